What follows belongs to an exercise in optimizing a design on an open flow for a short achievable clock period and few clock cycles per item; a production flow would make more cautious choices.
Function was checked by simulation only, so behaviour that the tests miss may differ from the original.
Runs are listed by start time; runs that overlapped did not see each other's results, and the first one shown may already differ from the original design.
Not every run is shown, and edits may drop behaviour that the tests do not exercise.
Power is estimated from default activity; no workload was simulated.

$ cat design/flow/design.v
module ref8_core (
    input  wire        clk,
    input  wire        rst,           
    input  wire        cmd_valid,
    input  wire        cmd_op,        
    output wire        cmd_ready,
    output reg         mem_req,
    output reg         mem_we,
    output reg  [15:0] mem_addr,
    output reg  [7:0]  mem_wdata,
    input  wire        mem_ready,
    input  wire [7:0]  mem_rdata,
    output reg  [1:0]  phase,
    output reg         halted,
    output reg  [1:0]  halt_cause,
    output reg  [63:0] cycle_count,
    output reg  [15:0] pc,
    output reg  [15:0] sp,
    output wire [7:0]  flags,
    output wire [7:0]  r0,
    output wire [7:0]  r1,
    output wire [7:0]  r2,
    output wire [7:0]  r3
);
    localparam PH_UNINIT  = 2'd0;
    localparam PH_RESET   = 2'd1;
    localparam PH_RUNNING = 2'd2;
    localparam PH_HALTED  = 2'd3;
    localparam HC_NONE    = 2'd0;
    localparam HC_HALT    = 2'd1;
    localparam HC_ILLEGAL = 2'd2;
    localparam CB = 6;                
    localparam NC = 1 << CB;          
    localparam TW = 16 - CB;          
    localparam LA = 24;               
    integer i;
    reg        rdy;                   
    reg        wlast;                 
    reg        pend;                  
    reg [7:0]  regs [0:3];
    reg        fc, fz, fv, fn;
    reg [7:0]  ib0, ib1, ib2;         
    reg        iv0, iv1, iv2;
    reg [NC-1:0] cv;
    reg [TW-1:0] ctag [0:NC-1];
    reg [7:0]    cdat [0:NC-1];
    reg        infl_v;
    reg [15:0] infl_a;
    reg        sv;
    reg [15:0] sa0, sa1;
    reg        wq_v;
    reg [15:0] wq_a;
    reg [7:0]  wq_d;
    reg        dp;
    reg [1:0]  dk;                    
    reg [1:0]  dd;                    
    reg [15:0] da, da1;
    reg        dv0, dv1;
    reg [7:0]  dq0, dq1;
    reg [15:0] fp;
    reg [15:0] pc1, pc2;              
    assign cmd_ready = rdy || (wlast && mem_ready);
    assign flags = {4'b0000, fn, fv, fz, fc};
    assign r0 = regs[0];
    assign r1 = regs[1];
    assign r2 = regs[2];
    assign r3 = regs[3];
    wire run = (phase == PH_RUNNING) || (phase == PH_RESET);
    wire [7:0] ir = ib0;
    wire illegal = (ir >= 8'h12 && ir <= 8'h17) || (ir >= 8'h5C && ir <= 8'h5F);
    reg [1:0] ilen;
    always @(*) begin
        if (ir <= 8'h06)                       ilen = 2'd1;
        else if (ir <= 8'h0F)                  ilen = 2'd2;
        else if (ir <= 8'h11)                  ilen = 2'd3;
        else if (ir <= 8'h17)                  ilen = 2'd1;
        else if (ir <= 8'h1F)                  ilen = 2'd3;
        else if (ir <= 8'h3F)                  ilen = 2'd2;
        else if (ir <= 8'h4F)                  ilen = 2'd1;
        else if (ir <= 8'h53)                  ilen = 2'd2;
        else if (ir <= 8'h5B)                  ilen = 2'd3;
        else                                   ilen = 2'd1;
    end
    wire is_halt  = (ir == 8'h01);
    wire is_ret   = (ir == 8'h02);
    wire is_clc   = (ir == 8'h03);
    wire is_sec   = (ir == 8'h04);
    wire is_pushf = (ir == 8'h05);
    wire is_popf  = (ir == 8'h06);
    wire is_bra   = (ir == 8'h07);
    wire is_bcc   = (ir[7:3] == 5'b00001);
    wire is_jmp   = (ir == 8'h10);
    wire is_call  = (ir == 8'h11);
    wire is_ldx   = (ir[7:2] == 6'b000110);
    wire is_stx   = (ir[7:2] == 6'b000111);
    wire is_alui  = (ir[7:5] == 3'b001);
    wire is_mov   = (ir[7:4] == 4'b0100);
    wire is_ldi   = (ir[7:2] == 6'b010100);
    wire is_ld    = (ir[7:2] == 6'b010101);
    wire is_st    = (ir[7:2] == 6'b010110);
    wire is_unary = (ir[7:5] == 3'b011) && (ir[4:3] != 2'b11);
    wire is_push  = (ir[7:2] == 6'b011110);
    wire is_pop   = (ir[7:2] == 6'b011111);
    wire is_alur  = ir[7];
    wire is_write = is_st || is_stx || is_push || is_pushf || is_call;
    wire is_read  = is_ld || is_ldx || is_pop || is_popf || is_ret;
    wire ir_ok = iv0 && (illegal || ((ilen == 2'd1) || iv1) && ((ilen != 2'd3) || iv2));
    wire [15:0] abs16  = {ib2, ib1};
    wire [15:0] pc_ret = pc + 16'd3;    
    wire [1:0] alu_rd  = is_alur ? ir[3:2] : ir[1:0];
    wire [2:0] alu_op  = is_alur ? ir[6:4] : ir[4:2];
    wire [7:0] alu_a   = regs[alu_rd];
    wire [7:0] alu_b   = is_alur ? regs[ir[1:0]] : ib1;
    reg  [7:0] alu_r;
    reg        alu_c, alu_v, alu_z, alu_n;
    reg        alu_wr;
    reg        alu_wc;
    reg  [8:0] t9;
    always @(*) begin
        t9 = 9'd0;
        alu_r = 8'd0;
        alu_c = fc;
        alu_v = 1'b0;
        alu_wr = 1'b1;
        alu_wc = 1'b1;
        case (alu_op)
            3'd0: t9 = {1'b0, alu_a} + {1'b0, alu_b};
            3'd1: t9 = {1'b0, alu_a} + {1'b0, alu_b} + {8'd0, fc};
            3'd2: t9 = {1'b0, alu_a} - {1'b0, alu_b};
            3'd3: t9 = {1'b0, alu_a} - {1'b0, alu_b} - {8'd0, fc};
            3'd7: t9 = {1'b0, alu_a} - {1'b0, alu_b};
            default: t9 = 9'd0;
        endcase
        case (alu_op)
            3'd0, 3'd1: begin
                alu_r = t9[7:0];
                alu_c = t9[8];
                alu_v = (alu_a[7] == alu_b[7]) && (alu_r[7] != alu_a[7]);
            end
            3'd2, 3'd3, 3'd7: begin
                alu_r = t9[7:0];
                alu_c = t9[8];
                alu_v = (alu_a[7] != alu_b[7]) && (alu_r[7] != alu_a[7]);
                alu_wr = (alu_op != 3'd7);
            end
            3'd4: begin alu_r = alu_a & alu_b; alu_wc = 1'b0; end
            3'd5: begin alu_r = alu_a | alu_b; alu_wc = 1'b0; end
            default: begin alu_r = alu_a ^ alu_b; alu_wc = 1'b0; end
        endcase
        alu_z = (alu_r == 8'd0);
        alu_n = alu_r[7];
    end
    wire [7:0] un_a = regs[ir[1:0]];
    reg  [7:0] un_r;
    reg        un_c, un_v;
    always @(*) begin
        un_r = un_a;
        un_c = fc;
        un_v = 1'b0;
        case (ir[4:2])
            3'd0: begin un_r = un_a + 8'd1; un_v = (un_a == 8'h7F); end
            3'd1: begin un_r = un_a - 8'd1; un_v = (un_a == 8'h80); end
            3'd2: begin un_r = {un_a[6:0], 1'b0}; un_c = un_a[7]; end
            3'd3: begin un_r = {1'b0, un_a[7:1]}; un_c = un_a[0]; end
            3'd4: begin un_r = {un_a[6:0], fc};   un_c = un_a[7]; end
            3'd5: begin un_r = {fc, un_a[7:1]};   un_c = un_a[0]; end
            default: ;
        endcase
    end
    reg cond;
    always @(*) begin
        case (ir[2:1])
            2'd0: cond = fz;
            2'd1: cond = fc;
            2'd2: cond = fn;
            default: cond = fv;
        endcase
        if (ir[0]) cond = ~cond;
    end
    wire [15:0] sx = {{8{ib1[7]}}, ib1};
    wire [15:0] pcp3 = pc + 16'd3;
    wire [15:0] pcp4 = pc + 16'd4;
    wire [15:0] pcp5 = pc + 16'd5;
    wire [15:0] bt0 = pc + 16'd2 + sx;
    wire [15:0] bt1 = pc + 16'd3 + sx;
    wire [15:0] bt2 = pc + 16'd4 + sx;
    wire [15:0] ab1 = abs16 + 16'd1;
    wire [15:0] ab2 = abs16 + 16'd2;
    wire sel_br = is_bra || (is_bcc && cond);
    wire sel_ab = is_jmp || is_call;
    reg [15:0] npc, npc1, npc2;
    always @(*) begin
        if (sel_br) begin
            npc = bt0; npc1 = bt1; npc2 = bt2;
        end else if (sel_ab) begin
            npc = abs16; npc1 = ab1; npc2 = ab2;
        end else if (illegal) begin
            npc = pc; npc1 = pc1; npc2 = pc2;
        end else if (ilen == 2'd1) begin
            npc = pc1; npc1 = pc2; npc2 = pcp3;
        end else if (ilen == 2'd2) begin
            npc = pc2; npc1 = pcp3; npc2 = pcp4;
        end else begin
            npc = pcp3; npc1 = pcp4; npc2 = pcp5;
        end
    end
    wire [15:0] sp_m1 = sp - 16'd1;
    wire [15:0] sp_m2 = sp - 16'd2;
    wire [15:0] sp_p1 = sp + 16'd1;
    wire [15:0] idx_addr = abs16 + {8'd0, regs[3]};
    wire [15:0] rd_a0 = is_ld ? abs16 : is_ldx ? idx_addr : sp;
    localparam NP = 9;
    wire [15:0] pa [0:NP-1];
    wire        ph [0:NP-1];
    wire [7:0]  pd [0:NP-1];
    assign pa[0]  = npc;
    assign pa[1]  = npc1;
    assign pa[2]  = npc2;
    assign pa[3]  = pc;
    assign pa[4]  = pc1;
    assign pa[5]  = pc2;
    assign pa[6]  = rd_a0;
    assign pa[7]  = sp_p1;
    assign pa[8]  = fp;
    genvar g;
    generate
        for (g = 0; g < NP; g = g + 1) begin : rp
            wire [CB-1:0] ix = pa[g][CB-1:0];
            assign ph[g] = cv[ix] && (ctag[ix] == pa[g][15:CB]);
            assign pd[g] = cdat[ix];
        end
    endgenerate
    wire cur_rd = mem_req && !mem_we;
    wire fill_ok = infl_v && !(sv && (infl_a == sa0 || infl_a == sa1));
    wire acc_step  = cmd_ready && cmd_valid && !cmd_op;
    wire acc_reset = cmd_ready && cmd_valid && cmd_op;
    wire go   = (acc_step && run) || pend;
    wire fire = go && ir_ok;
    wire rd_hit = ph[6] && (!is_ret || ph[7]);
    reg [15:0] w0a;
    reg [7:0]  w0d;
    always @(*) begin
        w0a = sp_m1;
        w0d = regs[ir[1:0]];
        if (is_st)         w0a = abs16;
        else if (is_stx)   w0a = idx_addr;
        if (is_pushf)      w0d = flags;
        else if (is_call)  w0d = pc_ret[15:8];
    end
    wire dm0 = fill_ok && (infl_a == da);
    wire dm1 = fill_ok && (infl_a == da1);
    wire [7:0] dbyte0 = dv0 ? dq0 : mem_rdata;
    wire [7:0] dbyte1 = dv1 ? dq1 : mem_rdata;
    wire d_done = dp && (dv0 || dm0) && (dv1 || dm1);
    wire d_need0 = dp && !dv0 && !((infl_v && infl_a == (da)) || (cur_rd && mem_addr == (da)));
    wire d_need1 = dp && !dv1 && !((infl_v && infl_a == (da1)) || (cur_rd && mem_addr == (da1)));
    wire dm_req  = d_need0 || d_need1;
    wire [15:0] dm_addr = d_need0 ? da : da1;
    wire byp0 = fill_ok && (infl_a == pa[3]);
    wire byp1 = fill_ok && (infl_a == pa[4]);
    wire byp2 = fill_ok && (infl_a == pa[5]);
    wire need1 = iv0 && !illegal && (ilen != 2'd1);
    wire need2 = iv0 && !illegal && (ilen == 2'd3);
    wire im0 = !iv0 && !ph[3] && !((infl_v && infl_a == (pa[3])) || (cur_rd && mem_addr == (pa[3])));
    wire im1 = need1 && !iv1 && !ph[4] && !((infl_v && infl_a == (pa[4])) || (cur_rd && mem_addr == (pa[4])));
    wire im2 = need2 && !iv2 && !ph[5] && !((infl_v && infl_a == (pa[5])) || (cur_rd && mem_addr == (pa[5])));
    wire ir_dem = !(dk == 2'd2 && dp) && (im0 || im1 || im2);
    wire [15:0] ir_dem_addr = im0 ? pa[3] : im1 ? pa[4] : pa[5];
    wire [15:0] ahead = fp - pc;
    wire pf_win = (ahead < LA);
    wire pf_req = pf_win && !ph[8] && !((infl_v && infl_a == (fp)) || (cur_rd && mem_addr == (fp)));
    wire bus_busy = (fire && (is_read || is_write)) || (mem_req && !mem_ready) ||
                    (mem_req && mem_we && wq_v) || dm_req || ir_dem;
    wire pf_go = pf_req && !bus_busy;
    always @(posedge clk) begin
        if (rst) begin
            rdy <= 1'b1;
            wlast <= 1'b0;
            pend <= 1'b0;
            phase <= PH_UNINIT;
            halted <= 1'b0;
            halt_cause <= HC_NONE;
            cycle_count <= 64'd0;
            pc <= 16'd0;
            pc1 <= 16'd1;
            pc2 <= 16'd2;
            sp <= 16'd0;
            {fn, fv, fz, fc} <= 4'd0;
            for (i = 0; i < 4; i = i + 1) regs[i] <= 8'd0;
            mem_req <= 1'b0;
            mem_we <= 1'b0;
            mem_addr <= 16'd0;
            mem_wdata <= 8'd0;
            iv0 <= 1'b0; iv1 <= 1'b0; iv2 <= 1'b0;
            cv <= {NC{1'b0}};
            infl_v <= 1'b0;
            sv <= 1'b0;
            wq_v <= 1'b0;
            dp <= 1'b0;
            fp <= 16'd0;
        end else begin
            infl_v <= mem_req && mem_ready && !mem_we;
            infl_a <= mem_addr;
            sv <= 1'b0;
            if (fire && is_read) begin
                mem_req <= 1'b1;
                mem_we <= 1'b0;
                mem_addr <= rd_a0;
            end else if (fire && is_write) begin
                mem_req <= 1'b1;
                mem_we <= 1'b1;
                mem_addr <= w0a;
                mem_wdata <= w0d;
                wq_v <= is_call;
                wq_a <= sp_m2;
                wq_d <= pc_ret[7:0];
                sv <= 1'b1;
                sa0 <= w0a;
                sa1 <= is_call ? sp_m2 : w0a;
            end else if (mem_req && mem_we && !mem_ready) begin
            end else if (mem_req && mem_we && wq_v) begin
                mem_addr <= wq_a;
                mem_wdata <= wq_d;
                wq_v <= 1'b0;
            end else if (dm_req) begin
                mem_req <= 1'b1;
                mem_we <= 1'b0;
                mem_addr <= dm_addr;
            end else if (ir_dem) begin
                mem_req <= 1'b1;
                mem_we <= 1'b0;
                mem_addr <= ir_dem_addr;
            end else if (mem_req && !mem_we && !mem_ready) begin
            end else if (pf_go) begin
                mem_req <= 1'b1;
                mem_we <= 1'b0;
                mem_addr <= fp;
            end else begin
                mem_req <= 1'b0;
                mem_we <= 1'b0;
            end
            if (!pf_win)
                fp <= pc;
            else if (!pf_req || pf_go)
                fp <= fp + 16'd1;
            if (mem_req && mem_we && mem_ready && !wq_v) begin
                rdy <= 1'b1;
                wlast <= 1'b0;
            end
            if (mem_req && mem_we && mem_ready && wq_v)
                wlast <= 1'b1;
            if (fill_ok) begin
                cv[infl_a[CB-1:0]] <= 1'b1;
                ctag[infl_a[CB-1:0]] <= infl_a[15:CB];
                cdat[infl_a[CB-1:0]] <= mem_rdata;
            end
            if (dp) begin
                if (dm0) begin dv0 <= 1'b1; dq0 <= mem_rdata; end
                if (dm1) begin dv1 <= 1'b1; dq1 <= mem_rdata; end
                if (d_done) begin
                    dp <= 1'b0;
                    rdy <= 1'b1;
                    case (dk)
                        2'd0: regs[dd] <= dbyte0;
                        2'd1: {fn, fv, fz, fc} <= dbyte0[3:0];
                        default: begin
                            pc <= {dbyte1, dbyte0};
                            pc1 <= {dbyte1, dbyte0} + 16'd1;
                            pc2 <= {dbyte1, dbyte0} + 16'd2;
                        end
                    endcase
                end
            end
            if (!fire) begin
                if (!iv0) begin iv0 <= ph[3] || byp0; ib0 <= ph[3] ? pd[3] : mem_rdata; end
                if (!iv1) begin iv1 <= ph[4] || byp1; ib1 <= ph[4] ? pd[4] : mem_rdata; end
                if (!iv2) begin iv2 <= ph[5] || byp2; ib2 <= ph[5] ? pd[5] : mem_rdata; end
                if (d_done && dk == 2'd2) begin
                    iv0 <= 1'b0; iv1 <= 1'b0; iv2 <= 1'b0;
                end
            end
            if (acc_reset) begin
                phase <= PH_RESET;
                halted <= 1'b0;
                halt_cause <= HC_NONE;
                cycle_count <= 64'd0;
                pc <= 16'd0;
                pc1 <= 16'd1;
                pc2 <= 16'd2;
                sp <= 16'd0;
                {fn, fv, fz, fc} <= 4'd0;
                for (i = 0; i < 4; i = i + 1) regs[i] <= 8'd0;
                iv0 <= 1'b0; iv1 <= 1'b0; iv2 <= 1'b0;
            end else if (go && !ir_ok) begin
                pend <= 1'b1;
                rdy <= 1'b0;
            end else if (fire) begin
                pend <= 1'b0;
                rdy <= 1'b1;
                cycle_count <= cycle_count + 64'd1;
                phase <= PH_RUNNING;
                pc <= npc;
                pc1 <= npc1;
                pc2 <= npc2;
                ib0 <= pd[0]; ib1 <= pd[1]; ib2 <= pd[2];
                iv0 <= ph[0]; iv1 <= ph[1]; iv2 <= ph[2];
                if (illegal) begin
                    halted <= 1'b1;
                    halt_cause <= HC_ILLEGAL;
                    phase <= PH_HALTED;
                end else if (is_halt) begin
                    halted <= 1'b1;
                    halt_cause <= HC_HALT;
                    phase <= PH_HALTED;
                end else if (is_clc) begin
                    fc <= 1'b0;
                end else if (is_sec) begin
                    fc <= 1'b1;
                end else if (is_alui || is_alur) begin
                    if (alu_wr) regs[alu_rd] <= alu_r;
                    if (alu_wc) fc <= alu_c;
                    fv <= alu_v;
                    fz <= alu_z;
                    fn <= alu_n;
                end else if (is_mov) begin
                    regs[ir[3:2]] <= regs[ir[1:0]];
                end else if (is_ldi) begin
                    regs[ir[1:0]] <= ib1;
                end else if (is_unary) begin
                    regs[ir[1:0]] <= un_r;
                    fc <= un_c;
                    fv <= un_v;
                    fz <= (un_r == 8'd0);
                    fn <= un_r[7];
                end else if (is_read) begin
                    if (is_pop || is_popf) sp <= sp_p1;
                    if (is_ret) begin
                        sp <= sp + 16'd2;
                        iv0 <= 1'b0; iv1 <= 1'b0; iv2 <= 1'b0;
                    end
                    dk <= is_ret ? 2'd2 : is_popf ? 2'd1 : 2'd0;
                    dd <= ir[1:0];
                    da <= rd_a0;
                    da1 <= sp_p1;
                    dv0 <= ph[6];
                    dq0 <= pd[6];
                    dv1 <= !is_ret || ph[7];
                    dq1 <= pd[7];
                    if (rd_hit) begin
                        if (is_popf)     {fn, fv, fz, fc} <= pd[6][3:0];
                        else if (is_ret) begin
                            pc <= {pd[7], pd[6]};
                            pc1 <= {pd[7], pd[6]} + 16'd1;
                            pc2 <= {pd[7], pd[6]} + 16'd2;
                        end
                        else             regs[ir[1:0]] <= pd[6];
                    end else begin
                        dp <= 1'b1;
                        rdy <= 1'b0;
                    end
                end else if (is_write) begin
                    rdy <= 1'b0;
                    wlast <= !is_call;
                    iv0 <= ph[0] && (pa[0] != w0a) && !(is_call && pa[0] == sp_m2);
                    iv1 <= ph[1] && (pa[1] != w0a) && !(is_call && pa[1] == sp_m2);
                    iv2 <= ph[2] && (pa[2] != w0a) && !(is_call && pa[2] == sp_m2);
                    if (is_push || is_pushf) sp <= sp_m1;
                    if (is_call) sp <= sp_m2;
                    cv[w0a[CB-1:0]] <= 1'b1;
                    ctag[w0a[CB-1:0]] <= w0a[15:CB];
                    cdat[w0a[CB-1:0]] <= w0d;
                    if (is_call) begin
                        cv[sp_m2[CB-1:0]] <= 1'b1;
                        ctag[sp_m2[CB-1:0]] <= sp_m2[15:CB];
                        cdat[sp_m2[CB-1:0]] <= pc_ret[7:0];
                    end
                end
            end
        end
    end
endmodule
$ cat design/flow/constraint.sdc
create_clock -name core_clock -period 8.0 [get_ports {clk}]
set_input_delay 1.6000 -clock core_clock [delete_from_list [all_inputs] [get_ports {clk}]]
set_output_delay 1.6000 -clock core_clock [all_outputs]
set_load 0.01 [all_outputs]
$ cat design/flow/run.sh
#!/bin/bash
# synth_recipe.tcl (not shown) runs the flow's synth.tcl, then flattens the netlist and writes it again
# the make line also repeats each setting of config.mk as NAME=value (left out here)
make -C /OpenROAD-flow-scripts/flow DESIGN_CONFIG=/design/flow/config.mk WORK_HOME=/design/flow/orfs CLKGATE_MAP_FILE= SYNTH_SCRIPT=/design/flow/synth_recipe.tcl finish
$ cat design/flow/config.mk
export PLATFORM = sky130hd
export DESIGN_NAME = ref8_core
export DESIGN_NICKNAME = ref8_core
export VERILOG_FILES = /design/flow/design.v
export SDC_FILE = /design/flow/constraint.sdc
export NUM_CORES = 4
export LEC_CHECK = 0
export ABC_CLOCK_PERIOD_IN_PS = 3000
export CAP_MARGIN = 20
export CORE_MARGIN = 2
export CORE_UTILIZATION = 40
export PLACE_DENSITY = 0.6
export SETUP_SLACK_MARGIN = 5
export SLEW_MARGIN = 20
==> out/results.ini, run 1 <==
[cts]
cts.path.max_buffers = 4
cts_buffers = 207
cts_root_buf = clkbuf_16
cts_sinks = 1595
h-tree-depth = 4

[place]
port_buffers = 176
gp_congestion = 1.18
hpwl_um = 1170000
place_area_um2 = 209000
dp.cells = 28770

[synthesis]
synth-simple-area-share_pct = 22.0
yosysWarnings = 1
yosys-mux-area-fraction_pct = 25.2
yosysSeqAreaShare_pct = 23.8
ys_types = 115
synth-compound-area-share_pct = 18.4
synth_area_per_cell_um2 = 8.14
synthAdderAreaFrac_pct = 1.04
synthCells = 23331
syn-cell-area_um2 = 190000
synth_edf_count = 1334
synthXorXnorAreaFrac_pct = 3.32
synth_comb_area_leader = multiplexers
synthArstFlopShare_pct = 0
ys.flop_type = edfxtp_1
ys_seq_elements = 1595

[global_routing]
gr-total-overflow = 9
grt_util_all_layers_pct = 69.9
grt_start_max_net_pins = 141

[floorplan]
die_h_um = 693
initial_core_util_pct = 40.1
die_width_um = 693
row_count = 253
io-pin-count = 181

[outcome]
stop_error = [ERROR GRT-0232] Routing congestion too high. Check the congestion heatmap in the GUI.
status = did not finish
stop_stage = global routing (5_1_grt)

## cells by family after synthesis
logic type      count (synthesis)
simple gates                 9801
compound gates               5605
buf+inv                      2828
mux                          2628
flops                        1595
xor+xnor                      719
fa+ha+maj                     154
other cells                     1
## through the flow
stage                     utilization [%]  hold WS [ps]  TNS (ps)  power, mW  setup slack, ps
after floorplan                         -           424         0       14.7             3050
after CTS                            46.8           458         0       28.4             1770
after global placement               44.1           445     -8560       18.4             -734
after detailed placement             44.1           449      -798       18.5            -48.9
## per-layer routing
metal	GRT usage (%)	overflow
met1	72.8	5
met2	85.3	0
met3	53.6	0
met4	65.0	0
met5	29.0	4
## synthesized netlist by cell type, types with 44 or more instances
library cell | count | area [um2]
xor2_1 | 263 | 2300
a22oi_1 | 121 | 908
nand3_1 | 1359 | 6800
o211ai_1 | 142 | 1070
a221oi_1 | 119 | 1040
buf_4 | 88 | 661
o21ai_0 | 862 | 4310
xnor2_1 | 455 | 3990
mux4_2 | 1715 | 38600
inv_1 | 182 | 683
o21a_1 | 44 | 330
a32oi_1 | 62 | 543
clkbuf_1 | 1728 | 6490
buf_2 | 367 | 1840
a311oi_1 | 353 | 3090
or3_1 | 57 | 357
dfxtp_1 | 261 | 5230
edfxtp_1 | 1334 | 40100
mux2i_1 | 796 | 7970
nor2_1 | 2436 | 9140
a21oi_1 | 2389 | 12000
nor4_1 | 114 | 713
a211oi_1 | 267 | 2000
and2_1 | 58 | 363
a22o_1 | 63 | 552
a31oi_1 | 257 | 1610
and3_1 | 470 | 2940
mux2_2 | 115 | 1290
o221ai_1 | 101 | 885
nor3_1 | 340 | 1700
o22ai_1 | 275 | 1720
buf_1 | 396 | 1490
a21o_1 | 46 | 345
o31ai_1 | 58 | 435
ha_1 | 146 | 1830
nand4_1 | 149 | 932
nand2_1 | 4599 | 17300
## worst max path at each step
stage | cells past startpoint | slack [ps] | endpoint | startpoint
4_1_cts | 17 | 1770 | iv2 | pc[5]
3_5_place_dp | 21 | -50 | regs[2][7] | ib0[5]
2_1_floorplan | 19 | 3050 | regs[0][7] | ib0[7]
3_3_place_gp | 18 | -730 | iv0 | ib0[7]
## repair_timing
action | in CTS
pin swaps | 104
gates resized for setup | 478
endpoints found under the setup margin | 2983
setup buffers | 265
gates cloned | 47
endpoints found under the hold margin | 0
hold buffers | 0
## power by group through the flow
stage,Clock (mW),Sequential (mW),Combinational [mW]
after floorplan,0,9.46,5.27
after global placement,0,9.68,8.75
after detailed placement,0,9.68,8.85
after CTS,9.67,9.50,9.23
Testbench counts, summed over its fixed seeds: cycles 118,430, steps 96,000.
==> inputs of run 2 (changes only) <==
==> design/flow/design.v (replaced) <==
module ref8_core (
    input  wire        clk,
    input  wire        rst,           
    input  wire        cmd_valid,
    input  wire        cmd_op,        
    output wire        cmd_ready,
    output reg         mem_req,
    output reg         mem_we,
    output reg  [15:0] mem_addr,
    output reg  [7:0]  mem_wdata,
    input  wire        mem_ready,
    input  wire [7:0]  mem_rdata,
    output reg  [1:0]  phase,
    output reg         halted,
    output reg  [1:0]  halt_cause,
    output wire [63:0] cycle_count,
    output reg  [15:0] pc,
    output reg  [15:0] sp,
    output wire [7:0]  flags,
    output wire [7:0]  r0,
    output wire [7:0]  r1,
    output wire [7:0]  r2,
    output wire [7:0]  r3
);
    localparam PH_UNINIT  = 2'd0;
    localparam PH_RESET   = 2'd1;
    localparam PH_RUNNING = 2'd2;
    localparam PH_HALTED  = 2'd3;
    localparam HC_NONE    = 2'd0;
    localparam HC_HALT    = 2'd1;
    localparam HC_ILLEGAL = 2'd2;
    localparam CB = 5;                
    localparam NC = 1 << CB;          
    localparam TW = 16 - CB;          
    localparam LA = 24;               
    integer i;
    reg        rdy;                   
    reg        wlast;                 
    reg        pend;                  
    reg [7:0]  regs [0:3];
    reg        fc, fz, fv, fn;
    reg [7:0]  w0, w1, w2;            
    reg        wv0, wv1, wv2;
    reg [15:0] pq1, pq2, pq3, pq4, pq5;    
    reg [7:0]  cc_lo;
    reg [55:0] cc_hi, cc_hp;
    reg [NC-1:0] cv;
    reg [TW-1:0] ctag [0:NC-1];
    reg [7:0]    cdat [0:NC-1];
    reg        infl_v;
    reg [15:0] infl_a;
    reg        sv;
    reg [15:0] sa0, sa1;
    reg        wq_v;
    reg [15:0] wq_a;
    reg [7:0]  wq_d;
    reg        dp;
    reg [1:0]  dk;                    
    reg [1:0]  dd;                    
    reg [15:0] da, da1;
    reg        dv0, dv1;
    reg [7:0]  dq0, dq1;
    reg [15:0] fp;
    localparam NB = 8;
    reg [NB-1:0] bb_v;
    reg [15:0]   bb_pc [0:NB-1];
    reg [15:0]   bb_tg [0:NB-1];
    reg [7:0]    bb_b0 [0:NB-1];
    reg [7:0]    bb_b1 [0:NB-1];
    reg [7:0]    bb_b2 [0:NB-1];
    reg [2:0]    bb_bv [0:NB-1];
    reg          bp_v;
    reg [2:0]    bp_ix;
    reg [15:0]   bp_pc, bp_tg;
    reg          rm0, rm1, rm2;
    reg          fl_v;
    reg [15:0]   fl_a;
    assign flags = {4'b0000, fn, fv, fz, fc};
    assign cycle_count = {cc_hi, cc_lo};
    wire run = (phase == PH_RUNNING) || (phase == PH_RESET);
    wire ld_byp_q;
    assign cmd_ready = rdy || (wlast && mem_ready) || ld_byp_q;
    wire [7:0] op = w0;
    wire illegal = (op[7:1] == 7'b0001001) || (op[7:2] == 6'b000101) || (op[7:2] == 6'b010111);
    reg [1:0] ilen;
    always @(*) begin
        if (op <= 8'h06)                       ilen = 2'd1;
        else if (op <= 8'h0F)                  ilen = 2'd2;
        else if (op <= 8'h11)                  ilen = 2'd3;
        else if (op <= 8'h17)                  ilen = 2'd1;
        else if (op <= 8'h1F)                  ilen = 2'd3;
        else if (op <= 8'h3F)                  ilen = 2'd2;
        else if (op <= 8'h4F)                  ilen = 2'd1;
        else if (op <= 8'h53)                  ilen = 2'd2;
        else if (op <= 8'h5B)                  ilen = 2'd3;
        else                                   ilen = 2'd1;
    end
    wire is_halt  = (op == 8'h01);
    wire is_ret   = (op == 8'h02);
    wire is_clc   = (op == 8'h03);
    wire is_sec   = (op == 8'h04);
    wire is_pushf = (op == 8'h05);
    wire is_popf  = (op == 8'h06);
    wire is_bra   = (op == 8'h07);
    wire is_bcc   = (op[7:3] == 5'b00001);
    wire is_jmp   = (op == 8'h10);
    wire is_call  = (op == 8'h11);
    wire is_ldx   = (op[7:2] == 6'b000110);
    wire is_stx   = (op[7:2] == 6'b000111);
    wire is_alui  = (op[7:5] == 3'b001);
    wire is_mov   = (op[7:4] == 4'b0100);
    wire is_ldi   = (op[7:2] == 6'b010100);
    wire is_ld    = (op[7:2] == 6'b010101);
    wire is_st    = (op[7:2] == 6'b010110);
    wire is_unary = (op[7:5] == 3'b011) && (op[4:3] != 2'b11);
    wire is_push  = (op[7:2] == 6'b011110);
    wire is_pop   = (op[7:2] == 6'b011111);
    wire is_alur  = op[7];
    wire is_alu   = is_alur || is_alui;
    wire is_write = is_st || is_stx || is_push || is_pushf || is_call;
    wire is_mread = is_ld || is_ldx;               
    wire is_sread = is_pop || is_popf || is_ret;   
    wire ir_ok = wv0 && (illegal || ((ilen == 2'd1) || wv1) && ((ilen != 2'd3) || wv2));
    wire [15:0] abs16 = {w2, w1};
    wire [1:0] rdst = (op[7] || is_mov) ? op[3:2] : op[1:0];
    wire [7:0] rb   = regs[op[1:0]];       
    wire [2:0] alu_op  = op[7] ? op[6:4] : op[4:2];
    wire [7:0] alu_a   = op[7] ? regs[op[3:2]] : regs[op[1:0]];
    wire [7:0] alu_b   = op[7] ? rb : w1;
    wire       a_sub   = alu_op[1] || (alu_op == 3'd7);
    wire       a_usec  = alu_op[0] && !alu_op[2];         
    wire [7:0] b_eff   = a_sub ? ~alu_b : alu_b;
    wire       a_cin   = a_sub ? !(a_usec && fc) : (a_usec && fc);
    wire [8:0] a_sum   = {1'b0, alu_a} + {1'b0, b_eff} + {8'd0, a_cin};
    wire       a_arith = !alu_op[2] || (alu_op == 3'd7);
    reg  [7:0] alu_r;
    reg        alu_c, alu_v;
    always @(*) begin
        alu_c = a_sub ? !a_sum[8] : a_sum[8];
        alu_v = (alu_a[7] == b_eff[7]) && (a_sum[7] != alu_a[7]);
        case (alu_op)
            3'd4: alu_r = alu_a & alu_b;
            3'd5: alu_r = alu_a | alu_b;
            3'd6: alu_r = alu_a ^ alu_b;
            default: alu_r = a_sum[7:0];
        endcase
        if (!a_arith) alu_v = 1'b0;
    end
    wire [7:0] un_a = rb;
    reg  [7:0] un_r;
    reg        un_c, un_v;
    always @(*) begin
        un_r = un_a;
        un_c = fc;
        un_v = 1'b0;
        case (op[4:2])
            3'd0: begin un_r = un_a + 8'd1; un_v = (un_a == 8'h7F); end
            3'd1: begin un_r = un_a - 8'd1; un_v = (un_a == 8'h80); end
            3'd2: begin un_r = {un_a[6:0], 1'b0}; un_c = un_a[7]; end
            3'd3: begin un_r = {1'b0, un_a[7:1]}; un_c = un_a[0]; end
            3'd4: begin un_r = {un_a[6:0], fc};   un_c = un_a[7]; end
            3'd5: begin un_r = {fc, un_a[7:1]};   un_c = un_a[0]; end
            default: ;
        endcase
    end
    reg cond;
    always @(*) begin
        case (op[2:1])
            2'd0: cond = fz;
            2'd1: cond = fc;
            2'd2: cond = fn;
            default: cond = fv;
        endcase
        if (op[0]) cond = ~cond;
    end
    wire [15:0] sx  = {{8{w1[7]}}, w1};
    wire [15:0] bt0 = pq2 + sx;
    wire sel_br = is_bra || (is_bcc && cond);
    wire [2:0] bix = pc[2:0];
    wire b_hit = bb_v[bix] && (bb_pc[bix] == pc);
    wire seq_step = !sel_br && !sel_ab && !is_ret && !illegal && !is_halt;
    wire sel_ab = is_jmp || is_call;
    wire [15:0] sp_m1 = sp - 16'd1;
    wire [15:0] sp_m2 = sp - 16'd2;
    wire [15:0] sp_p1 = sp + 16'd1;
    wire [15:0] idx_addr = abs16 + {8'd0, regs[3]};
    wire [15:0] mr_a = is_ld ? abs16 : idx_addr;
    reg [15:0] npc;
    always @(*) begin
        if (sel_br)                npc = bt0;
        else if (sel_ab)           npc = abs16;
        else if (illegal)          npc = pc;
        else if (ilen == 2'd1)     npc = pq1;
        else if (ilen == 2'd2)     npc = pq2;
        else                       npc = pq3;
    end
    localparam NP = 11;                
    wire [15:0] pa [0:NP-1];
    wire        ph [0:NP-1];
    wire [7:0]  pd [0:NP-1];
    assign pa[0]  = pc;
    assign pa[1]  = pq1;
    assign pa[2]  = pq2;
    assign pa[3]  = pq3;
    assign pa[4]  = pq4;
    assign pa[5]  = pq5;
    assign pa[6]  = pc;
    assign pa[7]  = pc;
    assign pa[8]  = pc;
    assign pa[9]  = sp;
    assign pa[10] = fp;
    genvar g;
    generate
        for (g = 0; g < NP; g = g + 1) begin : rp
            wire [CB-1:0] ix = pa[g][CB-1:0];
            assign ph[g] = cv[ix] && (ctag[ix] == pa[g][15:CB]);
            assign pd[g] = cdat[ix];
        end
    endgenerate
    wire cur_rd = mem_req && !mem_we;
    wire fill_ok = infl_v && !(sv && (infl_a == sa0 || infl_a == sa1));
    wire byp0 = fill_ok && (infl_a == pc);
    wire byp1 = fill_ok && (infl_a == pq1);
    wire byp2 = fill_ok && (infl_a == pq2);
    wire [7:0] f0 = wv0 ? w0 : ph[0] ? pd[0] : mem_rdata;
    wire [7:0] f1 = wv1 ? w1 : ph[1] ? pd[1] : mem_rdata;
    wire [7:0] f2 = wv2 ? w2 : ph[2] ? pd[2] : mem_rdata;
    wire fv0 = wv0 || ph[0] || byp0;
    wire fv1 = wv1 || ph[1] || byp1;
    wire fv2 = wv2 || ph[2] || byp2;
    wire [7:0] g1 = wv1 ? w1 : pd[1];
    wire [7:0] g2 = wv2 ? w2 : pd[2];
    wire gv1 = wv1 || ph[1];
    wire gv2 = wv2 || ph[2];
    wire acc_step  = cmd_ready && cmd_valid && !cmd_op;
    wire acc_reset = cmd_ready && cmd_valid && cmd_op;
    wire go   = (acc_step && run) || pend;
    wire fire = go && ir_ok;
    wire s_hit = ph[9] && !is_ret;
    reg [15:0] w0a;
    reg [7:0]  w0d;
    always @(*) begin
        w0a = sp_m1;
        w0d = rb;
        if (is_st)         w0a = abs16;
        else if (is_stx)   w0a = idx_addr;
        if (is_pushf)      w0d = flags;
        else if (is_call)  w0d = pq3[15:8];
    end
    reg [7:0]  nw0, nw1, nw2;
    reg        nv0, nv1, nv2;
    reg [15:0] na0, na1, na2;
    always @(*) begin
        if (sel_br) begin
            nw0 = bb_b0[bix]; nw1 = bb_b1[bix]; nw2 = bb_b2[bix];
            nv0 = b_hit && bb_bv[bix][0];
            nv1 = b_hit && bb_bv[bix][1];
            nv2 = b_hit && bb_bv[bix][2];
            na0 = pq3;   na1 = pq4;   na2 = pq5;
        end else if (sel_ab) begin
            nw0 = pd[3]; nw1 = pd[4]; nw2 = pd[5];
            nv0 = 1'b0;  nv1 = 1'b0;  nv2 = 1'b0;
            na0 = pq3;   na1 = pq4;   na2 = pq5;
        end else if (ilen == 2'd1) begin
            nw0 = g1;    nw1 = g2;    nw2 = pd[3];
            nv0 = gv1;   nv1 = gv2;   nv2 = ph[3];
            na0 = pq1;   na1 = pq2;   na2 = pq3;
        end else if (ilen == 2'd2) begin
            nw0 = g2;    nw1 = pd[3]; nw2 = pd[4];
            nv0 = gv2;   nv1 = ph[3]; nv2 = ph[4];
            na0 = pq2;   na1 = pq3;   na2 = pq4;
        end else begin
            nw0 = pd[3]; nw1 = pd[4]; nw2 = pd[5];
            nv0 = ph[3]; nv1 = ph[4]; nv2 = ph[5];
            na0 = pq3;   na1 = pq4;   na2 = pq5;
        end
    end
    wire st_hit0 = (na0 == w0a) || (is_call && na0 == sp_m2);
    wire st_hit1 = (na1 == w0a) || (is_call && na1 == sp_m2);
    wire st_hit2 = (na2 == w0a) || (is_call && na2 == sp_m2);
    reg [NB-1:0] bb_kill;
    reg [15:0] dt0, dt1, db0, db1;
    always @(*) begin
        for (i = 0; i < NB; i = i + 1) begin
            dt0 = w0a - bb_tg[i];
            dt1 = sp_m2 - bb_tg[i];
            db0 = w0a - bb_pc[i];
            db1 = sp_m2 - bb_pc[i];
            bb_kill[i] = (dt0 < 16'd3) || (db0 < 16'd2) ||
                         (is_call && ((dt1 < 16'd3) || (db1 < 16'd2)));
        end
    end
    wire [15:0] pt0 = w0a - bp_tg;
    wire [15:0] pt1 = sp_m2 - bp_tg;
    wire [15:0] pb0 = w0a - bp_pc;
    wire [15:0] pb1 = sp_m2 - bp_pc;
    wire bp_kill = is_write && ((pt0 < 16'd3) || (pb0 < 16'd2) ||
                   (is_call && ((pt1 < 16'd3) || (pb1 < 16'd2))));
    wire reg_we = (is_alu && alu_op != 3'd7) || is_unary || is_mov || is_ldi || (is_pop && ph[9]);
    reg [7:0] reg_wv;
    always @(*) begin
        if (is_alu)         reg_wv = alu_r;
        else if (is_unary)  reg_wv = un_r;
        else if (is_mov)    reg_wv = rb;
        else if (is_ldi)    reg_wv = w1;
        else                reg_wv = pd[9];
    end
    wire dm0 = fill_ok && (infl_a == da);
    wire dm1 = fill_ok && (infl_a == da1);
    wire [7:0] dbyte0 = dv0 ? dq0 : mem_rdata;
    wire [7:0] dbyte1 = dv1 ? dq1 : mem_rdata;
    wire d_done = dp && (dv0 || dm0) && (dv1 || dm1);
    wire ld_arr = dp && (dk == 2'd0) && dm0;
    wire rd_b   = is_alur || is_unary || is_mov || is_st || is_stx || is_push;
    wire [1:0] a_idx = op[7] ? op[3:2] : op[1:0];
    wire ld_dep = (rd_b && op[1:0] == dd) || (is_alu && a_idx == dd) ||
                  ((is_ldx || is_stx) && dd == 2'd3);
    wire ld_byp = ld_arr && ir_ok && !ld_dep;
    assign ld_byp_q = ld_byp;
    assign r0 = (ld_arr && dd == 2'd0) ? mem_rdata : regs[0];
    assign r1 = (ld_arr && dd == 2'd1) ? mem_rdata : regs[1];
    assign r2 = (ld_arr && dd == 2'd2) ? mem_rdata : regs[2];
    assign r3 = (ld_arr && dd == 2'd3) ? mem_rdata : regs[3];
    wire [15:0] d_pc = {dbyte1, dbyte0};
    wire d_need0 = dp && !dv0 && !((infl_v && infl_a == (da)) || (cur_rd && mem_addr == (da)));
    wire d_need1 = dp && !dv1 && !((infl_v && infl_a == (da1)) || (cur_rd && mem_addr == (da1)));
    wire dm_req  = d_need0 || d_need1;
    wire [15:0] dm_addr = d_need0 ? da : da1;
    wire need1 = wv0 && !illegal && (ilen != 2'd1);
    wire need2 = wv0 && !illegal && (ilen == 2'd3);
    wire im0 = !wv0 && rm0 && !(((infl_v && infl_a == (pc)) || (cur_rd && mem_addr == (pc))) || (fl_v && fl_a == (pc)));
    wire im1 = need1 && !wv1 && rm1 && !(((infl_v && infl_a == (pq1)) || (cur_rd && mem_addr == (pq1))) || (fl_v && fl_a == (pq1)));
    wire im2 = need2 && !wv2 && rm2 && !(((infl_v && infl_a == (pq2)) || (cur_rd && mem_addr == (pq2))) || (fl_v && fl_a == (pq2)));
    wire ir_dem = !(dk == 2'd2 && dp) && (im0 || im1 || im2);
    wire [15:0] ir_dem_addr = im0 ? pc : im1 ? pq1 : pq2;
    wire [15:0] ahead = fp - pc;
    wire pf_win = (ahead < LA);
    wire pf_req = pf_win && !((infl_v && infl_a == (fp)) || (cur_rd && mem_addr == (fp)));
    wire bus_busy = (fire && (is_mread || is_sread || is_write)) || (mem_req && !mem_ready) ||
                    (mem_req && mem_we && wq_v) || dm_req || ir_dem;
    wire pf_go = pf_req && !bus_busy;
    always @(posedge clk) begin
        if (rst) begin
            rdy <= 1'b1;
            wlast <= 1'b0;
            pend <= 1'b0;
            phase <= PH_UNINIT;
            halted <= 1'b0;
            halt_cause <= HC_NONE;
            cc_lo <= 8'd0;
            cc_hi <= 56'd0;
            cc_hp <= 56'd1;
            pc <= 16'd0;
            pq1 <= 16'd1;
            pq2 <= 16'd2;
            pq3 <= 16'd3;
            pq4 <= 16'd4;
            pq5 <= 16'd5;
            sp <= 16'd0;
            {fn, fv, fz, fc} <= 4'd0;
            for (i = 0; i < 4; i = i + 1) regs[i] <= 8'd0;
            mem_req <= 1'b0;
            mem_we <= 1'b0;
            mem_addr <= 16'd0;
            mem_wdata <= 8'd0;
            wv0 <= 1'b0; wv1 <= 1'b0; wv2 <= 1'b0;
            cv <= {NC{1'b0}};
            infl_v <= 1'b0;
            sv <= 1'b0;
            wq_v <= 1'b0;
            dp <= 1'b0;
            fp <= 16'd0;
            bb_v <= {NB{1'b0}};
            bp_v <= 1'b0;
            rm0 <= 1'b0; rm1 <= 1'b0; rm2 <= 1'b0;
            fl_v <= 1'b0;
        end else begin
            fl_v <= fill_ok;
            fl_a <= infl_a;
            infl_v <= mem_req && mem_ready && !mem_we;
            infl_a <= mem_addr;
            sv <= 1'b0;
            if (fire && (is_mread || is_sread)) begin
                mem_req <= 1'b1;
                mem_we <= 1'b0;
                mem_addr <= is_mread ? mr_a : sp;
            end else if (fire && is_write) begin
                mem_req <= 1'b1;
                mem_we <= 1'b1;
                mem_addr <= w0a;
                mem_wdata <= w0d;
                wq_v <= is_call;
                wq_a <= sp_m2;
                wq_d <= pq3[7:0];
                sv <= 1'b1;
                sa0 <= w0a;
                sa1 <= is_call ? sp_m2 : w0a;
            end else if (mem_req && mem_we && !mem_ready) begin
            end else if (mem_req && mem_we && wq_v) begin
                mem_addr <= wq_a;
                mem_wdata <= wq_d;
                wq_v <= 1'b0;
            end else if (dm_req) begin
                mem_req <= 1'b1;
                mem_we <= 1'b0;
                mem_addr <= dm_addr;
            end else if (ir_dem) begin
                mem_req <= 1'b1;
                mem_we <= 1'b0;
                mem_addr <= ir_dem_addr;
            end else if (mem_req && !mem_we && !mem_ready) begin
            end else if (pf_go) begin
                mem_req <= 1'b1;
                mem_we <= 1'b0;
                mem_addr <= fp;
            end else begin
                mem_req <= 1'b0;
                mem_we <= 1'b0;
            end
            if (!pf_win)
                fp <= pc;
            else if (!pf_req || pf_go)
                fp <= fp + 16'd1;
            if (mem_req && mem_we && mem_ready && !wq_v) begin
                rdy <= 1'b1;
                wlast <= 1'b0;
            end
            if (mem_req && mem_we && mem_ready && wq_v)
                wlast <= 1'b1;
            cc_hp <= cc_hi + 56'd1;
            if (fill_ok) begin
                cv[infl_a[CB-1:0]] <= 1'b1;
                ctag[infl_a[CB-1:0]] <= infl_a[15:CB];
                cdat[infl_a[CB-1:0]] <= mem_rdata;
            end
            if (dp) begin
                if (dm0) begin dv0 <= 1'b1; dq0 <= mem_rdata; end
                if (dm1) begin dv1 <= 1'b1; dq1 <= mem_rdata; end
                if (d_done) begin
                    dp <= 1'b0;
                    rdy <= 1'b1;
                    case (dk)
                        2'd0: regs[dd] <= dbyte0;
                        2'd1: {fn, fv, fz, fc} <= dbyte0[3:0];
                        default: begin
                            pc <= d_pc;
                            pq1 <= d_pc + 16'd1;
                            pq2 <= d_pc + 16'd2;
                            pq3 <= d_pc + 16'd3;
                            pq4 <= d_pc + 16'd4;
                            pq5 <= d_pc + 16'd5;
                        end
                    endcase
                end
            end
            if (!fire) begin
                if (!wv0) begin wv0 <= fv0; w0 <= f0; end
                if (!wv1) begin wv1 <= fv1; w1 <= f1; end
                if (!wv2) begin wv2 <= fv2; w2 <= f2; end
                rm0 <= !fv0; rm1 <= !fv1; rm2 <= !fv2;
                if (d_done && dk == 2'd2) begin
                    wv0 <= 1'b0; wv1 <= 1'b0; wv2 <= 1'b0;
                    rm0 <= 1'b0; rm1 <= 1'b0; rm2 <= 1'b0;
                end
            end
            if (acc_reset) begin
                phase <= PH_RESET;
                halted <= 1'b0;
                halt_cause <= HC_NONE;
                cc_lo <= 8'd0;
                cc_hi <= 56'd0;
                pc <= 16'd0;
                pq1 <= 16'd1;
                pq2 <= 16'd2;
                pq3 <= 16'd3;
                pq4 <= 16'd4;
                pq5 <= 16'd5;
                sp <= 16'd0;
                {fn, fv, fz, fc} <= 4'd0;
                for (i = 0; i < 4; i = i + 1) regs[i] <= 8'd0;
                wv0 <= 1'b0; wv1 <= 1'b0; wv2 <= 1'b0;
                rm0 <= 1'b0; rm1 <= 1'b0; rm2 <= 1'b0;
                bp_v <= 1'b0;
            end else if (go && !ir_ok) begin
                pend <= 1'b1;
                rdy <= 1'b0;
            end else if (fire) begin
                pend <= 1'b0;
                rdy <= 1'b1;
                cc_lo <= cc_lo + 8'd1;
                if (cc_lo == 8'hFF) cc_hi <= cc_hp;
                phase <= PH_RUNNING;
                pc <= npc;
                pq1 <= npc + 16'd1;
                pq2 <= npc + 16'd2;
                pq3 <= npc + 16'd3;
                pq4 <= npc + 16'd4;
                pq5 <= npc + 16'd5;
                w0 <= nw0; w1 <= nw1; w2 <= nw2;
                wv0 <= nv0; wv1 <= nv1; wv2 <= nv2;
                rm0 <= !nv0 && seq_step;
                rm1 <= !nv1 && seq_step;
                rm2 <= !nv2 && seq_step;
                if (is_write) bb_v <= bb_v & ~bb_kill;
                if (bp_v) begin
                    bb_v[bp_ix] <= !bp_kill;
                    bb_pc[bp_ix] <= bp_pc;
                    bb_tg[bp_ix] <= bp_tg;
                    bb_b0[bp_ix] <= w0;
                    bb_b1[bp_ix] <= w1;
                    bb_b2[bp_ix] <= w2;
                    bb_bv[bp_ix] <= {wv2, wv1, wv0};
                end
                bp_v <= sel_br && !b_hit;
                bp_ix <= bix;
                bp_pc <= pc;
                bp_tg <= bt0;
                if (illegal) begin
                    halted <= 1'b1;
                    halt_cause <= HC_ILLEGAL;
                    phase <= PH_HALTED;
                end
                if (is_halt) begin
                    halted <= 1'b1;
                    halt_cause <= HC_HALT;
                    phase <= PH_HALTED;
                end
                if (reg_we) regs[rdst] <= reg_wv;
                if (is_clc) fc <= 1'b0;
                if (is_sec) fc <= 1'b1;
                if (is_alu) begin
                    if (alu_op[2:1] != 2'b10 && alu_op != 3'd6) fc <= alu_c;
                    fv <= alu_v;
                    fz <= (alu_r == 8'd0);
                    fn <= alu_r[7];
                end
                if (is_unary) begin
                    fc <= un_c;
                    fv <= un_v;
                    fz <= (un_r == 8'd0);
                    fn <= un_r[7];
                end
                if (is_popf && ph[9]) {fn, fv, fz, fc} <= pd[9][3:0];
                if (is_push || is_pushf) sp <= sp_m1;
                if (is_call)             sp <= sp_m2;
                if (is_pop || is_popf)   sp <= sp_p1;
                if (is_ret)              sp <= sp + 16'd2;
                if (is_ret) begin
                    wv0 <= 1'b0; wv1 <= 1'b0; wv2 <= 1'b0;
                end
                if (illegal || is_halt) begin
                    wv0 <= 1'b0; wv1 <= 1'b0; wv2 <= 1'b0;
                end
                dk <= is_ret ? 2'd2 : is_popf ? 2'd1 : 2'd0;
                dd <= op[1:0];
                da <= is_mread ? mr_a : sp;
                da1 <= sp_p1;
                dv0 <= is_sread && ph[9];
                dq0 <= pd[9];
                dv1 <= !is_ret;
                if (is_mread || (is_sread && !s_hit)) begin
                    dp <= 1'b1;
                    rdy <= 1'b0;
                end
                if (is_write) begin
                    rdy <= 1'b0;
                    wlast <= !is_call;
                    if (st_hit0) begin wv0 <= 1'b0; rm0 <= 1'b0; end
                    if (st_hit1) begin wv1 <= 1'b0; rm1 <= 1'b0; end
                    if (st_hit2) begin wv2 <= 1'b0; rm2 <= 1'b0; end
                    cv[w0a[CB-1:0]] <= 1'b1;
                    ctag[w0a[CB-1:0]] <= w0a[15:CB];
                    cdat[w0a[CB-1:0]] <= w0d;
                    if (is_call) begin
                        cv[sp_m2[CB-1:0]] <= 1'b1;
                        ctag[sp_m2[CB-1:0]] <= sp_m2[15:CB];
                        cdat[sp_m2[CB-1:0]] <= pq3[7:0];
                    end
                end
            end
        end
    end
endmodule
--- a/design/flow/config.mk
+++ b/design/flow/config.mk
@@ -9,6 +9,9 @@
 export CAP_MARGIN = 20
+export CELL_PAD_IN_SITES_DETAIL_PLACEMENT = 1
+export CELL_PAD_IN_SITES_GLOBAL_PLACEMENT = 2
 export CORE_MARGIN = 2
-export CORE_UTILIZATION = 40
-export PLACE_DENSITY = 0.6
+export CORE_UTILIZATION = 25
+export PLACE_DENSITY = 0.4
 export SETUP_SLACK_MARGIN = 5
 export SLEW_MARGIN = 20
+export TNS_END_PERCENT = 10
==> out/results.ini, run 2 <==
[outcome]
status = no timing/DRC/antenna violations

[synthesis]
synthXorXnorAreaFrac_pct = 5.37  ; +2.0 points
synth_common_cells = nand2_1 (1,483), mux4_2 (1,371), edfxtp_1 (1,310)
syn-cell-area_um2 = 154000  ; -19%
synthArstFlopShare_pct = 0  ; unchanged
synthCells = 15487  ; -34%
yosys.cell_count.top_type = nand2_1
synth_top_area_share_pct = 25.6  ; +4.5 points
synth-simple-area-share_pct = 12.6  ; -9.5 points
ys_types = 118  ; +2.6%
yosysWarnings = 1  ; unchanged
ys.flop_type = edfxtp_1
yosys-mux-area-fraction_pct = 26.2  ; +0.96 points
synth_edf_count = 1310  ; -1.8%
synth-compound-area-share_pct = 15.3  ; -3.1 points
synth_comb_area_leader = multiplexers
synth.area.top_cells = edfxtp_1 (26%), mux4_2 (20%), ha_1 (5.1%)
synth_area_per_cell_um2 = 9.93  ; +22%
ys_seq_elements = 1657  ; +3.9%
yosysSeqAreaShare_pct = 30.1  ; +6.2 points
synthAdderAreaFrac_pct = 5.66  ; +4.6 points
synth_area_leader_cell = edfxtp_1

[place]
port_buffers = 176  ; unchanged
gp_congestion = 0.955  ; -19%
place_area_um2 = 169000  ; -19%
hpwl_um = 832000  ; -29%

[job]
drv_cap = 0

[sta]
min_period_ps = 5720
rsz0062_at_grt = yes
setup_tns_ps = 0
whs_ps = 432
slew_viol_final = 0
finalCritPeriodShare_pct = 71.5
skew_ps = 144
hold_violations = 0
finalSetupViolations = 0
timing.fmax_mhz = 175
worst_pin_slew_ps = 1290
relSlewSlack_pct = 13.6

[route]
routed_wl_um = 1230000
dr.pass1.iters = 6
drtIter0Drc = 20709
ant_nets = 0
dr_total_vias = 156989
vias_per_cell = 6.34
drc_errors = 0
avgRoutedWirePerCell_um = 49.5

[pwr]
power.total_mw = 26.3
cellLeakagePower_nw = 69.7
irDropWorstVdd_mv = 0.204
power_density_nw_per_um2 = 132

[layout]
multiInputGateArea_um2 = 108000
regArea_um2 = 46400
largest_register_ffs = 352
layout_common_cells = nand2_1 (1,401), mux4_2 (1,371), edfxtp_1 (1,310)
stdcell_area_um2 = 198000
drive_gt1_share_pct = 29.3
fin_util_pct = 32.3
num-fill-cells = 67426
layout_commonest_cell = nand2_1
syn_to_final_growth_pct = 28.9
nNetsFinal = 17079

[cts]
cts_tree = built
h-tree-depth = 4  ; unchanged
cts_sinks = 1657  ; +3.9%
cts_buffers = 233  ; +13%
cts_root_buf = clkbuf_16
insertion_delay_ps = 1110
cts.path.max_buffers = 4  ; unchanged
clkTransAtPathRegs_ps = 70

[floorplan]
dieArea_um2 = 622000
die_width_um = 789  ; +14%
io-pin-count = 181  ; unchanged
die_h_um = 789  ; +14%
initial_core_util_pct = 25.1  ; -15 points
core_um2 = 614000
row_count = 288  ; +14%

[global_routing]
gr-total-overflow = 0
grt_pass1_vias = 147051
grt_util_all_layers_pct = 36.6
grt_start_max_net_pins = 98
antenna_found_initial = 190
grt_pass1_wl_um = 1530000

[worst_setup_path]
critical_path_arrival_ps = 6620
worstPathRequired_ps = 8900
path_max_fanout = 11
worst-setup-path-type = reg -> reg
start_kind = register
crit_path_end_kind = register

[worst_hold_path]
min_path_type = reg -> reg

run 2: cell types whose count changed after synthesis, moves of 430 or more:
cell / before / now
nand2_1: 4599 / 1483
a21oi_1: 2389 / 1132
nor2_1: 2436 / 1271
ha_1: 146 / 631
clkbuf_1: 1728 / 901
nand3_1: 1359 / 252
inv_1: 182 / 612
run 2: kinds of logic (layout without fill, tap and decap cells):
| group | Yosys count | after routing |
|---|---|---|
| and+or+nand+nor | 4244 | 4254 |
| AOI/OAI and AO/OA | 3781 | 3786 |
| adders and majority gates | 672 | 672 |
| DFF | 1657 | 1657 |
| xor gates and xnor gates | 941 | 941 |
| other | 1 | 66 |
| buffers and inverters | 1899 | 2992 |
| muxes | 2292 | 2292 |
run 2: per-layer routing:
metal	vias up	wire [um]	global-route usage, %
met1	83395	509000	49.4
met4	56	87100	19.7
li1	61195	-	-
met2	9841	508000	53.2
met5	-	763	0.0534
met3	2502	122000	9.66
run 2: critical path, cell delays in order, from the launching register on:
cell       delay, ps
dfxtp_1          460
nor2_1           430
nand3_4          210
or3_1            400
xor2_2           200
buf_12           200
inv_12            80
ha_1             280
inv_1            120
o221ai_1         150
a2111oi_2        370
o2111ai_1        200
a2111oi_1        410
o221ai_1         230
a2111oi_2        430
nand4_1          700
o221a_2          380
o211a_1          200
run 2: timing repair:
action                                   CTS  global route
resized for setup                        823          1479
endpoints found under the setup margin  2468          2465
setup buffers                            378           498
gates cloned                              32            72
hold buffers                               0             0
pin swaps                                119           327
run 2: where the power goes:
| group | total [mW] | internal, mW | leakage, nW | switching, mW |
|---|---|---|---|---|
| Clock | 11.9 | 6.87 | 4.02 | 5.05 |
| Sequential | 9.56 | 9.40 | 14.8 | 0.154 |
| Combinational | 4.81 | 1.74 | 50.9 | 3.06 |
run 2: worst paths after layout:
check,from,cells past startpoint,slack [ps],end
worst max register to register,sp[5],17,2280,bb_v[2]
worst min register to register,cc_hp[35],2,430,cc_hi[35]
worst max-delay path,sp[5],17,2280,bb_v[2]
worst min-delay path,cc_hp[35],2,430,cc_hi[35]
run 2: layout make-up:
type	instances	share of cell area, %
timing repair inverter	1	0.00441
clock buffer	281	3.13
tap	8120	5.12
sequential	1657	23.4
multi-input combinational	11949	54.5
timing repair buffer	1920	11.3
clock inverter	158	1.06
antenna	62	0.0782
inverter	632	1.42
run 2: per-stage QoR:
stage | cells | setup slack (ps)
2_1_floorplan | 15490 | 2290
3_3_place_gp | 23291 | 734
3_5_place_dp | 23297 | 727
4_1_cts | 24146 | 2250
5_1_grt | 24725 | 2220
6_report | 24780 | 2280
Testbench counts for the RTL of run 2, summed over its fixed seeds: cycles 126,926, steps 96,000.
==> inputs of run 3 (changes only) <==
--- a/design/flow/design.v
+++ b/design/flow/design.v
@@ -31,3 +31,3 @@
     localparam HC_ILLEGAL = 2'd2;
-    localparam CB = 5;                
+    localparam CB = 6;                
     localparam NC = 1 << CB;          
--- a/design/flow/config.mk
+++ b/design/flow/config.mk
@@ -13,2 +13,3 @@
 export CORE_UTILIZATION = 25
+export MIN_ROUTING_LAYER = met2
 export PLACE_DENSITY = 0.4
==> out/results.ini, run 3 <==
[outcome]
status = did not finish
stop_stage = global routing (5_1_grt)
stop_error = [ERROR GRT-0232] Routing congestion too high. Check the congestion heatmap in the GUI.

[cts]
cts_buffers = 335  ; +44%
cts.path.max_buffers = 4  ; unchanged
cts_hold_buf = 0  ; unchanged
cts_sinks = 2234  ; +35%
cts_root_buf = clkbuf_16
h-tree-depth = 5  ; +1

[synthesis]
ys_types = 113  ; -4.2%
synth_edf_count = 1854  ; +42%
synth_comb_area_leader = multiplexers
synthXorXnorAreaFrac_pct = 3.87  ; -1.5 points
ys.flop_type = edfxtp_1
yosysWarnings = 1  ; unchanged
syn-cell-area_um2 = 216000  ; +40%
synthArstFlopShare_pct = 0  ; unchanged
synth_area_leader_cell = mux4_2
synth-simple-area-share_pct = 11.6  ; -0.96 points
synth.area.top_cells = mux4_2 (26%), edfxtp_1 (26%), mux2i_1 (5.5%)
yosys-mux-area-fraction_pct = 31.9  ; +5.7 points
yosys.cell_count.top_type = mux4_2
synthCells = 20797  ; +34%
synth_top_area_share_pct = 25.8  ; +0.27 points
synth-compound-area-share_pct = 14.4  ; -0.84 points
synthAdderAreaFrac_pct = 4.01  ; -1.7 points
yosysSeqAreaShare_pct = 29.3  ; -0.78 points
synth_common_cells = mux4_2 (2,477), nor2_1 (2,254), a21oi_1 (1,944)
synth_area_per_cell_um2 = 10.4  ; +4.5%
ys_seq_elements = 2234  ; +35%

[place]
gp_congestion = 1.23  ; +28%
port_buffers = 176  ; unchanged
place_area_um2 = 237000  ; +40%
hpwl_um = 1290000  ; +55%

[floorplan]
io-pin-count = 181  ; unchanged
die_h_um = 933  ; +18%
initial_core_util_pct = 25.1  ; about the same
die_width_um = 933  ; +18%
row_count = 341  ; +18%

[global_routing]
grt_start_max_net_pins = 97
grt_util_all_layers_pct = 68.5
gr-total-overflow = 9

-- run 3: changes by cell type after synthesis, moves of 82 or more --
cell	change
mux4_2	+1106
nor2_1	+983
a21oi_1	+812
edfxtp_1	+544
mux2i_1	+402
clkbuf_1	+394
buf_2	+210
a22oi_1	+162
buf_1	+111
nand2_1	-103
nand4_1	+83
xor2_1	+82
-- run 3: power groups by stage --
stage / Clock [mW] / Sequential [mW] / Combinational [mW]
after floorplan: 0 / 13.0 / 2.10
after CTS: 16.2 / 12.9 / 3.91
after detailed placement: 0 / 13.2 / 3.67
after global placement: 0 / 13.2 / 3.65
-- run 3: through the flow --
| step | setup slack, ps | instances |
|---|---|---|
| 2_1_floorplan | 1930 | 20800 |
| 3_3_place_gp | 303 | 31646 |
| 3_5_place_dp | 318 | 31659 |
| 4_1_cts | 2360 | 32604 |
-- run 3: logic make-up after synthesis --
family          count (synthesis)
simple gates                 5518
compound gates               5061
mux                          3772
buf+inv                      2590
flops                        2234
xor+xnor                      953
fa+ha+maj                     668
other cells                     1
-- run 3: how the worst max path moves through the flow --
stage | depth (start not counted) | endpoint | start | slack (ps)
after floorplan | 19 | bb_v[3] | sp[1] | 1930
after global placement | 15 | ctag[14][4] | w0[2] | 300
after detailed placement | 14 | ctag[14][4] | w0[6] | 320
after CTS | 14 | w2[2] | pq2[0] | 2360
-- run 3: metal layers --
layer	GRT overflow	global-route usage [%]
met1	-	-
met2	0	70.5
met3	7	78.6
met4	2	49.4
met5	0	60.9
-- run 3: what timing repair did --
action                     4_1_cts
setup endpoints to repair     3566
resized for setup              946
setup buffers                  298
hold endpoints to repair         0
pin swaps                      145
cloned                          32
Testbench counts for the RTL of run 3, summed over its fixed seeds: cycles 120,606, steps 96,000.
==> inputs of run 4 (changes only) <==
--- a/design/flow/design.v
+++ b/design/flow/design.v
@@ -179,3 +179,3 @@
     wire [2:0] bix = pc[2:0];
-    wire b_hit = bb_v[bix] && (bb_pc[bix] == pc);
+    wire b_hit = bb_v[bix] && (bb_pc[bix] == pc) && !sv;
     wire seq_step = !sel_br && !sel_ab && !is_ret && !illegal && !is_halt;
@@ -284,16 +284,10 @@
         for (i = 0; i < NB; i = i + 1) begin
-            dt0 = w0a - bb_tg[i];
-            dt1 = sp_m2 - bb_tg[i];
-            db0 = w0a - bb_pc[i];
-            db1 = sp_m2 - bb_pc[i];
-            bb_kill[i] = (dt0 < 16'd3) || (db0 < 16'd2) ||
-                         (is_call && ((dt1 < 16'd3) || (db1 < 16'd2)));
+            dt0 = sa0 - bb_tg[i];
+            dt1 = sa1 - bb_tg[i];
+            db0 = sa0 - bb_pc[i];
+            db1 = sa1 - bb_pc[i];
+            bb_kill[i] = sv && ((dt0 < 16'd3) || (db0 < 16'd2) ||
+                                (dt1 < 16'd3) || (db1 < 16'd2));
         end
     end
-    wire [15:0] pt0 = w0a - bp_tg;
-    wire [15:0] pt1 = sp_m2 - bp_tg;
-    wire [15:0] pb0 = w0a - bp_pc;
-    wire [15:0] pb1 = sp_m2 - bp_pc;
-    wire bp_kill = is_write && ((pt0 < 16'd3) || (pb0 < 16'd2) ||
-                   (is_call && ((pt1 < 16'd3) || (pb1 < 16'd2))));
     wire reg_we = (is_alu && alu_op != 3'd7) || is_unary || is_mov || is_ldi || (is_pop && ph[9]);
@@ -379,2 +373,3 @@
             fl_a <= infl_a;
+            bb_v <= bb_v & ~bb_kill;
             infl_v <= mem_req && mem_ready && !mem_we;
@@ -503,5 +498,4 @@
                 rm2 <= !nv2 && seq_step;
-                if (is_write) bb_v <= bb_v & ~bb_kill;
                 if (bp_v) begin
-                    bb_v[bp_ix] <= !bp_kill;
+                    bb_v[bp_ix] <= 1'b1;
                     bb_pc[bp_ix] <= bp_pc;
--- a/design/flow/config.mk
+++ b/design/flow/config.mk
@@ -13,3 +13,2 @@
 export CORE_UTILIZATION = 25
-export MIN_ROUTING_LAYER = met2
 export PLACE_DENSITY = 0.4
==> out/results.ini, run 4 <==
[cts]
clkTransAtPathRegs_ps = 60
cts.path.max_buffers = 4  ; unchanged
cts_sinks = 2234  ; unchanged
h-tree-depth = 5  ; unchanged
cts_tree = built
cts_hold_buf = 0  ; unchanged
cts_buffers = 337  ; +0.60%
cts_root_buf = clkbuf_16
insertion_delay_ps = 1120

[worst_hold_path]
min_from = cc_hp[7]
min_path_type = reg -> reg

[route]
wl_met1_um = 651000
dr.pass1.iters = 9
avgRoutedWirePerCell_um = 53.5
routed_wl_um = 1740000
dr_total_vias = 208583
drc_errors = 0
highest_layer = met5
ant_nets = 0
drtIter0Drc = 27142
vias_per_cell = 6.42
dr_wl_met2_um = 774000
met3_length_um = 159000

[synthesis]
yosysWarnings = 1  ; unchanged
synth_area_per_cell_um2 = 10.5  ; +0.82%
syn-cell-area_um2 = 211000  ; -2.3%
yosysSeqAreaShare_pct = 30.0  ; +0.70 points
synth_top_area_share_pct = 26.5  ; +0.67 points
ys.flop_type = edfxtp_1
synth_common_cells = mux4_2 (2,482), nor2_1 (2,277), a21oi_1 (1,975)
ys_seq_elements = 2234  ; unchanged
yosys.cell_count.top_type = mux4_2
synth_area_leader_cell = mux4_2
synth.area.top_cells = mux4_2 (27%), edfxtp_1 (26%), a21oi_1 (4.7%)
synth_edf_count = 1854  ; unchanged
synthArstFlopShare_pct = 0  ; unchanged
ys_types = 107  ; -5.3%
synthCells = 20147  ; -3.1%

[worst_setup_path]
start_kind = register
path_max_fanout = 8
critPathLaunch = infl_a[6]
worst-setup-path-type = reg -> out
critical_path_arrival_ps = 3980
worstPathRequired_ps = 6400
crit_path_end_kind = output port
worstReg2RegEnd = w0[6]
crit_end = r3[4]
r2r_setup_slack_ps = 2610
r2r.worst_path.cells = 9
reg2reg_from = pc[1]

[global_routing]
grt_pass1_wl_um = 2130000
grt_pass1_vias = 194906
gr-total-overflow = 0
grt_util_all_layers_pct = 37.9
grt_start_max_net_pins = 114
antenna_found_initial = 232

[layout]
multiInputGateArea_um2 = 144000
layout_commonest_cell = mux4_2
drive_gt1_share_pct = 30.3
finalNonFillerCells = 32477
syn_to_final_growth_pct = 24.6
layout_common_cells = mux4_2 (2,485), nor2_1 (2,194), a21oi_1 (1,913)
nNetsFinal = 21502
regArea_um2 = 63500
num-fill-cells = 91840
largest_register_ffs = 640

[floorplan]
io-pin-count = 181  ; unchanged
row_count = 337  ; -1.2%
dieArea_um2 = 851000
die_width_um = 922  ; -1.2%
initial_core_util_pct = 25.1  ; about the same
core_um2 = 841000
die_h_um = 922  ; -1.2%

[sta]
hold_violations = 0
rsz0062_at_grt = yes
setup_tns_ps = 0
timing.fmax_mhz = 179
finalSetupViolations = 0
finalCritPeriodShare_pct = 69.7
min_period_ps = 5580
slew_viol_final = 0
worst_pin_slew_ps = 1440
relSlewSlack_pct = 4.03
skew_ps = 83.0

[job]
drv_cap = 0

[pwr]
cellLeakagePower_nw = 90.9
power.total_mw = 34.8
power_density_nw_per_um2 = 133
irDropWorstVdd_mv = 0.181

[place]
gp_congestion = 0.983  ; -20%
dp.cells = 30647  ; -3.2%
hpwl_um = 1190000  ; -7.5%
port_buffers = 176  ; unchanged

[outcome]
status = no timing/DRC/antenna violations

[run 4: cell count changes after synthesis, moves of 58 or more]
| cell | delta |
|---|---|
| ha_1 | -58 |
| o21ai_0 | -58 |
| o211ai_1 | +72 |
| nand3_1 | +58 |
| a31oi_1 | +109 |
| nand4_1 | -95 |
| a211oi_1 | -61 |
| mux2i_1 | -223 |
| nor2b_1 | -71 |
[run 4: repair_timing]
action | 4_1_cts | 5_1_grt
endpoints found under the setup margin | 3566 | 3561
pin swaps | 93 | 267
endpoints found under the hold margin | 0 | 0
resized for setup | 877 | 1398
cloned | 73 | 120
setup buffers | 360 | 529
[run 4: worst max-delay path, cell delays in order, from the launching register on]
cell and delay (ps):
edfxtp_1 520, buf_6 180, buf_12 130, xnor2_4 130, nand4_1 140, nor4_4 60, o21ai_4 170, buf_12 140
and2_4 230, nand2_8 130, buf_6 210, nor2_4 80, buf_8 160, buf_6 100, mux2_2 330, buf_6 130
[run 4: worst min path at each step]
| stage | end | slack, ps | cells after the start |
|---|---|---|---|
| 5_1_grt | cc_hi[17] | 450 | 2 |
| 4_1_cts | cc_hi[7] | 440 | 2 |
| 2_1_floorplan | wq_d[0] | 400 | 0 |
| 3_3_place_gp | cc_hi[6] | 420 | 2 |
| 3_5_place_dp | cc_hi[7] | 430 | 2 |
| 6_report | cc_hi[7] | 430 | 2 |
[run 4: through the flow]
stage | setup WS, ps | util (%) | area, um2 | hold slack (ps)
3_5_place_dp | 1250 | 27.3 | 230000 | 427
2_1_floorplan | 3070 | - | 211000 | 403
3_3_place_gp | 855 | 27.3 | 229000 | 419
5_1_grt | 2370 | 31.2 | 262000 | 449
4_1_cts | 2270 | 29.6 | 249000 | 437
6_report | 2420 | 31.2 | 263000 | 433
[run 4: final cells by class]
type / count / area share [%]
tap: 11187 / 5.33
clock buffer: 421 / 3.40
timing repair buffer: 2337 / 10.4
sequential: 2234 / 24.2
multi-input combinational: 15415 / 54.9
inverter: 558 / 0.858
clock inverter: 185 / 0.822
antenna: 140 / 0.133
[run 4: cells by family after synthesis]
family / synth area share [%]
AND/OR/NAND/NOR: 11.1
AO/OA/AOI/OAI: 14.2
multiplexers: 31.7
buffers and inverters: 4.97
flip-flops: 30.0
XOR/XNOR: 4.24
adder cells (fa/ha/maj): 3.73
other: 0.00178
[run 4: metal layers]
| metal | GRT usage, % | vias to the layer above |
|---|---|---|
| li1 | - | 80114 |
| met1 | 46.1 | 111326 |
| met2 | 60.0 | 13073 |
| met3 | 9.96 | 4008 |
| met4 | 23.4 | 62 |
| met5 | 0.0898 | - |
[run 4: power by group]
part           switching, mW  leakage, nW  total (mW)  internal [mW]
logic                   3.93         65.6        5.87           1.94
clock network           6.95         5.40        16.0           9.06
registers              0.182         19.9        13.0           12.8
Testbench counts for the RTL of run 4, summed over its fixed seeds: cycles 121,312, steps 96,000.

port drivers added, routing unchanged:
The results above use ideal ports. As a check the final layouts listed here were re-extracted and re-timed, cells and wires unchanged. Step 1, drivers: a clkbuf_16 drives clk and a buf_2 each remaining input, both assumed. Step 2, shift: input delay + t, output delay - t, t = (earliest + latest rising clock arrival at the registers) / 2. This alone moves slack from input paths to output paths. Slacks: ideal / step 1 / step 2; pairs: ideal / step 1.
run	shift t [ns]	slack for setup (ns)	pins driven straight from the clock port
run 2	1.157	2.280 / 2.147 / 1.964	1
run 4	1.217	2.423 / 2.276 / 1.715	1
After both steps every run listed still meets setup and hold. The setup slack of run 4, which loses most, moves by -0.147 ns with the drivers and by -0.708 ns with both steps.
